Background: an optimization exercise with open tools, aiming at small area. Do not read the settings as production practice. In this exercise RTL edits were held to simulation tests only and were not proved equivalent to the original. Runs are listed by start time; runs that overlapped did not see each other's results, and the first one shown may already differ from the original design. The series may have gaps, and a smaller design here may also do less where the tests do not look. The flow treats the clock pin as an ideal source, which a real chip does not have. Power and IR drop assume default switching activity.

==> design/flow/design.v <==
module nec_ir_pwm #(
    parameter [7:0] PWM_MAX_VALUE       = 8'd100,
    parameter [7:0] IR_START_SEQ_TICKS  = 8'd60,
    parameter [7:0] IR_HIGH_BIT_TICKS   = 8'd9,
    parameter       IR_VALIDATE_ADDRESS = 1
) (
    input  wire       clk,
    input  wire       rst,         
    input  wire       ir_in,       
    input  wire       ir_init,     
    input  wire       cmd_get,     
    output wire       has_new,
    output wire [7:0] command,
    output wire       is_idle,
    input  wire [1:0] pwm_cmd,     
    input  wire [7:0] duty_r,
    input  wire [7:0] duty_g,
    input  wire [7:0] duty_b,
    input  wire [7:0] duty_w,
    output wire [3:0] pwm_out,     
    output wire       pwm_oe,
    output wire       pwm_busy
);
    reg        ir_sync1, ir_sync2, ir_prev;
    reg        ir_en;              
    reg  [7:0] prescale;
    reg  [7:0] timer;              
    reg        ovf;                
    reg [15:0] bit_buf;            
    reg  [5:0] bit_cnt;            
    reg  [7:0] cmd_reg;            
    reg        new_flag;           
    wire fall   = ir_prev & ~ir_sync2;
    wire handle = fall & ir_en;
    wire tick   = ir_en & (prescale == 8'hFF);
    reg [15:0] buf_next;
    reg  [5:0] cnt_next;
    reg        terminal;
    reg        commit;
    always @(*) begin
        buf_next = bit_buf;
        cnt_next = bit_cnt;
        terminal = 1'b0;
        commit   = 1'b0;
        if (ovf) begin
            cnt_next = 6'd0;
        end else if (timer >= IR_START_SEQ_TICKS) begin
            cnt_next = 6'd0;
        end else begin
            buf_next = {bit_buf[14:0], (timer >= IR_HIGH_BIT_TICKS)};
            cnt_next = bit_cnt + 6'd1;
            if (IR_VALIDATE_ADDRESS && cnt_next == 6'd16 &&
                buf_next[15:8] != ~buf_next[7:0])
                cnt_next = 6'd0;
            if (cnt_next == 6'd32) begin
                terminal = 1'b1;
                if (buf_next[15:8] == ~buf_next[7:0])
                    commit = 1'b1;
            end
        end
    end
    always @(posedge clk) begin
        if (rst) begin
            ir_sync1 <= 1'b1;
            ir_sync2 <= 1'b1;
            ir_prev  <= 1'b1;
            ir_en    <= 1'b0;
            prescale <= 8'd0;
            timer    <= 8'd0;
            ovf      <= 1'b0;
            bit_buf  <= 16'd0;
            bit_cnt  <= 6'd0;
            cmd_reg  <= 8'd0;
            new_flag <= 1'b0;
        end else begin
            ir_sync1 <= ir_in;
            ir_sync2 <= ir_sync1;
            ir_prev  <= ir_sync2;
            if (ir_init)
                ir_en <= 1'b1;
            if (ir_en)
                prescale <= prescale + 8'd1;
            if (handle) begin
                timer   <= tick ? 8'd1 : 8'd0;
                ovf     <= terminal;
                bit_buf <= buf_next;
                bit_cnt <= cnt_next;
            end else if (tick) begin
                timer <= timer + 8'd1;
                if (timer == 8'hFF)
                    ovf <= 1'b1;
            end
            if (handle && commit) begin
                cmd_reg  <= buf_next[15:8];
                new_flag <= 1'b1;
            end else if (cmd_get) begin
                new_flag <= 1'b0;
            end
        end
    end
    assign has_new = new_flag;
    assign command = cmd_reg;
    assign is_idle = ovf;
    localparam [1:0] PH_IDLE = 2'd0;
    localparam [1:0] PH_SLOW = 2'd1;
    localparam [1:0] PH_FAST = 2'd2;
    localparam [1:0] CMD_INIT = 2'd1;
    localparam [1:0] CMD_SLOW = 2'd2;
    localparam [1:0] CMD_FAST = 2'd3;
    reg        oe;
    reg  [1:0] phase;
    reg  [7:0] scan;               
    reg  [7:0] duty_lat [0:3];     
    reg  [3:0] pins;
    wire [7:0] duty_in [0:3];
    assign duty_in[0] = duty_r;
    assign duty_in[1] = duty_g;
    assign duty_in[2] = duty_b;
    assign duty_in[3] = duty_w;
    wire keep_high_lat = (duty_lat[3] == PWM_MAX_VALUE);
    wire keep_high_in  = (duty_w      == PWM_MAX_VALUE);
    integer c;
    always @(posedge clk) begin
        if (rst) begin
            oe    <= 1'b0;
            phase <= PH_IDLE;
            scan  <= 8'd0;
            pins  <= 4'd0;
            for (c = 0; c < 4; c = c + 1)
                duty_lat[c] <= 8'd0;
        end else begin
            case (phase)
                PH_IDLE: begin
                    if (pwm_cmd == CMD_INIT) begin
                        oe   <= 1'b1;
                        pins <= 4'd0;
                    end else if (pwm_cmd == CMD_SLOW && oe) begin
                        for (c = 0; c < 4; c = c + 1) begin
                            duty_lat[c] <= duty_in[c];
                            if (duty_in[c] != 8'd0)
                                pins[c] <= 1'b1;
                        end
                        scan  <= 8'd0;
                        phase <= PH_SLOW;
                    end else if (pwm_cmd == CMD_FAST && oe) begin
                        for (c = 0; c < 4; c = c + 1) begin
                            duty_lat[c] <= duty_in[c];
                            if (!(c == 3 && keep_high_in))
                                pins[c] <= 1'b0;
                        end
                        scan  <= PWM_MAX_VALUE;
                        phase <= PH_FAST;
                    end
                end
                PH_SLOW: begin
                    for (c = 0; c < 4; c = c + 1)
                        if (duty_lat[c] == scan && !(c == 3 && keep_high_lat))
                            pins[c] <= 1'b0;
                    if (scan == PWM_MAX_VALUE)
                        phase <= PH_IDLE;
                    else
                        scan <= scan + 8'd1;
                end
                PH_FAST: begin
                    for (c = 0; c < 4; c = c + 1)
                        if (duty_lat[c] == scan)
                            pins[c] <= 1'b1;
                    if (scan == 8'd1)
                        phase <= PH_IDLE;
                    else
                        scan <= scan - 8'd1;
                end
                default: phase <= PH_IDLE;
            endcase
        end
    end
    assign pwm_out  = pins;
    assign pwm_oe   = oe;
    assign pwm_busy = (phase != PH_IDLE);
endmodule
==> design/flow/run.sh <==
#!/bin/bash
# synth_recipe.tcl (not shown) runs the flow's synth.tcl, then flattens the netlist and writes it again
# the make line also repeats each setting of config.mk as NAME=value (left out here)
make -C /OpenROAD-flow-scripts/flow DESIGN_CONFIG=/design/flow/config.mk WORK_HOME=/design/flow/orfs CLKGATE_MAP_FILE= SYNTH_SCRIPT=/design/flow/synth_recipe.tcl finish
==> design/flow/config.mk <==
export PLATFORM = sky130hd
export DESIGN_NAME = nec_ir_pwm
export DESIGN_NICKNAME = nec_ir_pwm
export VERILOG_FILES = /design/flow/design.v
export SDC_FILE = /design/flow/constraint.sdc
export NUM_CORES = 4
export LEC_CHECK = 0
export CAP_MARGIN = 20
export CORE_MARGIN = 2
export CORE_UTILIZATION = 40
export SLEW_MARGIN = 20
==> design/flow/constraint.sdc <==
create_clock -name core_clock -period 10.0 [get_ports {clk}]
set_input_delay 2.0000 -clock core_clock [delete_from_list [all_inputs] [get_ports {clk}]]
set_output_delay 2.0000 -clock core_clock [all_outputs]
set_load 0.01 [all_outputs]
==> results.sh, run 1 <==
export IMPL_period_minus_slack_ns=3.989
export IMPL_dp_slack_ns=5.671
export IMPL_grt_first_pass_wirelength_mm=21.25
export IMPL_cts_root_buf="clkbuf_16"
export IMPL_async_flop_share=0
export IMPL_route_detailed_wl_per_inst_um=14.89
export IMPL_largest_register_ff_count=32
export IMPL_final_common_cell="nand2_1"
export IMPL_finalSetupTns_ns=0
export IMPL_drtPass1Iterations=4
export IMPL_rr_endpoint="pins[0]"
export IMPL_hpwl_mm=8.804
export IMPL_antenna_found_initial=0
export IMPL_grt_pass1_vias=4447
export IMPL_hold_viol=0
export IMPL_finalCritPeriodShare=0.3989
export IMPL_cts_sinks=99
export IMPL_antenna_left=0
export IMPL_nNetsFinal=724
export IMPL_io_pins=55
export IMPL_grt_max_degree=105
export IMPL_io_buffers=54
export IMPL_min_to="ir_sync2"
export IMPL_antenna_cells=0
export IMPL_rsz0062_at_grt="false"
export IMPL_htreeDepth=3
export IMPL_drcViolationCount=0
export IMPL_cp_max_fo=17
export IMPL_fill_cells=1250
export IMPL_regMostFlops="duty_lat"
export IMPL_yosysWarnings=2
export IMPL_coreArea_um2=12670
export IMPL_grtUsageTotal=0.1866
export IMPL_vias=4521
export IMPL_cts_tree="built"
export IMPL_required_ns=10.19
export IMPL_clockBufferDepth=2
export IMPL_r2r_start="phase[0]"
export IMPL_max_slew_margin_rel=0.2937
export IMPL_worstMarginPinSlew_ns=1.060
export IMPL_cts_resized=0
export IMPL_cp_end_kind="register"
export IMPL_yosysSeqAreaShare=0.3818
export IMPL_layout_setup_ws_ns=6.011
export IMPL_post_synth_num_cell_types=56
export IMPL_die_h_um=117.9
export IMPL_post_cts_buffers=0
export IMPL_power_density_nw_per_um2=159.7
export IMPL_dieWidth_um=117.9
export IMPL_reg_largest_list="duty_lat: 32 flops, bit_buf: 16 flops"
export IMPL_most_common_layout_cells="nand2_1, dfxtp_1, a21oi_1"
export IMPL_synth_edf_count=0
export IMPL_postSynthAreaPerCell_um2=7.999
export IMPL_wirelength_mm=12.61
export IMPL_path_class="in2reg"
export IMPL_drv_cap=0
export IMPL_ir_drop_uv=102.1
export IMPL_syn_area_um2=5191
export IMPL_worstHoldPathCells=1
export IMPL_drv_slew=0
export IMPL_syn2layout_area_growth_pct=17.31
export IMPL_postCtsHoldBufs=0
export IMPL_cp_data_arrival_time_ns=4.17
export IMPL_clk_pin_slew_worst_paths_ns=0.07
export IMPL_via_per_inst=5.338
export IMPL_placementRows=41
export IMPL_min_path_type="reg2reg"
export IMPL_min_from="ir_sync1"
export IMPL_timing_fmax_mhz=250.7
export IMPL_synth_flop_cell="dfxtp_1"
export IMPL_p_leak_nw=2.099
export IMPL_synth_cells=649
export IMPL_cts_buffers=9
export IMPL_r2r_setup_slack_ns=7.47
export IMPL_setup_violations=0
export IMPL_rr_worst_depth=8
export IMPL_globalplace_congestion=0.8653
export IMPL_drt_iter0_markers=265
export IMPL_insertion_delay_ns=0.35
export IMPL_syn_nets=702
export IMPL_outcome="finished clean"
export IMPL_ys_seq_elements=99
export IMPL_skew_ns=0.008042
export IMPL_gr_total_overflow=0
export IMPL_layout_drive_gt1_share=0.06222
export IMPL_start_util=0.4097
export IMPL_start_kind="input port"
export IMPL_die_area_um2=13910
synthesized netlist by cell type (all sizes together), types with 7 or more instances:
| cell | n | share of area |
|---|---|---|
| a21oi | 71 | 0.068 |
| mux2 | 9 | 0.020 |
| xor2 | 25 | 0.042 |
| inv | 14 | 0.010 |
| nor3 | 11 | 0.011 |
| nor4 | 10 | 0.012 |
| o21ai | 11 | 0.011 |
| clkbuf | 31 | 0.022 |
| nor2 | 37 | 0.027 |
| xnor2 | 32 | 0.054 |
| nor2b | 9 | 0.011 |
| or2 | 7 | 0.0084 |
| dfxtp | 99 | 0.38 |
| nand4 | 18 | 0.025 |
| nand2 | 122 | 0.088 |
| ha | 14 | 0.034 |
| mux2i | 7 | 0.013 |
| nand3 | 30 | 0.031 |
| buf | 15 | 0.013 |
power by group:
group | total (mW) | internal, mW | leakage (nW) | switching [mW]
registers | 0.444 | 0.412 | 0.802 | 0.0322
clock network | 0.343 | 0.193 | 0.137 | 0.150
logic | 0.186 | 0.0893 | 1.16 | 0.0965
total | 0.973 | 0.694 | 2.10 | 0.279
cell type report:
cell class	instances	area [um2]	area share
inverters	14	52.55	0.008630
flip-flops and latches	99	1982	0.3255
repair buffers	57	565.5	0.09287
multi-input cells	490	2982	0.4896
clock buffers	9	225.2	0.03698
clock inverters	6	67.56	0.01110
well taps	172	215.2	0.03534
worst max-delay path by stage:
| stage | startpoint | endpoint | slack [ns] | cells past startpoint |
|---|---|---|---|---|
| 2_1_floorplan | pwm_cmd[1] | pins[3] | 6.81 | 5 |
| 4_1_cts | pwm_cmd[1] | pins[0] | 6.04 | 7 |
| 3_3_place_gp | pwm_cmd[1] | pins[0] | 5.49 | 6 |
| 6_report | pwm_cmd[1] | pins[0] | 6.01 | 7 |
| 5_1_grt | pwm_cmd[1] | pins[1] | 5.84 | 7 |
| 3_5_place_dp | pwm_cmd[1] | pins[0] | 5.67 | 7 |
worst max-delay path: stages:
cell and delay, ns:
clkdlybuf4s50_1 0.56, nand3_1 0.54, buf_8 0.37, nor2_1 0.27, nand3_1 0.15, a31oi_1 0.21, nor3b_1 0.07
per-layer routing:
layer	wire length, um	vias up	global-route usage
met5	0	-	0
met4	187	0	0.06325
met3	482	16	0.04845
met2	6370	72	0.3245
met1	5572	2144	0.2225
li1	-	2289	-
cell families after synthesis:
family / share of synthesized area
AOI/OAI and AO/OA: 0.1415
xor gates and xnor gates: 0.09617
adders and majority gates: 0.03374
buffers and inverters: 0.04579
DFF: 0.3818
muxes: 0.03302
and+or+nand+nor: 0.2680
per-stage QoR:
stage | hold slack [ns] | area (um2) | util | cells | power [mW]
global placement | 0.4081 | 5774 | 0.4557 | 831 | 0.6324
finish | 0.4214 | 6090 | 0.4806 | 847 | 0.9726
detailed placement | 0.4138 | 5797 | 0.4575 | 832 | 0.6379
CTS | 0.4251 | 6090 | 0.4806 | 847 | 0.9840
floorplan | 0.3895 | 5191 | - | 649 | 0.5728
global route | 0.4525 | 6090 | 0.4806 | 847 | 1.025
==> inputs of run 2 (changes only) <==
==> design/flow/design.v (replaced) <==
module nec_ir_pwm (
    input  wire       clk,
    input  wire       rst,         
    input  wire       ir_in,       
    input  wire       ir_init,     
    input  wire       cmd_get,     
    output wire       has_new,
    output wire [7:0] command,
    output wire       is_idle,
    input  wire [1:0] pwm_cmd,     
    input  wire [7:0] duty_r,
    input  wire [7:0] duty_g,
    input  wire [7:0] duty_b,
    input  wire [7:0] duty_w,
    output wire [3:0] pwm_out,     
    output wire       pwm_oe,
    output wire       pwm_busy
);
    reg        ir_sync1, ir_sync2, ir_prev;
    reg        ir_en;              
    reg  [7:0] prescale;
    reg  [7:0] timer;              
    reg        ovf;                
    reg  [7:0] sr;                 
    reg        err;                
    reg  [4:0] bit_cnt;            
    reg  [7:0] cmd_reg;            
    reg        new_flag;           
    wire handle = ir_prev & ~ir_sync2 & ir_en;
    wire tick   = ir_en & (&prescale);
    wire is_start = (timer >= 8'd60);
    wire bit_in   = (timer >= 8'd9);
    wire is_bit   = ~ovf & ~is_start;
    wire compare  = bit_cnt[3];                
    wire mis      = compare & (bit_in == sr[7]);
    wire bad      = mis | (err & (bit_cnt[2:0] != 3'd0));
    wire terminal = (bit_cnt == 5'd31);
    always @(posedge clk) begin
        if (rst) begin
            ir_sync1 <= 1'b1;
            ir_sync2 <= 1'b1;
            ir_prev  <= 1'b1;
            ir_en    <= 1'b0;
            prescale <= 8'd0;
            timer    <= 8'd0;
            ovf      <= 1'b0;
            bit_cnt  <= 5'd0;
            cmd_reg  <= 8'd0;
            new_flag <= 1'b0;
        end else begin
            ir_sync1 <= ir_in;
            ir_sync2 <= ir_sync1;
            ir_prev  <= ir_sync2;
            if (ir_init)
                ir_en <= 1'b1;
            prescale <= prescale + {7'd0, ir_en};
            if (handle) begin
                timer <= {7'd0, tick};
                ovf   <= is_bit & terminal;
                if (!is_bit || (bit_cnt == 5'd15 && bad))
                    bit_cnt <= 5'd0;
                else
                    bit_cnt <= bit_cnt + 5'd1;
            end else if (tick) begin
                timer <= timer + 8'd1;
                if (&timer)
                    ovf <= 1'b1;
            end
            if (handle && is_bit && terminal && !bad) begin
                cmd_reg  <= {sr[6:0], sr[7]};
                new_flag <= 1'b1;
            end else if (cmd_get) begin
                new_flag <= 1'b0;
            end
        end
    end
    always @(posedge clk) begin
        if (handle && is_bit) begin
            sr  <= {sr[6:0], bit_in ^ compare};
            err <= bad;
        end
    end
    assign has_new = new_flag;
    assign command = cmd_reg;
    assign is_idle = ovf;
    reg        oe;
    reg        busy;
    reg        fast;
    reg  [6:0] scan;               
    reg  [6:0] lr, lg, lb, lw;     
    reg  [3:0] pins;
    wire last = fast ? (scan == 7'd1) : (scan == 7'd100);
    wire [3:0] hit;
    assign hit[0] = (lr == scan);
    assign hit[1] = (lg == scan);
    assign hit[2] = (lb == scan);
    assign hit[3] = (lw == scan);
    always @(posedge clk) begin
        if (!busy) begin
            lr <= duty_r[6:0];
            lg <= duty_g[6:0];
            lb <= duty_b[6:0];
            lw <= duty_w[6:0];
        end
    end
    always @(posedge clk) begin
        if (!busy) begin
            if (pwm_cmd[1])
                scan <= pwm_cmd[0] ? 7'd100 : 7'd0;
        end else begin
            scan <= fast ? scan - 7'd1 : scan + 7'd1;
        end
    end
    always @(posedge clk) begin
        if (rst) begin
            oe   <= 1'b0;
            busy <= 1'b0;
            fast <= 1'b0;
            pins <= 4'd0;
        end else if (!busy) begin
            if (pwm_cmd == 2'd1) begin
                oe   <= 1'b1;
                pins <= 4'd0;
            end else if (pwm_cmd[1] && oe) begin
                busy <= 1'b1;
                fast <= pwm_cmd[0];
                if (pwm_cmd[0])
                    pins <= {pins[3] & (duty_w == 8'd100), 3'b000};
                else
                    pins <= pins | {duty_w != 8'd0, duty_b != 8'd0,
                                    duty_g != 8'd0, duty_r != 8'd0};
            end
        end else begin
            if (fast)
                pins <= pins | hit;
            else
                pins <= pins & ~(hit & {~last, 3'b111});
            if (last)
                busy <= 1'b0;
        end
    end
    assign pwm_out  = pins;
    assign pwm_oe   = oe;
    assign pwm_busy = busy;
endmodule
==> run 2 against run 1 <==
- still clean
- register-to-register slack improved by 0.23 ns
- core utilization up 2.2 points
- sequential power shrank 8.3%
- setup slack gained 0.37 ns
- routed wire length is 34% lower
- combinational power fell by 63%
- die area fell by 22%
- global-route usage down 2.6 points
- clock skew up 0.0014 ns
- sequential share of layout area grew 11 points
- critical path type is now reg2out
- largest cell class is now sequential cells
- highest routed layer unchanged
==> results.sh, run 2 <==
export IMPL_clockBufferDepth=2
export IMPL_r2r_setup_slack_ns=7.70
export IMPL_grt_max_degree=39
export IMPL_io_pins=55
export IMPL_grt_first_pass_wirelength_mm=14.12
export IMPL_fill_cells=885
export IMPL_synth_common_cells="edfxtp_1, dfxtp_1, nor2_1"
export IMPL_cts_resized=0
export IMPL_yosysWarnings=1
export IMPL_crit_buf_inv=1
export IMPL_syn2layout_area_growth_pct=22.13
export IMPL_min_from="ir_sync1"
export IMPL_r2r_start="bit_cnt[0]"
export IMPL_p_leak_nw=1.744
export IMPL_layout_drive_gt1_share=0.08076
export IMPL_worstHoldPathCells=1
export IMPL_hold_slack_ns=0.4159
export IMPL_grtUsageTotal=0.1609
export IMPL_drv_cap=0
export IMPL_crit_chain="clkdlybuf4s50_1"
export IMPL_outcome="finished clean"
export IMPL_finalCritPeriodShare=0.3618
export IMPL_synth_flop_cell="edfxtp_1"
export IMPL_switching_share=0.2272
export IMPL_synth_top_area_frac=0.3287
export IMPL_drv_slew=0
export IMPL_ys_seq_elements=86
export IMPL_p_clk_frac=0.379
export IMPL_cp_end_kind="output pin"
export IMPL_path_delay_family="flip-flops"
export IMPL_yosysSeqAreaShare=0.5378
export IMPL_yosysMostFrequentCell="edfxtp_1"
export IMPL_path_class="reg2out"
export IMPL_cp_max_fo=14
export IMPL_syn_nets=418
export IMPL_dieWidth_um=104.3
export IMPL_rsz0062_at_grt="false"
export IMPL_die_h_um=104.3
export IMPL_cp_data_arrival_time_ns=1.62
export IMPL_io_buffers=54
export IMPL_max_slew_margin_rel=0.4832
export IMPL_cts_buffers=9
export IMPL_wirelength_mm=8.282
export IMPL_cts_root_buf="clkbuf_8"
export IMPL_cts_sinks=86
export IMPL_grt_pass1_vias=2902
export IMPL_synth_edf_count=44
export IMPL_final_common_cell="clkdlybuf4s50_1"
export IMPL_drcViolationCount=0
export IMPL_nNetsFinal=469
export IMPL_route_detailed_wl_per_inst_um=14.95
export IMPL_ys_top_cells_by_area="edfxtp_1, dfxtp_1, xor2_1"
export IMPL_power_density_nw_per_um2=156.1
export IMPL_placementRows=36
export IMPL_post_cts_buffers=0
export IMPL_antenna_left=0
export IMPL_skew_ns=0.009412
export IMPL_gr_total_overflow=0
export IMPL_coreArea_um2=9774
export IMPL_most_common_layout_cells="clkdlybuf4s50_1, edfxtp_1, dfxtp_1"
export IMPL_yosysTopAreaCell="edfxtp_1"
export IMPL_insertion_delay_ns=0.35
export IMPL_postSynthAreaPerCell_um2=11.01
export IMPL_intPower_uw=592.3
export IMPL_postCtsHoldBufs=0
export IMPL_hold_viol=0
export IMPL_clk_pin_slew_worst_paths_ns=0.09
export IMPL_htreeDepth=3
export IMPL_via_per_inst=5.244
export IMPL_hpwl_mm=5.715
export IMPL_synth_cells=365
export IMPL_async_flop_share=0
export IMPL_drtPass1Iterations=4
export IMPL_rr_endpoint="bit_cnt[2]"
export IMPL_period_minus_slack_ns=3.618
export IMPL_required_ns=8.00
export IMPL_cts_tree="built"
export IMPL_share_comb_of_total_power=0.090
export IMPL_drt_iter0_markers=127
export IMPL_start_kind="register"
export IMPL_crit_slowest_cell="dfxtp_1"
export IMPL_syn_area_um2=4020
export IMPL_slowest_delay_ns=0.64
export IMPL_min_to="ir_sync2"
export IMPL_timing_fmax_mhz=276.4
export IMPL_setup_violations=0
export IMPL_pwr_share_seq=0.531
export IMPL_globalplace_congestion=0.7794
export IMPL_post_synth_num_cell_types=51
export IMPL_die_area_um2=10870
export IMPL_start_util=0.4113
export IMPL_antenna_cells=0
export IMPL_min_path_type="reg2reg"
export IMPL_rr_worst_depth=8
export IMPL_antenna_found_initial=0
export IMPL_ir_drop_uv=67.31
export IMPL_vias=2905
export IMPL_power_switching_uw=174.1
export IMPL_finalSetupTns_ns=0
export IMPL_worstMarginPinSlew_ns=0.7724
-- run 2: routing by layer --
layer	vias to the layer above	GRT usage	routed length, um
met2	98	0.2495	3699
met1	1377	0.2205	3968
met4	0	0.05792	124
met3	14	0.03759	489
met5	-	0	0
li1	1416	-	-
-- run 2: worst max path at each step --
stage	start	end	slack, ns	depth (start not counted)
floorplan	duty_r[2]	register	6.68	5
global placement	duty_r[2]	register	6.04	6
detailed placement	duty_r[2]	register	6.02	6
CTS	busy	pwm_busy	6.37	1
global route	duty_r[2]	register	6.29	6
finish	busy	pwm_busy	6.38	1
-- run 2: cell type report --
class | count | area [um2] | share of cell area
inverters | 18 | 67.56 | 0.01376
well taps | 133 | 166.4 | 0.03389
clock buffers | 10 | 127.6 | 0.02599
clock inverters | 6 | 111.4 | 0.02268
flip-flops and latches | 86 | 2162 | 0.4404
repair buffers | 57 | 563.0 | 0.1147
multi-input cells | 244 | 1712 | 0.3486
-- run 2: power groups by stage --
| stage | sequential [mW] | clock [mW] | combinational, mW |
|---|---|---|---|
| 4_1_cts | 0.407 | 0.299 | 0.0693 |
| 3_3_place_gp | 0.415 | 0 | 0.0674 |
| 3_5_place_dp | 0.415 | 0 | 0.0688 |
| 6_report | 0.407 | 0.290 | 0.0692 |
| 2_1_floorplan | 0.404 | 0 | 0.0456 |
| 5_1_grt | 0.410 | 0.312 | 0.0768 |
-- run 2: through the flow --
stage / instance area (um2) / total power [mW] / std cells / utilization / setup slack, ns
2_1_floorplan: 4020 / 0.4495 / 365 / - / 6.678
3_3_place_gp: 4671 / 0.4825 / 538 / 0.4779 / 6.045
3_5_place_dp: 4671 / 0.4838 / 538 / 0.4779 / 6.019
4_1_cts: 4910 / 0.7750 / 554 / 0.5023 / 6.371
5_1_grt: 4910 / 0.7988 / 554 / 0.5023 / 6.293
6_report: 4910 / 0.7665 / 554 / 0.5023 / 6.382
-- run 2: cells by family (layout without fill, tap and decap cells) --
group           after synthesis  count (layout)  share of synthesized area
flops                        86              86                     0.5378
fa+ha+maj                    14              14                    0.04357
compound gates               50              50                    0.08248
simple gates                123             123                     0.1702
mux                          12              12                    0.02988
xor+xnor                     45              45                    0.09804
buf+inv                      35              91                    0.03797
-- run 2: worst reg2reg max path: stages (launching register included) --
cell     delay [ns]
dfxtp_1        0.34
ha_1           0.23
and3_1         0.21
ha_1           0.21
and3_1         0.19
a32o_1         0.22
nor4b_2        0.48
o21ai_0        0.18
a21oi_1        0.17
==> inputs of run 3 (changes only) <==
--- a/design/flow/design.v
+++ b/design/flow/design.v
@@ -29,3 +29,5 @@
     wire handle = ir_prev & ~ir_sync2 & ir_en;
-    wire tick   = ir_en & (&prescale);
+    wire tick   = ir_en & (prescale == 8'h80);
+    wire pre_fb = prescale[7] ^ prescale[5] ^ prescale[4] ^ prescale[3] ^
+                  (prescale[6:0] == 7'd0);
     wire is_start = (timer >= 8'd60);
@@ -55,3 +57,3 @@
                 ir_en <= 1'b1;
-            prescale <= prescale + {7'd0, ir_en};
+            prescale <= ir_en ? {prescale[6:0], pre_fb} : 8'd0;
             if (handle) begin
@@ -90,11 +92,14 @@
     reg  [6:0] lr, lg, lb, lw;     
-    reg  [3:0] pins;
-    wire last = fast ? (scan == 7'd1) : (scan == 7'd100);
+    reg        pin_r, pin_g, pin_b, pin_w;
+    wire [6:0] idx  = scan ^ {7{fast}};
+    wire       last = scan[6] & scan[5] & scan[2] &
+                      (~fast | (scan[4] & scan[3] & scan[1]));
     wire [3:0] hit;
-    assign hit[0] = (lr == scan);
-    assign hit[1] = (lg == scan);
-    assign hit[2] = (lb == scan);
-    assign hit[3] = (lw == scan);
+    assign hit[0] = (lr == idx);
+    assign hit[1] = (lg == idx);
+    assign hit[2] = (lb == idx);
+    assign hit[3] = (lw == idx);
     always @(posedge clk) begin
         if (!busy) begin
+            fast <= pwm_cmd[0];
             lr <= duty_r[6:0];
@@ -106,38 +111,48 @@
     always @(posedge clk) begin
-        if (!busy) begin
-            if (pwm_cmd[1])
-                scan <= pwm_cmd[0] ? 7'd100 : 7'd0;
+        if (!busy)
+            scan <= pwm_cmd[0] ? 7'd27 : 7'd0;
+        else
+            scan <= scan + 7'd1;
+    end
+    wire init     = ~busy & (pwm_cmd == 2'd1);
+    wire run      = ~busy & pwm_cmd[1] & oe;
+    wire run_slow = run & ~pwm_cmd[0];
+    wire run_fast = run & pwm_cmd[0];
+    wire step_set = busy & fast;
+    wire step_clr = busy & ~fast;
+    always @(posedge clk) begin
+        if (rst) begin
+            oe    <= 1'b0;
+            busy  <= 1'b0;
+            pin_r <= 1'b0;
+            pin_g <= 1'b0;
+            pin_b <= 1'b0;
+            pin_w <= 1'b0;
         end else begin
-            scan <= fast ? scan - 7'd1 : scan + 7'd1;
+            if (init)
+                oe <= 1'b1;
+            if (run)
+                busy <= 1'b1;
+            else if (busy && last)
+                busy <= 1'b0;
+            if (init || run_fast || (step_clr && hit[0]))
+                pin_r <= 1'b0;
+            else if ((run_slow && duty_r[6:0] != 7'd0) || (step_set && hit[0]))
+                pin_r <= 1'b1;
+            if (init || run_fast || (step_clr && hit[1]))
+                pin_g <= 1'b0;
+            else if ((run_slow && duty_g[6:0] != 7'd0) || (step_set && hit[1]))
+                pin_g <= 1'b1;
+            if (init || run_fast || (step_clr && hit[2]))
+                pin_b <= 1'b0;
+            else if ((run_slow && duty_b[6:0] != 7'd0) || (step_set && hit[2]))
+                pin_b <= 1'b1;
+            if (init || (run_fast && duty_w[6:0] != 7'd100) ||
+                (step_clr && hit[3] && !last))
+                pin_w <= 1'b0;
+            else if ((run_slow && duty_w[6:0] != 7'd0) || (step_set && hit[3]))
+                pin_w <= 1'b1;
         end
     end
-    always @(posedge clk) begin
-        if (rst) begin
-            oe   <= 1'b0;
-            busy <= 1'b0;
-            fast <= 1'b0;
-            pins <= 4'd0;
-        end else if (!busy) begin
-            if (pwm_cmd == 2'd1) begin
-                oe   <= 1'b1;
-                pins <= 4'd0;
-            end else if (pwm_cmd[1] && oe) begin
-                busy <= 1'b1;
-                fast <= pwm_cmd[0];
-                if (pwm_cmd[0])
-                    pins <= {pins[3] & (duty_w == 8'd100), 3'b000};
-                else
-                    pins <= pins | {duty_w != 8'd0, duty_b != 8'd0,
-                                    duty_g != 8'd0, duty_r != 8'd0};
-            end
-        end else begin
-            if (fast)
-                pins <= pins | hit;
-            else
-                pins <= pins & ~(hit & {~last, 3'b111});
-            if (last)
-                busy <= 1'b0;
-        end
-    end
-    assign pwm_out  = pins;
+    assign pwm_out  = {pin_w, pin_b, pin_g, pin_r};
     assign pwm_oe   = oe;
==> design/flow/flow/run.sh (new file) <==
#!/bin/bash
# Own layout flow: the standard flow (standard.sh) with these changes:
#  - synthesis is synth_recipe.tcl unchanged except that Yosys's abc call
#    gets an area-oriented ABC script (flow/abc.script); registers are
#    untouched (abc runs without -dff);
#  - every port still gets a buffer, but the smallest one (buf_1);
#  - clock tree built from small clock buffers, without dummy loads.
# Each tool's output goes to a log file of its own in this folder.
set -euo pipefail
W=$(pwd)

{
  echo 'proc synth {args} { yosys synth -nofsm -noshare {*}$args }'
  echo "proc abc {args} { set i [lsearch \$args -script]; if {\$i >= 0} { lset args [expr {\$i+1}] $W/flow/abc.script }; yosys abc {*}\$args }"
  tail -n +2 synth_recipe.tcl
} > flow_synth.tcl

cat >> config.mk <<EOC
export BUFFER_PORTS_ARGS = -buffer_cell sky130_fd_sc_hd__buf_1
export CTS_ARGS = -sink_clustering_enable -repair_clock_nets -dont_use_dummy_load -root_buf sky130_fd_sc_hd__clkbuf_8 -buf_list sky130_fd_sc_hd__clkbuf_8
EOC

sed -e "s#$W/synth_recipe.tcl#$W/flow_synth.tcl#" standard.sh > flow_standard.sh
grep -q flow_synth.tcl flow_standard.sh

bash flow_standard.sh synth > synth.log 2>&1
bash flow_standard.sh floorplan > floorplan.log 2>&1
bash flow_standard.sh place > place.log 2>&1
bash flow_standard.sh cts > cts.log 2>&1
bash flow_standard.sh finish > finish.log 2>&1
test -f out/final.def
==> design/flow/flow/abc.script (new file) <==
&get -n
&st
&deepsyn -T 60 -S 1
&dch -f
&nf -a -R 1000
&put
==> design/flow/standard.sh (new file) <==
#!/bin/bash
# synth_recipe.tcl (not shown) runs the flow's synth.tcl, then flattens the netlist and writes it again
# the make line also repeats each setting of config.mk as NAME=value (left out here)
make -C /OpenROAD-flow-scripts/flow DESIGN_CONFIG=/design/flow/config.mk WORK_HOME=/design/flow/orfs CLKGATE_MAP_FILE= SYNTH_SCRIPT=/design/flow/synth_recipe.tcl "${@:-finish}"
--- a/design/flow/config.mk
+++ b/design/flow/config.mk
@@ -11 +11,3 @@
 export SLEW_MARGIN = 20
+export BUFFER_PORTS_ARGS = -buffer_cell sky130_fd_sc_hd__buf_1
+export CTS_ARGS = -sink_clustering_enable -repair_clock_nets -dont_use_dummy_load -root_buf sky130_fd_sc_hd__clkbuf_8 -buf_list sky130_fd_sc_hd__clkbuf_8
removed: design/flow/run.sh
==> run 3 against run 2 <==
- clock skew up 0.011 ns
- clock-buffer cell count down 1
- still clean
- combinational power down 7.2%
- routed wire length down 17%
- sequential power down 2%
- cell count down 15%
- critical path depth up 5
==> results.sh, run 3 <==
export IMPL_outcome="finished clean"
export IMPL_insertion_delay_ns=0.35
export IMPL_clockBufferDepth=2
export IMPL_cts_tree="built"
export IMPL_globalplace_congestion=0.7886
export IMPL_r2r_setup_slack_ns=7.25
export IMPL_cts_buffers=9
export IMPL_grtUsageTotal=0.1499
export IMPL_syn2layout_area_growth_pct=12.34
export IMPL_yosysTopAreaCell="edfxtp_1"
export IMPL_r2r_start="timer[1]"
export IMPL_cp_max_fo=15
export IMPL_yosysSeqAreaShare=0.6063
export IMPL_layout_drive_gt1_share=0.03005
export IMPL_post_synth_num_cell_types=39
export IMPL_coreArea_um2=8299
export IMPL_hold_viol=0
export IMPL_utilization=0.4693
export IMPL_grt_pass1_vias=2488
export IMPL_cp_end_kind="register"
export IMPL_ys_top_cells_by_area="edfxtp_1, dfxtp_1, a21oi_1"
export IMPL_drtPass1Iterations=4
export IMPL_synth_flop_cell="dfxtp_1"
export IMPL_required_ns=10.23
export IMPL_finalCritPeriodShare=0.3381
export IMPL_die_area_um2=9428
export IMPL_antenna_left=0
export IMPL_worstSetupEndpoint="cmd_reg[7]"
export IMPL_timing_fmax_mhz=295.7
export IMPL_skew_ns=0.02035
export IMPL_period_minus_slack_ns=3.381
export IMPL_dieWidth_um=97.10
export IMPL_min_from="ir_sync1"
export IMPL_antenna_cells=0
export IMPL_grt_first_pass_wirelength_mm=11.27
export IMPL_grt_max_degree=36
export IMPL_ys_seq_elements=86
export IMPL_path_class="in2reg"
export IMPL_gr_total_overflow=0
export IMPL_via_per_inst=5.327
export IMPL_syn_area_um2=3467
export IMPL_final_common_cell="buf_1"
export IMPL_crit_chain="buf_1 -> nor2_1 -> nand2_1 -> nor2_1 -> nor2_1 -> a22o_1"
export IMPL_yosysMostFrequentCell="dfxtp_1"
export IMPL_rsz0062_at_grt="false"
export IMPL_start_util=0.4178
export IMPL_crit_slowest_cell="nor2_1"
export IMPL_hpwl_mm=4.849
export IMPL_clk_pin_slew_worst_paths_ns=0.07
export IMPL_drcViolationCount=0
export IMPL_antenna_found_initial=0
export IMPL_htreeDepth=3
export IMPL_min_path_type="reg2reg"
export IMPL_power_density_nw_per_um2=166.1
export IMPL_io_pins=55
export IMPL_syn_nets=356
export IMPL_vias=2509
export IMPL_io_buffers=50
export IMPL_worstMarginPinSlew_ns=0.8600
export IMPL_finalSetupTns_ns=0
export IMPL_synth_edf_count=38
export IMPL_drt_iter0_markers=145
export IMPL_die_h_um=97.10
export IMPL_setup_violations=0
export IMPL_route_detailed_wl_per_inst_um=14.52
export IMPL_rr_worst_depth=9
export IMPL_ir_drop_uv=75.36
export IMPL_nNetsFinal=415
export IMPL_cts_resized=0
export IMPL_placementRows=33
export IMPL_postCtsHoldBufs=0
export IMPL_cts_sinks=86
export IMPL_drv_cap=0
export IMPL_async_flop_share=0
export IMPL_synth_common_cells="dfxtp_1, edfxtp_1, a21oi_1, nor2_1"
export IMPL_p_leak_nw=1.387
export IMPL_post_cts_buffers=0
export IMPL_synth_top_area_frac=0.3291
export IMPL_wirelength_mm=6.838
export IMPL_cts_root_buf="clkbuf_8"
export IMPL_start_kind="input port"
export IMPL_postSynthAreaPerCell_um2=11.22
export IMPL_drv_slew=0
export IMPL_critPathMostFrequentCell="nor2_1"
export IMPL_synth_cells=309
export IMPL_setup_worst_path_start="rst"
export IMPL_rr_endpoint="cmd_reg[7]"
export IMPL_cp_data_arrival_time_ns=3.61
export IMPL_most_common_layout_cells="buf_1, dfxtp_1, edfxtp_1"
export IMPL_slowest_delay_ns=0.47
export IMPL_yosysWarnings=1
export IMPL_max_slew_margin_rel=0.4225
run 3: changes by cell type after synthesis, sizes merged, moves of 7 or more:
cell    previous run  this run
nand4             11         4
inv               18         0
a21oi             13        28
nor3               3        10
a22o               0         9
xor2              30         6
and2               0         9
clkbuf            11         0
or3                8         0
clkinv             0        11
mux2i             12         2
run 3: layer usage:
| metal | global-route usage | share of wire | up-vias |
|---|---|---|---|
| li1 | - | - | 1253 |
| met1 | 0.1874 | 0.45 | 1194 |
| met2 | 0.2431 | 0.47 | 50 |
| met3 | 0.03813 | 0.055 | 12 |
| met4 | 0.07151 | 0.020 | 0 |
| met5 | 0 | 0 | - |
run 3: kinds of logic after synthesis:
kind of cell             Yosys count  share of synthesized area
XOR/XNOR                          21                    0.05305
flip-flops                        86                     0.6063
multiplexers                       2                   0.005774
AO/OA/AOI/OAI                     75                     0.1346
adder cells (fa/ha/maj)            8                    0.02887
AND/OR/NAND/NOR                  102                     0.1508
buffers and inverters             15                    0.02057
run 3: cell type report:
| type | instances | area (um2) |
|---|---|---|
| flip-flops and latches | 86 | 2102 |
| clock buffers | 9 | 123.9 |
| repair buffers | 52 | 202.7 |
| well taps | 105 | 131.4 |
| inverters | 11 | 41.29 |
| multi-input cells | 208 | 1294 |
| fillers | 775 | 4404 |
run 3: worst min-delay path by stage:
stage          slack [ns]  endpoint  cells after the start
6_report             0.43  ir_sync2                      1
5_1_grt              0.43  ir_sync2                      1
4_1_cts              0.43  ir_sync2                      1
3_5_place_dp         0.41  ir_sync2                      1
3_3_place_gp         0.39  ir_sync2                      1
2_1_floorplan        0.39  ir_sync2                      1
run 3: power by group:
group / switching (mW) / total, mW / internal (mW)
clock network: 0.104 / 0.185 / 0.0806
logic: 0.0388 / 0.0642 / 0.0254
registers: 0.0134 / 0.398 / 0.384
run 3: worst max-delay path, delay by kind of cell:
kind,cells,cell delay [ns]
AOI/OAI and AO/OA,1,0.25
buffers and inverters,1,0.28
and+or+nand+nor,4,1.06
run 3: stage by stage:
stage,power (mW),setup WS [ns],hold WS [ns],std cells,area [um2]
final,0.6469,6.619,0.4254,471,3895
after global routing,0.6755,6.434,0.4300,471,3895
after CTS,0.6527,6.635,0.4302,471,3895
after detailed placement,0.4701,6.267,0.4078,462,3771
after global placement,0.4668,6.374,0.3944,462,3771
after floorplan,0.4445,6.984,0.3909,309,3467
==> inputs of run 4 (changes only) <==
--- a/design/flow/flow/run.sh
+++ b/design/flow/flow/run.sh
@@ -6,3 +6,5 @@
 #  - every port still gets a buffer, but the smallest one (buf_1);
-#  - clock tree built from small clock buffers, without dummy loads.
+#  - clock tree built from clkbuf_4, without dummy loads; after CTS the
+#    root and any buffer with more than 10 sinks become clkbuf_8
+#    (flow/post_cts.tcl) to keep the clock slew low.
 # Each tool's output goes to a log file of its own in this folder.
@@ -19,3 +21,4 @@
 export BUFFER_PORTS_ARGS = -buffer_cell sky130_fd_sc_hd__buf_1
-export CTS_ARGS = -sink_clustering_enable -repair_clock_nets -dont_use_dummy_load -root_buf sky130_fd_sc_hd__clkbuf_8 -buf_list sky130_fd_sc_hd__clkbuf_8
+export CTS_ARGS = -sink_clustering_enable -repair_clock_nets -dont_use_dummy_load -root_buf sky130_fd_sc_hd__clkbuf_4 -buf_list sky130_fd_sc_hd__clkbuf_4
+export POST_CTS_TCL = $W/flow/post_cts.tcl
 EOC
==> design/flow/flow/post_cts.tcl (new file) <==
# Clock buffers: the tree is built from clkbuf_4; the root and any buffer
# driving more than 10 pins are upsized to clkbuf_8 to keep clock slew low.
set big [get_lib_cells sky130_fd_sc_hd__clkbuf_8]
foreach inst [get_cells clkbuf_*] {
  set lc [get_property [get_property $inst liberty_cell] name]
  if {$lc ne "sky130_fd_sc_hd__clkbuf_4"} { continue }
  set o [get_pins -of_objects $inst -filter "direction==output"]
  set fo [llength [get_pins -of_objects [get_nets -of_objects $o] -filter "direction==input"]]
  set name [get_full_name $inst]
  if {[string match clkbuf_0_* $name] || $fo > 10} {
    puts "upsizing $name (fanout $fo)"
    replace_cell $inst $big
  }
}
detailed_placement
check_placement -verbose
--- a/design/flow/config.mk
+++ b/design/flow/config.mk
@@ -12,2 +12,3 @@
 export BUFFER_PORTS_ARGS = -buffer_cell sky130_fd_sc_hd__buf_1
-export CTS_ARGS = -sink_clustering_enable -repair_clock_nets -dont_use_dummy_load -root_buf sky130_fd_sc_hd__clkbuf_8 -buf_list sky130_fd_sc_hd__clkbuf_8
+export CTS_ARGS = -sink_clustering_enable -repair_clock_nets -dont_use_dummy_load -root_buf sky130_fd_sc_hd__clkbuf_4 -buf_list sky130_fd_sc_hd__clkbuf_4
+export POST_CTS_TCL = /design/flow/flow/post_cts.tcl
==> run 4 against run 3 <==
- global-route usage unchanged
- die area did not move
- via count fell by 1.1%
- still clean
- non-clock buffer count did not move
- total power fell by 3.1%
- sequential share of layout area grew 0.35 points
- setup slack better by 0.0073 ns
==> results.sh, run 4 <==
export IMPL_outcome="finished clean"
export IMPL_syn_nets=356
export IMPL_worstHoldPathCells=1
export IMPL_skew_ns=0.02717
export IMPL_drcViolationCount=0
export IMPL_period_minus_slack_ns=3.374
export IMPL_grt_first_pass_wirelength_mm=11.30
export IMPL_die_area_um2=9428
export IMPL_synth_cells=309
export IMPL_ir_drop_uv=65.96
export IMPL_antenna_left=0
export IMPL_yosysWarnings=1
export IMPL_io_buffers=50
export IMPL_p_leak_nw=1.377
export IMPL_clk_pin_slew_worst_paths_ns=0.10
export IMPL_rsz0062_at_grt="false"
export IMPL_yosysSeqAreaShare=0.6063
export IMPL_globalplace_congestion=0.7886
export IMPL_drv_slew=0
export IMPL_power_switching_uw=153.7
export IMPL_yosysMostFrequentCell="dfxtp_1"
export IMPL_insertion_delay_ns=0.35
export IMPL_final_common_cell="buf_1"
export IMPL_dp_slack_ns=6.267
export IMPL_start_util=0.4178
export IMPL_io_pins=55
export IMPL_cp_max_fo=15
export IMPL_setup_violations=0
export IMPL_antenna_found_initial=0
export IMPL_layout_setup_ws_ns=6.626
export IMPL_utilization=0.4663
export IMPL_route_detailed_wl_per_inst_um=14.48
export IMPL_finalSetupTns_ns=0
export IMPL_pwr_share_seq=0.634
export IMPL_rr_worst_depth=9
export IMPL_coreArea_um2=8299
export IMPL_required_ns=10.22
export IMPL_placementRows=33
export IMPL_drt_iter0_markers=142
export IMPL_cp_data_arrival_time_ns=3.60
export IMPL_hpwl_mm=4.849
export IMPL_vias=2481
export IMPL_via_per_inst=5.268
export IMPL_wirelength_mm=6.819
export IMPL_synth_flop_cell="dfxtp_1"
export IMPL_antenna_cells=0
export IMPL_grt_pass1_vias=2487
export IMPL_layout_drive_gt1_share=0.03005
export IMPL_syn_area_um2=3467
export IMPL_r2r_start="timer[1]"
export IMPL_p_clk_frac=0.263
export IMPL_syn2layout_area_growth_pct=11.62
export IMPL_share_comb_of_total_power=0.103
export IMPL_dieWidth_um=97.10
export IMPL_max_slew_margin_rel=0.4281
export IMPL_switching_share=0.2451
export IMPL_ys_seq_elements=86
export IMPL_power_density_nw_per_um2=162.0
export IMPL_synth_common_cells="dfxtp_1, edfxtp_1, a21oi_1, nor2_1"
export IMPL_ys_top_cells_by_area="edfxtp_1, dfxtp_1, a21oi_1"
export IMPL_finalCritPeriodShare=0.3374
export IMPL_r2r_setup_slack_ns=7.24
export IMPL_timing_fmax_mhz=296.4
export IMPL_min_to="ir_sync2"
export IMPL_start_kind="input port"
export IMPL_drtPass1Iterations=4
export IMPL_cp_end_kind="register"
export IMPL_grtUsageTotal=0.1499
export IMPL_cts_tree="built"
export IMPL_min_path_type="reg2reg"
export IMPL_die_h_um=97.10
export IMPL_yosysTopAreaCell="edfxtp_1"
export IMPL_cts_sinks=86
export IMPL_path_class="in2reg"
export IMPL_grt_max_degree=36
export IMPL_synth_top_area_frac=0.3291
export IMPL_most_common_layout_cells="buf_1, dfxtp_1, edfxtp_1"
export IMPL_gr_total_overflow=0
export IMPL_hold_viol=0
export IMPL_nNetsFinal=415
export IMPL_post_synth_num_cell_types=39
export IMPL_postSynthAreaPerCell_um2=11.22
export IMPL_min_from="ir_sync1"
export IMPL_intPower_uw=473.3
export IMPL_worstMarginPinSlew_ns=0.8518
export IMPL_drv_cap=0
export IMPL_async_flop_share=0
export IMPL_synth_edf_count=38
export IMPL_rr_endpoint="cmd_reg[3]"
## run 4: changes by cell type in the layout (fill, tap and decap cells not counted)
| cell | previous run | this run |
|---|---|---|
| clkbuf_4 | 0 | 4 |
| clkbuf_8 | 9 | 5 |
## run 4: cells by family (layout without fill, tap and decap cells)
group,after synthesis,after routing,synth area share
xor gates and xnor gates,21,21,0.05305
and+or+nand+nor,102,102,0.1508
muxes,2,2,0.005774
buffers and inverters,15,72,0.02057
DFF,86,86,0.6063
adders and majority gates,8,8,0.02887
AOI/OAI and AO/OA,75,75,0.1346
## run 4: how the worst max path moves through the flow
stage                     start          to  slack (ns)
after global routing        rst  cmd_reg[4]        6.43
after global placement      rst  cmd_reg[1]        6.37
final                       rst  cmd_reg[3]        6.63
after detailed placement    rst  cmd_reg[7]        6.27
after floorplan             rst  cmd_reg[0]        6.98
## run 4: worst max-delay path: stages
cell and delay [ns]:
buf_1 0.28, nor2_1 0.22, nand2_1 0.10, nor2_1 0.47, nor2_1 0.27, a22o_1 0.25
## run 4: area by class of cell
type | instances | area, um2
sequential | 86 | 2102
multi-input combinational | 208 | 1294
clock buffer | 9 | 98.84
timing repair buffer | 52 | 202.7
tap | 105 | 131.4
inverter | 11 | 41.29
fill | 779 | 4429
## run 4: power by group through the flow
stage / combinational, mW / sequential [mW] / clock, mW
after floorplan: 0.0423 / 0.402 / 0
after global placement: 0.0620 / 0.405 / 0
after detailed placement: 0.0645 / 0.406 / 0
after global routing: 0.0727 / 0.399 / 0.184
final: 0.0644 / 0.398 / 0.165
## run 4: metal layers
| layer | GRT usage | wire length [um] | up-vias |
|---|---|---|---|
| met5 | 0 | 0 | - |
| met1 | 0.1865 | 3109 | 1176 |
| li1 | - | - | 1249 |
| met2 | 0.2457 | 3276 | 47 |
| met3 | 0.03813 | 315 | 9 |
| met4 | 0.06826 | 118 | 0 |
## run 4: per-stage QoR
stage | hold WS [ns] | power [mW] | area, um2 | cells
2_1_floorplan | 0.3909 | 0.4445 | 3467 | 309
5_1_grt | 0.4427 | 0.6563 | 3870 | 471
6_report | 0.4350 | 0.6271 | 3870 | 471
3_3_place_gp | 0.3944 | 0.4668 | 3771 | 462
3_5_place_dp | 0.4078 | 0.4701 | 3771 | 462
==> inputs of run 5 (changes only) <==
--- a/design/flow/design.v
+++ b/design/flow/design.v
@@ -79,3 +79,3 @@
     always @(posedge clk) begin
-        if (handle && is_bit) begin
+        if (handle) begin
             sr  <= {sr[6:0], bit_in ^ compare};
==> run 5 against run 4 <==
- worst hold slack got worse by 0.012 ns
- setup slack got worse by 0.19 ns
- sequential power barely moved
- largest power group unchanged
- critical path depth rose by 1
- sequential cell count did not move
- critical path type unchanged
- area after synthesis fell by 0.22%
- first-iteration DRC count fell by 14%
- core utilization fell by 0.17 points
==> results.sh, run 5 <==
export IMPL_post_synth_num_cell_types=42
export IMPL_via_per_inst=5.226
export IMPL_wirelength_mm=6.765
export IMPL_syn2layout_area_growth_pct=11.46
export IMPL_insertion_delay_ns=0.35
export IMPL_worstMarginPinSlew_ns=0.7202
export IMPL_crit_slowest_cell="nor2_1"
export IMPL_power_density_nw_per_um2=164.0
export IMPL_die_area_um2=9409
export IMPL_gr_total_overflow=0
export IMPL_synth_top_area_frac=0.3298
export IMPL_regArea_um2=2102
export IMPL_async_flop_share=0
export IMPL_io_pins=55
export IMPL_cp_max_fo=15
export IMPL_syn_area_um2=3460
export IMPL_worstHoldPathCells=1
export IMPL_r2r_start="timer[1]"
export IMPL_antenna_left=0
export IMPL_io_buffers=50
export IMPL_cp_data_arrival_time_ns=3.79
export IMPL_critPathMostFrequentCell="nor2_1"
export IMPL_rr_endpoint="cmd_reg[0]"
export IMPL_ir_drop_uv=56.53
export IMPL_die_h_um=97
export IMPL_globalplace_congestion=0.7524
export IMPL_multi_input_area_um2=1286
export IMPL_rr_worst_depth=9
export IMPL_ys_top_cells_by_area="edfxtp_1, dfxtp_1, xnor2_1"
export IMPL_synth_flop_cell="dfxtp_1"
export IMPL_p_leak_nw=1.346
export IMPL_drv_slew=0
export IMPL_clk_pin_slew_worst_paths_ns=0.09
export IMPL_yosysTopAreaCell="edfxtp_1"
export IMPL_postSynthAreaPerCell_um2=11.42
export IMPL_synth_edf_count=38
export IMPL_start_util=0.4169
export IMPL_crit_chain="buf_1 -> buf_4 -> nor4_1 -> nand4_1 -> nor2_1 -> nor2_1 -> a22o_1"
export IMPL_synth_cells=303
export IMPL_hold_slack_ns=0.4231
export IMPL_r2r_setup_slack_ns=7.24
export IMPL_grt_first_pass_wirelength_mm=11.52
export IMPL_placementRows=33
export IMPL_ys_seq_elements=86
export IMPL_grt_max_degree=22
export IMPL_route_detailed_wl_per_inst_um=14.55
export IMPL_finalSetupTns_ns=0
export IMPL_skew_ns=0.03113
export IMPL_cts_sinks=86
export IMPL_most_common_layout_cells="buf_1, dfxtp_1, edfxtp_1"
export IMPL_instances_no_fill=465
export IMPL_setup_violations=0
export IMPL_drv_cap=0
export IMPL_min_to="ir_sync2"
export IMPL_antenna_cells=0
export IMPL_final_common_cell="buf_1"
export IMPL_min_path_type="reg2reg"
export IMPL_hpwl_mm=4.887
export IMPL_outcome="finished clean"
export IMPL_grt_pass1_vias=2408
export IMPL_nNetsFinal=409
export IMPL_rsz0062_at_grt="false"
export IMPL_yosysWarnings=1
export IMPL_finalCritPeriodShare=0.3563
export IMPL_synth_common_cells="dfxtp_1, edfxtp_1, a21oi_1"
export IMPL_cp_end_kind="register"
export IMPL_grtUsageTotal=0.1545
export IMPL_layout_drive_gt1_share=0.03056
export IMPL_dieWidth_um=97
export IMPL_slowest_delay_ns=0.51
export IMPL_drtPass1Iterations=4
export IMPL_start_kind="input port"
export IMPL_min_from="ir_sync1"
export IMPL_coreArea_um2=8299
export IMPL_period_minus_slack_ns=3.563
export IMPL_drt_iter0_markers=122
export IMPL_yosysMostFrequentCell="dfxtp_1"
export IMPL_syn_nets=350
export IMPL_vias=2430
export IMPL_hold_viol=0
export IMPL_placed_cells=456
export IMPL_path_class="in2reg"
export IMPL_required_ns=10.23
export IMPL_max_slew_margin_rel=0.5164
export IMPL_yosysSeqAreaShare=0.6076
export IMPL_drcViolationCount=0
export IMPL_timing_fmax_mhz=280.7
export IMPL_fill_cells=772
export IMPL_antenna_found_initial=0
export IMPL_cts_tree="built"
## run 5: stage by stage
step / cell area, um2 / total power [mW] / util / worst slack, ns
final: 3856 / 0.6324 / 0.4646 / 6.437
after global routing: 3856 / 0.6680 / 0.4646 / 6.184
after detailed placement: 3764 / 0.4794 / 0.4535 / 6.096
after global placement: 3764 / 0.4777 / 0.4535 / 6.144
after floorplan: 3460 / 0.4539 / - / 6.759
## run 5: where the power goes
group,total (mW),leakage [nW],switching (mW),internal (mW)
sequential,0.401,0.773,0.0143,0.387
combinational,0.0698,0.521,0.0428,0.0270
clock,0.161,0.0518,0.102,0.0596
total,0.632,1.35,0.159,0.474
## run 5: kinds of logic after synthesis
group | count (synthesis) | share of synthesized area
AND/OR/NAND/NOR | 94 | 0.1414
flip-flops | 86 | 0.6076
AO/OA/AOI/OAI | 75 | 0.1382
XOR/XNOR | 25 | 0.06329
buffers and inverters | 15 | 0.02062
adder cells (fa/ha/maj) | 8 | 0.02893
## run 5: metal layers
metal,global-route usage,wire [um],vias up,share of wire
met4,0.07259,133,0,0.020
met3,0.03396,280,11,0.041
met5,0,0,-,0
met2,0.2308,3047,53,0.45
li1,-,-,1239,-
met1,0.2137,3303,1127,0.49
## run 5: final cells by class
class | count | area share
Clock buffer | 9 | 0.02401
Inverter | 11 | 0.01071
Multi-Input combinational cell | 202 | 0.3335
Timing Repair Buffer | 52 | 0.05256
Tap cell | 105 | 0.03407
Sequential cell | 86 | 0.5451
## run 5: worst max-delay path by stage
stage               start         end  slack (ns)
floorplan             rst  cmd_reg[0]        6.76
global placement      rst  cmd_reg[1]        6.14
detailed placement    rst  cmd_reg[3]        6.10
global route          rst  cmd_reg[0]        6.18
finish                rst  cmd_reg[0]        6.44
## run 5: critical path: cells and delay by family
kind | cells | cell delay, ns
buf+inv | 2 | 0.25
compound gates | 1 | 0.25
simple gates | 4 | 1.29
==> inputs of run 6 (changes only) <==
--- a/design/flow/flow/run.sh
+++ b/design/flow/flow/run.sh
@@ -3,4 +3,5 @@
 #  - synthesis is synth_recipe.tcl unchanged except that Yosys's abc call
-#    gets an area-oriented ABC script (flow/abc.script); registers are
-#    untouched (abc runs without -dff);
+#    maps with an area-oriented ABC script (flow/abc.script.in) under four
+#    seeds and keeps the smallest result (flow/synth_abc.tcl); registers
+#    are untouched (abc runs without -dff);
 #  - every port still gets a buffer, but the smallest one (buf_1);
@@ -14,4 +15,6 @@
 {
-  echo 'proc synth {args} { yosys synth -nofsm -noshare {*}$args }'
-  echo "proc abc {args} { set i [lsearch \$args -script]; if {\$i >= 0} { lset args [expr {\$i+1}] $W/flow/abc.script }; yosys abc {*}\$args }"
+  head -n 1 synth_recipe.tcl
+  echo "set ::flow_dir $W/flow"
+  echo "set ::flow_abc_seeds {1 2 3 4}"
+  echo "source $W/flow/synth_abc.tcl"
   tail -n +2 synth_recipe.tcl
==> design/flow/flow/abc.script.in (new file) <==
&get -n
&st
&deepsyn -T 60 -S @SEED@
&dch -f
&nf -a -R 1000
&put
==> design/flow/flow/synth_abc.tcl (new file) <==
# Sourced before synth_recipe.tcl's body: Yosys's abc call maps the logic
# with flow/abc.script.in once per seed and keeps the mapping with the
# smallest area (registers are not touched: abc runs without -dff).
proc abc {args} {
  set i [lsearch $args -script]
  set libs {}
  foreach lib $::env(LIB_FILES) { lappend libs -liberty $lib }
  yosys design -save pre_abc
  set best_area -1
  set best_seed -1
  foreach seed $::flow_abc_seeds {
    yosys design -load pre_abc
    set script $::env(OBJECTS_DIR)/abc_seed$seed.script
    set in [open $::flow_dir/abc.script.in r]
    set text [string map [list @SEED@ $seed] [read $in]]
    close $in
    set out [open $script w]
    puts -nonewline $out $text
    close $out
    lset args [expr {$i + 1}] $script
    yosys abc {*}$args
    set report [tee -q -s result.string stat {*}$libs]
    regexp {Chip area for module [^:]*: ([0-9.]+)} $report -> area
    puts "FLOW abc seed $seed: area $area"
    if {$best_area < 0 || $area < $best_area} {
      set best_area $area
      set best_seed $seed
      yosys design -save best_abc
    }
  }
  yosys design -load best_abc
  puts "FLOW abc kept seed $best_seed: area $best_area"
}
removed: design/flow/flow/abc.script
==> run 6 against run 5 <==
- still clean on timing, DRC and antenna
- sequential share of layout area did not move
- final area is the same
- core utilization unchanged
- first-iteration DRC count unchanged
- largest cell class unchanged
- highest routed layer unchanged
- synthesized cell count stayed put
- critical path type unchanged
==> results.sh, run 6 <==
export IMPL_outcome="finished clean"
export IMPL_cts_sinks=86
export IMPL_grt_first_pass_wirelength_mm=11.52
export IMPL_cp_end_kind="register"
export IMPL_async_flop_share=0
export IMPL_synth_cells=303
export IMPL_ir_drop_uv=56.53
export IMPL_r2r_setup_slack_ns=7.24
export IMPL_grtUsageTotal=0.1545
export IMPL_die_area_um2=9409
export IMPL_ys_top_cells_by_area="edfxtp_1, dfxtp_1, xnor2_1"
export IMPL_hpwl_mm=4.887
export IMPL_yosysWarnings=1
export IMPL_antenna_left=0
export IMPL_io_buffers=50
export IMPL_most_common_layout_cells="buf_1, dfxtp_1, edfxtp_1"
export IMPL_start_util=0.4169
export IMPL_rr_endpoint="cmd_reg[0]"
export IMPL_total_power_uw=632.4
export IMPL_rr_worst_depth=9
export IMPL_regArea_um2=2102
export IMPL_min_path_type="reg2reg"
export IMPL_die_h_um=97
export IMPL_grt_max_degree=22
export IMPL_crit_slowest_cell="nor2_1"
export IMPL_drtPass1Iterations=4
export IMPL_finalCritPeriodShare=0.3563
export IMPL_setup_violations=0
export IMPL_cp_data_arrival_time_ns=3.79
export IMPL_timing_fmax_mhz=280.7
export IMPL_path_delay_family="simple AND/OR/NAND/NOR gates"
export IMPL_drt_iter0_markers=122
export IMPL_max_slew_margin_rel=0.5164
export IMPL_syn_nets=350
export IMPL_wirelength_mm=6.765
export IMPL_drcViolationCount=0
export IMPL_utilization=0.4646
export IMPL_antenna_found_initial=0
export IMPL_gr_total_overflow=0
export IMPL_synth_common_cells="dfxtp_1, edfxtp_1, a21oi_1"
export IMPL_start_kind="input port"
export IMPL_cts_tree="built"
export IMPL_synth_edf_count=38
export IMPL_period_minus_slack_ns=3.563
export IMPL_ys_seq_elements=86
export IMPL_hold_viol=0
export IMPL_syn2layout_area_growth_pct=11.46
export IMPL_coreArea_um2=8299
export IMPL_final_common_cell="buf_1"
export IMPL_path_class="in2reg"
export IMPL_p_leak_nw=1.346
export IMPL_clk_pin_slew_worst_paths_ns=0.09
export IMPL_critPathMostFrequentCell="nor2_1"
export IMPL_post_synth_num_cell_types=42
export IMPL_worstMarginPinSlew_ns=0.7202
export IMPL_skew_ns=0.03113
export IMPL_power_density_nw_per_um2=164.0
export IMPL_yosysSeqAreaShare=0.6076
export IMPL_slowest_delay_ns=0.51
export IMPL_required_ns=10.23
export IMPL_vias=2430
export IMPL_critical_path_cell_count=7
export IMPL_grt_pass1_vias=2408
export IMPL_drv_cap=0
export IMPL_rsz0062_at_grt="false"
export IMPL_drv_slew=0
export IMPL_crit_buf_inv=2
export IMPL_cp_max_fo=15
export IMPL_nNetsFinal=409
export IMPL_via_per_inst=5.226
export IMPL_multi_input_area_um2=1286
export IMPL_r2r_start="timer[1]"
export IMPL_worstSetupEndpoint="cmd_reg[0]"
export IMPL_io_pins=55
export IMPL_globalplace_congestion=0.7524
export IMPL_yosysTopAreaCell="edfxtp_1"
export IMPL_setup_worst_path_start="rst"
export IMPL_fill_cells=772
export IMPL_placementRows=33
export IMPL_finalSetupTns_ns=0
export IMPL_synth_top_area_frac=0.3298
export IMPL_syn_area_um2=3460
export IMPL_crit_chain="buf_1 -> buf_4 -> nor4_1 -> nand4_1 -> nor2_1 -> nor2_1 -> a22o_1"
export IMPL_insertion_delay_ns=0.35
export IMPL_layout_drive_gt1_share=0.03056
export IMPL_synth_flop_cell="dfxtp_1"
export IMPL_antenna_cells=0
export IMPL_yosysMostFrequentCell="dfxtp_1"
export IMPL_dieWidth_um=97
export IMPL_route_detailed_wl_per_inst_um=14.55
export IMPL_postSynthAreaPerCell_um2=11.42
-- run 6: logic make-up (layout without fill, tap and decap cells) --
group / Yosys count / after routing / synth area share
XOR/XNOR: 25 / 25 / 0.06329
adder cells (fa/ha/maj): 8 / 8 / 0.02893
flip-flops: 86 / 86 / 0.6076
buffers and inverters: 15 / 72 / 0.02062
AND/OR/NAND/NOR: 94 / 94 / 0.1414
AO/OA/AOI/OAI: 75 / 75 / 0.1382
-- run 6: how the worst min path moves through the flow --
stage,startpoint,end,slack [ns],depth (start not counted)
global placement,ir_sync1,ir_sync2,0.39,1
detailed placement,ir_sync1,ir_sync2,0.40,1
finish,ir_sync1,ir_sync2,0.42,1
floorplan,ir_sync1,ir_sync2,0.39,1
global route,ir_sync1,ir_sync2,0.45,1
-- run 6: stage by stage --
step                      setup WS [ns]  hold slack [ns]  cells  instance area, um2
after floorplan                   6.759           0.3909    303                3460
after global placement            6.144           0.3947    456                3764
after detailed placement          6.096           0.4030    456                3764
after global routing              6.184           0.4481    465                3856
final                             6.437           0.4231    465                3856
-- run 6: power breakdown --
group / switching (mW) / internal, mW / leakage (nW) / total, mW
clock: 0.102 / 0.0596 / 0.0518 / 0.161
sequential: 0.0143 / 0.387 / 0.773 / 0.401
combinational: 0.0428 / 0.0270 / 0.521 / 0.0698
-- run 6: final cells by class --
cell class,instances,area share
timing repair buffer,52,0.05256
clock buffer,9,0.02401
tap,105,0.03407
sequential,86,0.5451
multi-input combinational,202,0.3335
inverter,11,0.01071
-- run 6: routing by layer --
metal  vias to the layer above  part of all wire  track usage
met3                        11             0.041      0.03396
met5                         -                 0            0
li1                       1239                 -            -
met2                        53              0.45       0.2308
met1                      1127              0.49       0.2137
met4                         0             0.020      0.07259
==> inputs of run 7 (changes only) <==
--- a/design/flow/flow/run.sh
+++ b/design/flow/flow/run.sh
@@ -3,3 +3,3 @@
 #  - synthesis is synth_recipe.tcl unchanged except that Yosys's abc call
-#    maps with an area-oriented ABC script (flow/abc.script.in) under four
+#    maps with an area-oriented ABC script (flow/abc.script.in) under eight
 #    seeds and keeps the smallest result (flow/synth_abc.tcl); registers
@@ -17,3 +17,3 @@
   echo "set ::flow_dir $W/flow"
-  echo "set ::flow_abc_seeds {1 2 3 4}"
+  echo "set ::flow_abc_seeds {1 2 3 4 5 6 7 8}"
   echo "source $W/flow/synth_abc.tcl"
==> run 7 against run 6 <==
- still clean
- synthesized cell count unchanged
- global-route usage up 0.084 points
- die area is 0.31% lower
- maximum frequency decreased by 8.1%
- worst hold slack improved by 0.0089 ns
- core utilization is 0.060 points lower
- combinational power about the same
- clock power up 4%
- first-iteration DRC count decreased by 20%
- largest power group unchanged
==> results.sh, run 7 <==
export IMPL_hold_slack_ns=0.4320
export IMPL_cp_end_kind="register"
export IMPL_syn_area_um2=3448
export IMPL_cp_max_fo=15
export IMPL_yosysWarnings=1
export IMPL_layout_drive_gt1_share=0.03056
export IMPL_ir_drop_uv=61.72
export IMPL_dr_max_layer_used="met4"
export IMPL_synth_top_area_frac=0.3309
export IMPL_antenna_left=0
export IMPL_dieWidth_um=96.85
export IMPL_clk_pin_slew_worst_paths_ns=0.08
export IMPL_routed_wl_met2_mm=3.177
export IMPL_skew_ns=0.03155
export IMPL_total_power_uw=639.9
export IMPL_syn2layout_area_growth_pct=11.68
export IMPL_placed_cells=456
export IMPL_rsz0062_at_grt="false"
export IMPL_hpwl_mm=4.989
export IMPL_start_kind="input port"
export IMPL_finalSetupTns_ns=0
export IMPL_min_path_type="reg2reg"
export IMPL_dp_slack_ns=5.749
export IMPL_p_leak_nw=1.350
export IMPL_setup_worst_path_start="rst"
export IMPL_worstHoldPathCells=1
export IMPL_nNetsFinal=409
export IMPL_vias=2482
export IMPL_finalCritPeriodShare=0.3875
export IMPL_utilization=0.4640
export IMPL_dpl_cell_area_um2=3752
export IMPL_required_ns=10.22
export IMPL_insertion_delay_ns=0.35
export IMPL_globalplace_congestion=0.7710
export IMPL_via_per_inst=5.338
export IMPL_power_density_nw_per_um2=166.2
export IMPL_hold_viol=0
export IMPL_synth_edf_count=38
export IMPL_grt_max_degree=21
export IMPL_drcViolationCount=0
export IMPL_io_pins=55
export IMPL_synth_common_cells="dfxtp_1, edfxtp_1, a21oi_1"
export IMPL_drtPass1Iterations=4
export IMPL_min_from="ir_sync1"
export IMPL_r2r_setup_slack_ns=7.25
export IMPL_period_minus_slack_ns=3.875
export IMPL_gr_total_overflow=0
export IMPL_cp_data_arrival_time_ns=4.09
export IMPL_cts_sinks=86
export IMPL_synth_flop_cell="dfxtp_1"
export IMPL_path_class="in2reg"
export IMPL_die_h_um=96.85
export IMPL_worstMarginPinSlew_ns=0.7626
export IMPL_yosysSeqAreaShare=0.6096
export IMPL_die_area_um2=9380
export IMPL_cts_tree="built"
export IMPL_drv_cap=0
export IMPL_outcome="finished clean"
export IMPL_rr_worst_depth=9
export IMPL_wl_met3_um=340
export IMPL_timing_fmax_mhz=258.0
export IMPL_ys_seq_elements=86
export IMPL_antenna_found_initial=0
export IMPL_grt_pass1_vias=2417
export IMPL_wirelength_mm=6.988
export IMPL_drv_slew=0
export IMPL_placementRows=33
export IMPL_yosysMostFrequentCell="dfxtp_1"
export IMPL_most_common_layout_cells="buf_1, dfxtp_1, edfxtp_1"
export IMPL_post_synth_num_cell_types=42
export IMPL_start_util=0.4155
export IMPL_postSynthAreaPerCell_um2=11.38
export IMPL_coreArea_um2=8299
export IMPL_grtUsageTotal=0.1553
export IMPL_final_common_cell="buf_1"
export IMPL_layout_setup_ws_ns=6.125
export IMPL_wl_met1_mm=3.410
export IMPL_yosysTopAreaCell="edfxtp_1"
export IMPL_route_detailed_wl_per_inst_um=15.03
export IMPL_grt_first_pass_wirelength_mm=11.70
export IMPL_design_area_um2=3851
export IMPL_instances_no_fill=465
export IMPL_async_flop_share=0
export IMPL_synth_cells=303
export IMPL_max_slew_margin_rel=0.4879
export IMPL_r2r_start="timer[1]"
export IMPL_drt_iter0_markers=97
export IMPL_ys_top_cells_by_area="edfxtp_1, dfxtp_1, xnor2_1"
export IMPL_syn_nets=350
export IMPL_setup_violations=0
export IMPL_antenna_cells=0
export IMPL_io_buffers=50
run 7: path summary, 6_finish.rpt:
check                to
max reg2reg  cmd_reg[5]
min            ir_sync2
min reg2reg    ir_sync2
max          cmd_reg[5]
run 7: cell families (layout without fill, tap and decap cells):
logic type	Yosys count	in the layout	share of synthesized area
flops	86	86	0.6096
simple gates	96	96	0.1440
fa+ha+maj	8	8	0.02903
xor+xnor	21	21	0.05334
buf+inv	17	74	0.02286
compound gates	75	75	0.1412
run 7: final cells by class:
type	instances	area (um2)
clock buffer	9	98.84
fill	772	4448
inverter	13	48.80
multi-input combinational	200	1267
sequential	86	2102
tap	105	131.4
timing repair buffer	52	202.7
run 7: report_power, final:
part / internal (mW) / leakage [nW] / total, mW / switching [mW]
Clock: 0.0639 / 0.0544 / 0.167 / 0.104
Sequential: 0.387 / 0.773 / 0.402 / 0.0152
Combinational: 0.0274 / 0.523 / 0.0700 / 0.0426
run 7: worst max-delay path: stages:
cell and delay [ns]:
buf_1 0.29, or4_1 0.49, a21oi_1 0.16, nand3_1 0.14, nor2_1 0.50, nor2_1 0.27, a22o_1 0.24
run 7: layer usage:
metal | track usage | vias up
met3 | 0.04118 | 4
li1 | - | 1239
met2 | 0.2345 | 52
met1 | 0.2168 | 1187
met4 | 0.05309 | 0
met5 | 0 | -

## what the ideal ports hide
No port has a modelled driver above. Below, the same layouts with a new extraction and two added sets of constraints.
Step 1 sets driving cells, clkbuf_16 on the clock port and buf_2 on the other inputs (assumed; they add their load-dependent delay and slew).
Step 2 times the ports against the registers' clock, not the clock port: input delays grow and output delays shrink by t, the midpoint of the rising clock arrivals with the driver on.
Three values: no drivers, after step 1, after step 2; two values: the first two.
run | t, ns | setup slack, ns | worst setup path after step 2 | worst data-port slew with drivers (ns) | cell pins on the clock port's net
run 1 | 0.384 | 6.011 / 6.010 / 5.627 | input to register | 0.04 | 1
run 2 | 0.375 | 6.382 / 6.350 / 6.026 | input to register | 0.04 | 1
run 3 | 0.374 | 6.619 / 6.630 / 6.256 | input to register | 0.05 | 1
run 4 | 0.364 | 6.626 / 6.637 / 6.273 | input to register | 0.05 | 1
run 5 | 0.366 | 6.437 / 6.448 / 6.082 | input to register | 0.05 | 1
run 6 | 0.366 | 6.437 / 6.448 / 6.082 | input to register | 0.05 | 1
run 7 | 0.369 | 6.125 / 6.138 / 5.769 | input to register | 0.05 | 1
After both steps setup and hold are still met in every run listed. The setup slack of run 1, which loses most, moves by -0.001 ns with the drivers and by -0.384 ns with both steps.
